This design comes from an exercise in tuning for a short achievable clock period and few clock cycles on the open sky130 flow, not from production work.
Function was checked by simulation only, so behaviour that the tests miss may differ from the original.
The runs stand in the order in which they began. Some may have run side by side, so a run need not build on the results above it, and the first need not be the original design.
Not every run is shown, and edits may drop behaviour that the tests do not exercise.
Power figures rest on the tool's default switching activity, not on a simulated workload.

<file path="constraint.sdc">
create_clock -name core_clock -period 10.0 [get_ports {clk}]
set_input_delay 2.0000 -clock core_clock [delete_from_list [all_inputs] [get_ports {clk}]]
set_output_delay 2.0000 -clock core_clock [all_outputs]
set_load 0.01 [all_outputs]
</file>
<file path="run.sh">
#!/bin/bash
# synth_recipe.tcl (not shown) runs the flow's synth.tcl, then flattens the netlist and writes it again
# the make line also repeats each setting of config.mk as NAME=value (left out here)
make -C /OpenROAD-flow-scripts/flow DESIGN_CONFIG=/design/flow/config.mk WORK_HOME=/design/flow/orfs CLKGATE_MAP_FILE= SYNTH_SCRIPT=/design/flow/synth_recipe.tcl finish
</file>
<file path="config.mk">
export PLATFORM = sky130hd
export DESIGN_NAME = tfac_core
export DESIGN_NICKNAME = tfac_core
export VERILOG_FILES = /design/flow/design.v
export SDC_FILE = /design/flow/constraint.sdc
export NUM_CORES = 4
export LEC_CHECK = 0
export CAP_MARGIN = 20
export CORE_MARGIN = 2
export CORE_UTILIZATION = 40
export PLACE_DENSITY = 0.6
export SLEW_MARGIN = 20
</file>
<file path="design.v">
module tfac_alu (
    input  wire [2:0]  op,     
    input  wire [15:0] a,
    input  wire [15:0] b,
    output reg  [15:0] res,
    output wire        z,
    output reg         c
);
    localparam ALU_ADD = 3'd0;
    localparam ALU_SUB = 3'd1;
    localparam ALU_AND = 3'd2;
    localparam ALU_OR  = 3'd3;
    localparam ALU_SHL = 3'd4;
    localparam ALU_SHR = 3'd5;
    wire [16:0] sum  = {1'b0, a} + {1'b0, b};
    wire [16:0] diff = {1'b0, a} - {1'b0, b};
    wire [31:0] shl_ext = {16'h0000, a} << b[4:0];
    wire [31:0] shr_ext = {a, 16'h0000} >> b[4:0];
    wire        big     = (b[15:5] != 11'd0);
    always @* begin
        res = 16'h0000;
        c   = 1'b0;
        case (op)
            ALU_ADD: begin res = sum[15:0];  c = sum[16];  end
            ALU_SUB: begin res = diff[15:0]; c = diff[16]; end
            ALU_AND: begin res = a & b; end
            ALU_OR:  begin res = a | b; end
            ALU_SHL: begin
                if (!big) begin
                    res = shl_ext[15:0];
                    c   = (b[4:0] == 5'd0) ? 1'b0 : shl_ext[16];
                end
            end
            ALU_SHR: begin
                if (!big) begin
                    res = shr_ext[31:16];
                    c   = (b[4:0] == 5'd0) ? 1'b0 : shr_ext[15];
                end
            end
            default: ;
        endcase
    end
    assign z = (res == 16'h0000);
endmodule
module tfac_core (
    input  wire        clk,
    input  wire        rst,               
    input  wire        cfg_decode_halt,   
    input  wire        cfg_mem_halt,      
    input  wire [3:0]  bp_en,
    input  wire [63:0] bp_addr,           
    input  wire        resume,            
    output wire        paused,
    output wire        halted,
    output reg         ram_req,
    output reg         ram_we,
    output reg  [12:0] ram_addr,
    output reg  [15:0] ram_wdata,
    input  wire        ram_gnt,
    input  wire [15:0] ram_rdata,         
    output reg         cin_req,
    output reg         cin_int,           
    input  wire        cin_valid,
    input  wire        cin_eof,
    input  wire [15:0] cin_data,
    output reg         cout_valid,
    output reg         cout_int,          
    output reg  [15:0] cout_data,
    input  wire        cout_ready,
    output reg         diag_valid,
    output reg  [2:0]  diag_code,
    output reg  [15:0] diag_addr,
    output reg  [15:0] diag_data,
    input  wire [3:0]  dbg_sel,
    output wire [15:0] dbg_data,
    output wire        flag_z,
    output wire        flag_c,
    output wire [15:0] ir
);
    localparam S_FETCH  = 4'd0;    
    localparam S_ACCESS = 4'd1;    
    localparam S_RAMRD  = 4'd2;    
    localparam S_EXEC   = 4'd3;    
    localparam S_END    = 4'd4;    
    localparam S_PAUSED = 4'd5;
    localparam S_HALTED = 4'd6;
    localparam D_DECODE  = 3'd1;
    localparam D_UNMAP_R = 3'd2;
    localparam D_UNMAP_W = 3'd3;
    localparam D_IO_EXH  = 3'd4;
    reg [15:0] regs [0:15];
    reg        z_q, c_q;
    reg [15:0] ir_q;
    reg [3:0]  state;
    reg [15:0] fetch_addr;    
    reg        mem_diag;      
    reg        acc_fetch;     
    reg        acc_we;
    reg [15:0] acc_addr;
    reg [15:0] acc_wdata;
    assign paused   = (state == S_PAUSED);
    assign halted   = (state == S_HALTED);
    assign dbg_data = regs[dbg_sel];
    assign flag_z   = z_q;
    assign flag_c   = c_q;
    assign ir       = ir_q;
    wire [3:0]  op    = ir_q[3:0];
    wire [3:0]  f74   = ir_q[7:4];      
    wire [3:0]  f118  = ir_q[11:8];     
    wire [3:0]  f1512 = ir_q[15:12];    
    wire [3:0]  rd3   = {1'b0, ir_q[6:4]};
    wire [3:0]  rn3   = {1'b0, ir_q[9:7]};
    wire [15:0] imm6  = {{10{ir_q[15]}}, ir_q[15:10]};
    wire [15:0] imm8  = {{8{ir_q[15]}}, ir_q[15:8]};
    wire is_sys   = (op == 4'h0);
    wire is_halt  = is_sys && (f74 == 4'h0);
    wire is_cmpr  = is_sys && (f74 == 4'h1);
    wire is_push  = is_sys && (f74 == 4'h2);
    wire is_pop   = is_sys && (f74 == 4'h3);
    wire is_jump  = (op == 4'h1) && (f74 <= 4'h4);
    wire is_mov   = (op == 4'h2);
    wire is_ldr   = (op == 4'h3);
    wire is_str   = (op == 4'h4);
    wire is_aluR  = (op >= 4'h5) && (op <= 4'hA);
    wire is_aluI  = (op == 4'hB) || (op == 4'hC);
    wire is_cmpi  = (op == 4'hD);
    wire illegal  = !(is_halt || is_cmpr || is_push || is_pop || is_jump || is_mov ||
                      is_ldr || is_str || is_aluR || is_aluI || is_cmpi);
    reg jump_taken;
    always @* begin
        case (f74)
            4'h0: jump_taken = 1'b1;
            4'h1: jump_taken = z_q;
            4'h2: jump_taken = !z_q;
            4'h3: jump_taken = c_q;
            4'h4: jump_taken = !c_q;
            default: jump_taken = 1'b0;
        endcase
    end
    reg [2:0]  alu_op;
    reg [15:0] alu_a, alu_b;
    always @* begin
        alu_op = 3'd1;                          
        alu_a  = regs[f118];
        alu_b  = regs[f1512];
        if (is_aluR) begin
            case (op)
                4'h5: alu_op = 3'd0;
                4'h6: alu_op = 3'd1;
                4'h7: alu_op = 3'd2;
                4'h8: alu_op = 3'd3;
                4'h9: alu_op = 3'd4;
                default: alu_op = 3'd5;
            endcase
        end else if (is_aluI) begin
            alu_op = (op == 4'hB) ? 3'd0 : 3'd1;
            alu_a  = regs[rn3];
            alu_b  = imm6;
        end else if (is_cmpi) begin
            alu_a  = regs[f74];
            alu_b  = imm8;
        end
    end
    wire [15:0] alu_res;
    wire        alu_z, alu_c;
    tfac_alu u_alu (
        .op  (alu_op),
        .a   (alu_a),
        .b   (alu_b),
        .res (alu_res),
        .z   (alu_z),
        .c   (alu_c)
    );
    wire [15:0] ls_ea  = regs[rn3] + imm6;
    wire [15:0] sp_dec = regs[14] - 16'd1;
    wire acc_ram  = (acc_addr[15:13] == 3'b000);
    wire acc_cin  = !acc_we && ((acc_addr == 16'hF000) || (acc_addr == 16'hF002));
    wire acc_cout =  acc_we && ((acc_addr == 16'hF001) || (acc_addr == 16'hF003));
    always @* begin
        ram_req    = (state == S_ACCESS) && acc_ram;
        ram_we     = acc_we;
        ram_addr   = acc_addr[12:0];
        ram_wdata  = acc_wdata;
        cin_req    = (state == S_ACCESS) && acc_cin;
        cin_int    = acc_addr[1];
        cout_valid = (state == S_ACCESS) && acc_cout;
        cout_int   = acc_addr[1];
        cout_data  = acc_addr[1] ? acc_wdata : {8'h00, acc_wdata[7:0]};
    end
    wire [15:0] cin_word = cin_eof ? 16'h0000 :
                           (acc_addr[1] ? cin_data : {8'h00, cin_data[7:0]});
    reg bp_hit;
    integer k;
    always @* begin
        bp_hit = 1'b0;
        for (k = 0; k < 4; k = k + 1)
            if (bp_en[k] && (bp_addr[16*k +: 16] == fetch_addr))
                bp_hit = 1'b1;
    end
    task finish_read(input [15:0] v);
        begin
            if (acc_fetch) begin
                ir_q  <= v;
                state <= S_EXEC;
            end else begin
                if (is_ldr) begin
                    regs[rd3] <= v;
                end else begin
                    if (f118 == 4'd14)
                        regs[14] <= v + 16'd1;
                    else begin
                        regs[f118] <= v;
                        regs[14]   <= regs[14] + 16'd1;
                    end
                end
                state <= S_END;
            end
        end
    endtask
    task raise(input [2:0] code, input [15:0] addr, input [15:0] data);
        begin
            diag_valid <= 1'b1;
            diag_code  <= code;
            diag_addr  <= addr;
            diag_data  <= data;
        end
    endtask
    integer i;
    always @(posedge clk) begin
        diag_valid <= 1'b0;
        if (rst) begin
            for (i = 0; i < 16; i = i + 1)
                regs[i] <= 16'h0000;
            regs[14]   <= 16'h2000;
            z_q        <= 1'b0;
            c_q        <= 1'b0;
            ir_q       <= 16'h0000;
            state      <= S_FETCH;
            fetch_addr <= 16'h0000;
            mem_diag   <= 1'b0;
            acc_fetch  <= 1'b0;
            acc_we     <= 1'b0;
            acc_addr   <= 16'h0000;
            acc_wdata  <= 16'h0000;
            diag_code  <= 3'd0;
            diag_addr  <= 16'h0000;
            diag_data  <= 16'h0000;
        end else begin
            case (state)
                S_FETCH: begin
                    fetch_addr <= regs[15];
                    regs[15]   <= regs[15] + 16'd1;
                    mem_diag   <= 1'b0;
                    acc_fetch  <= 1'b1;
                    acc_we     <= 1'b0;
                    acc_addr   <= regs[15];
                    state      <= S_ACCESS;
                end
                S_ACCESS: begin
                    if (acc_ram) begin
                        if (ram_gnt)
                            state <= acc_we ? S_END : S_RAMRD;
                    end else if (acc_cin) begin
                        if (cin_valid) begin
                            if (cin_eof) begin
                                raise(D_IO_EXH, acc_addr, 16'h0000);
                                mem_diag <= 1'b1;
                            end
                            finish_read(cin_word);
                        end
                    end else if (acc_cout) begin
                        if (cout_ready)
                            state <= S_END;
                    end else begin
                        mem_diag <= 1'b1;
                        if (acc_we) begin
                            raise(D_UNMAP_W, acc_addr, acc_wdata);
                            state <= S_END;
                        end else begin
                            raise(D_UNMAP_R, acc_addr, 16'h0000);
                            finish_read(16'h0000);
                        end
                    end
                end
                S_RAMRD: finish_read(ram_rdata);
                S_EXEC: begin
                    state <= S_END;
                    if (illegal) begin
                        raise(D_DECODE, fetch_addr, ir_q);
                        if (cfg_decode_halt)
                            state <= S_HALTED;
                    end else if (is_halt) begin
                        state <= S_HALTED;
                    end else if (is_aluR) begin
                        regs[f74] <= alu_res;
                        z_q <= alu_z;
                        c_q <= alu_c;
                    end else if (is_aluI) begin
                        regs[rd3] <= alu_res;
                        z_q <= alu_z;
                        c_q <= alu_c;
                    end else if (is_cmpr || is_cmpi) begin
                        z_q <= alu_z;
                        c_q <= alu_c;
                    end else if (is_mov) begin
                        regs[f74] <= imm8;
                    end else if (is_jump) begin
                        if (jump_taken)
                            regs[15] <= regs[15] + imm8;
                    end else if (is_ldr || is_str) begin
                        acc_fetch <= 1'b0;
                        acc_we    <= is_str;
                        acc_addr  <= ls_ea;
                        acc_wdata <= regs[rd3];
                        state     <= S_ACCESS;
                    end else if (is_push) begin
                        regs[14]  <= sp_dec;
                        acc_fetch <= 1'b0;
                        acc_we    <= 1'b1;
                        acc_addr  <= sp_dec;
                        acc_wdata <= (f118 == 4'd14) ? sp_dec : regs[f118];
                        state     <= S_ACCESS;
                    end else if (is_pop) begin
                        acc_fetch <= 1'b0;
                        acc_we    <= 1'b0;
                        acc_addr  <= regs[14];
                        state     <= S_ACCESS;
                    end
                end
                S_END: begin
                    if (cfg_mem_halt && mem_diag)
                        state <= S_HALTED;
                    else if (bp_hit)
                        state <= S_PAUSED;
                    else
                        state <= S_FETCH;
                end
                S_PAUSED: begin
                    if (resume)
                        state <= S_FETCH;
                end
                S_HALTED: ;
                default: state <= S_HALTED;
            endcase
        end
    end
endmodule
</file>
==> results of run 1 <==
-- where the power goes --
part           internal, mW  total (mW)  switching, mW
sequential             1.93        2.67          0.740
clock                  1.01        1.77          0.761
combinational          2.95        8.06           5.12
total                  5.88        12.5           6.62
-- through the flow --
| step | hold WS [ps] | total power, mW | util, % | setup WS, ps | instance area, µm² |
|---|---|---|---|---|---|
| 2_1_floorplan | 463 | 7.51 | - | 4020 | 33700 |
| 3_3_place_gp | 482 | 10.4 | 43.8 | 2640 | 36600 |
| 3_5_place_dp | 484 | 10.4 | 43.9 | 2710 | 36600 |
| 4_1_cts | 498 | 12.2 | 45.7 | 2710 | 38200 |
| 5_1_grt | 522 | 13.0 | 45.7 | 2050 | 38200 |
| 6_report | 495 | 12.5 | 45.7 | 2320 | 38200 |
-- cells in the final DEF, fill, tap and decap left out, drive strengths merged, types with 15 or more instances in the layout --
cell / count
a211oi: 53
a21oi: 164
a221o: 15
a221oi: 60
a22o: 15
a22oi: 117
a311oi: 40
and2: 45
and3: 44
buf: 124
clkbuf: 47
clkdlybuf4s50: 232
clkinv: 16
dfxtp: 120
edfxtp: 256
ha: 84
inv: 96
mux2: 19
mux2i: 239
mux4: 211
nand2: 307
nand2b: 28
nand3: 110
nand4: 28
nor2: 465
nor2b: 41
nor3: 62
nor4: 20
o2111ai: 16
o211ai: 45
o21ai: 128
o221ai: 45
o22ai: 17
or3: 18
xnor2: 115
xor2: 32
-- how the worst min path moves through the flow --
stage	from	endpoint	slack [ps]	cells after the start
5_1_grt	diag_data[1]$_SDFFE_PP0P_	diag_data[1]$_SDFFE_PP0P_	520	2
3_3_place_gp	diag_code[2]$_SDFFE_PP0P_	diag_code[2]$_SDFFE_PP0P_	480	2
4_1_cts	diag_addr[11]$_SDFFE_PP0P_	diag_addr[11]$_SDFFE_PP0P_	500	2
3_5_place_dp	diag_code[1]$_SDFFE_PP0P_	diag_code[1]$_SDFFE_PP0P_	480	2
2_1_floorplan	acc_addr[9]$_SDFFE_PP0P_	acc_addr[9]$_SDFFE_PP0P_	460	2
6_report	diag_addr[11]$_SDFFE_PP0P_	diag_addr[11]$_SDFFE_PP0P_	490	2
-- cells by family (layout without fill, tap and decap cells) --
group,count (synthesis),count (layout),synth area share [%]
AO/OA/AOI/OAI,854,854,18.4
XOR/XNOR,147,147,3.82
adder cells (fa/ha/maj),88,88,3.35
buffers and inverters,434,527,6.28
flip-flops,376,376,29.9
multiplexers,469,469,21.8
other,0,5,0
AND/OR/NAND/NOR,1208,1208,16.4
-- synthesized netlist by cell type, types with 41 or more instances --
cell	instances	area, µm²
a211oi_1	52	390
a22oi_1	116	871
nor2b_1	41	257
nor3_1	61	305
ha_1	84	1050
o21ai_0	112	561
nand3_1	110	551
buf_4	47	353
inv_1	84	315
mux2i_1	238	2380
a21oi_1	162	811
mux4_2	210	4730
and3_1	44	275
xnor2_1	115	1010
buf_2	61	305
clkbuf_1	187	702
o211ai_1	44	330
edfxtp_1	256	7690
nor2_1	460	1730
dfxtp_1	120	2400
a221oi_1	58	508
nand2_1	306	1150
and2_1	41	257
-- routing by layer --
metal	track usage, %	routed length, µm
met1	48.5	61900
met2	54.2	70000
met3	10.7	21500
met4	21.0	11200
met5	0.170	38
-- worst min-delay path, cell delays in order, from the launching register on --
cell	delay, ps
dfxtp_1	310
nor2_1	90
a311oi_1	50
-- area by class of cell --
cell class	count	share of cell area (%)
flip-flops and latches	376	26.5
inverters	89	0.874
clock inverters	35	1.03
well taps	1080	3.54
diodes	5	0.0327
multi-input cells	2766	56.5
repair buffers	356	8.53
clock buffers	47	3.02
==> out/qor.yml, run 1 <==
placed_design:
  hpwl_mm: 121
  numPortBuffers: 235
  gp_congestion: 1.03
  place_inst: 4666
global_route:
  grt_usage_pct: 36.9
  grt_max_degree: 81
  gr-total-overflow: 0
  grt_pass1_vias: 31200
  grt_pass1_wl_mm: 233
  antenna_found_initial: 5
clocking:
  clock-sinks: 376
  ctsHoldBuffers: 0
  cts_root_buffer: "clkbuf_16"
  cts_buffers: 44
  clk_latency_ps: 620
  htree_levels: 2
  clk_pin_slew_ps: 70
  post_cts.repair.setup_buffers: 0
  ctsResizeCount: 0
  clockBufferDepth: 3
  cts_tree: "built"
floorplanning:
  fp.dieArea_um2: 86700
  die_width_um: 294
  core_um2: 83600
  fp.dieH_um: 294
  initial_core_util_pct: 40.4
  io_pins: 236
  num_rows: 106
finish:
  syn_to_final_growth_pct: 13.3
  multi_input_area_um2: 21600
  nets: 3834
  nFillCells: 8064
  stdcell_count: 4754
  largest_reg_flops: 256
  final_layout_size_suffix_gt1_share_pct: 14.1
  regArea_um2: 10100
critical_path:
  critPathSlowestCell: "o21ai_2"
  path_cells: "nand4b_1 -> and2_1 -> a32oi_1 -> nand2_1 -> o21ai_0 -> buf_4 -> inv_2 -> ha_1 -> inv_1 -> a21boi_0 -> o21ai_0 -> nand2_1 -> a21o_1 -> a221oi_1 -> o221ai_1 -> a21oi_1 -> a211oi_1 -> o21ai_2 -> o221ai_1"
  endpoint: "regs[15][10]$_DFFE_PP_"
  required_ps: 10230
  crit_path_end_kind: "flip-flop"
  r2r_slack_ps: 2320
  arrival_ps: 7910
  critPathTopFamily: "compound AO/OA/AOI/OAI gates"
  startpoint_type: "flip-flop"
  reg2regPathDepth: 19
  rr_startpoint: "ir_q[3]$_SDFFE_PP0P_"
  startpoint: "ir_q[3]$_SDFFE_PP0P_"
  max_stage_delay_ps: 960
  cp_max_fo: 28
  cp.depth: 19
  crit_type: "reg -> reg"
  timing.rr.end: "regs[15][10]$_DFFE_PP_"
  cp_num_buf_inv: 3
sta:
  period_minus_slack_ps: 7680
  worst_slew_pin_slew_ps: 1220
  maxSlewViolCount: 0
  rsz0062_at_grt: "false"
  tns_ps: 0
  slew_headroom_pct: 18.7
  post-route-period-util_pct: 76.8
  fin_skew_ps: 34.2
  finalHoldViolations: 0
  fmax_ghz: 0.130
  setup_viol_count_final: 0
synth:
  synth_edf_count: 256
  syn_area_um2: 33700
  synth_ff_type: "edfxtp_1"
  syn_inst: 3576
  seq_area_frac_synth_pct: 29.9
  async_flop_share_pct: 0
  avgSynthCellArea_um2: 9.43
  yosys.cell_types.count: 107
  synth_warnings: 2
  synth-seq-cells: 376
drt:
  viasPerCell: 7.02
  num_vias: 33400
  drt_iter0_drc: 5533
  wirelength_mm: 165
  wl_per_cell_um: 34.6
  postRouteAntennaNets: 0
  dr.pass1.iters: 6
  drc: 0
outcome:
  status: "complete, no violations"
hold_path:
  hold_path_class: "reg -> reg"
power:
  powerDensity_nw_per_um2: 327
  peakVddDrop_v: 0.000179
  power_leakage_nw: 12.7
run:
  cap_violations: 0
Testbench counts, summed over its fixed seeds: cycles 172,021.
==> run 2: changes to the inputs <==
==> design.v (replaced) <==
module tfac_alu (
    input  wire [2:0]  op,     
    input  wire [15:0] a,
    input  wire [15:0] b,
    output reg  [15:0] res,
    output wire        z,
    output reg         c
);
    localparam ALU_ADD = 3'd0;
    localparam ALU_SUB = 3'd1;
    localparam ALU_AND = 3'd2;
    localparam ALU_OR  = 3'd3;
    localparam ALU_SHL = 3'd4;
    localparam ALU_SHR = 3'd5;
    wire [16:0] sum  = {1'b0, a} + {1'b0, b};
    wire [16:0] diff = {1'b0, a} - {1'b0, b};
    wire [31:0] shl_ext = {16'h0000, a} << b[4:0];
    wire [31:0] shr_ext = {a, 16'h0000} >> b[4:0];
    wire        big     = (b[15:5] != 11'd0);
    always @* begin
        res = 16'h0000;
        c   = 1'b0;
        case (op)
            ALU_ADD: begin res = sum[15:0];  c = sum[16];  end
            ALU_SUB: begin res = diff[15:0]; c = diff[16]; end
            ALU_AND: begin res = a & b; end
            ALU_OR:  begin res = a | b; end
            ALU_SHL: begin
                if (!big) begin
                    res = shl_ext[15:0];
                    c   = (b[4:0] == 5'd0) ? 1'b0 : shl_ext[16];
                end
            end
            ALU_SHR: begin
                if (!big) begin
                    res = shr_ext[31:16];
                    c   = (b[4:0] == 5'd0) ? 1'b0 : shr_ext[15];
                end
            end
            default: ;
        endcase
    end
    assign z = (res == 16'h0000);
endmodule
module tfac_core (
    input  wire        clk,
    input  wire        rst,               
    input  wire        cfg_decode_halt,   
    input  wire        cfg_mem_halt,      
    input  wire [3:0]  bp_en,
    input  wire [63:0] bp_addr,           
    input  wire        resume,            
    output wire        paused,
    output wire        halted,
    output reg         ram_req,
    output reg         ram_we,
    output reg  [12:0] ram_addr,
    output reg  [15:0] ram_wdata,
    input  wire        ram_gnt,
    input  wire [15:0] ram_rdata,         
    output reg         cin_req,
    output reg         cin_int,           
    input  wire        cin_valid,
    input  wire        cin_eof,
    input  wire [15:0] cin_data,
    output reg         cout_valid,
    output reg         cout_int,          
    output reg  [15:0] cout_data,
    input  wire        cout_ready,
    output reg         diag_valid,
    output reg  [2:0]  diag_code,
    output reg  [15:0] diag_addr,
    output reg  [15:0] diag_data,
    input  wire [3:0]  dbg_sel,
    output wire [15:0] dbg_data,
    output wire        flag_z,
    output wire        flag_c,
    output wire [15:0] ir
);
    localparam D_DECODE  = 3'd1;
    localparam D_UNMAP_R = 3'd2;
    localparam D_UNMAP_W = 3'd3;
    localparam D_IO_EXH  = 3'd4;
    localparam CL = 5;                   
    localparam CN = 1 << CL;
    localparam TW = 13 - CL;             
    localparam IO_IDLE = 2'd0;
    localparam IO_CIN  = 2'd1;           
    localparam IO_COUT = 2'd2;           
    localparam IO_FCIN = 2'd3;           
    reg [15:0] regs [0:14];              
    reg [15:0] pc_q;                     
    reg        z_q, c_q;
    reg [15:0] ir_q;
    reg        halted_q, paused_q;
    reg        pause_pend;               
    assign paused   = paused_q;
    assign halted   = halted_q;
    assign dbg_data = (dbg_sel == 4'd15) ? pc_q : regs[dbg_sel];
    assign flag_z   = z_q;
    assign flag_c   = c_q;
    assign ir       = ir_q;
    wire running = !halted_q && !paused_q && !pause_pend;
    reg [15:0]   c_data [0:CN-1];
    reg [TW-1:0] c_tag  [0:CN-1];
    reg [CN-1:0] c_val;
    reg [15:0] fa;                       
    reg        pf_v;                     
    reg [15:0] pf_addr;                  
    reg        ex_v;
    reg [15:0] ex_w;                     
    reg [15:0] ex_a;                     
    reg [15:0] ex_npc;                   
    reg        s1_v;
    reg [15:0] s1_w;
    reg [15:0] s1_a;
    reg [15:0] s1_npc;
    reg        s1_bp;
    reg        lw_v;
    reg [3:0]  lw_reg;                   
    reg        lw_inc;                   
    reg [1:0]  io_st;
    reg        cw_v;                     
    reg        lp_chk;                   
    reg [3:0]  cw_reg;
    reg [15:0] io_addr;
    reg [15:0] io_wdata;
    wire [3:0]  op    = ex_w[3:0];
    wire [3:0]  f74   = ex_w[7:4];
    wire [3:0]  f118  = ex_w[11:8];
    wire [3:0]  f1512 = ex_w[15:12];
    wire [3:0]  rd3   = {1'b0, ex_w[6:4]};
    wire [3:0]  rn3   = {1'b0, ex_w[9:7]};
    wire [15:0] imm6  = {{10{ex_w[15]}}, ex_w[15:10]};
    wire [15:0] imm8  = {{8{ex_w[15]}}, ex_w[15:8]};
    wire is_sys   = (op == 4'h0);
    wire is_halt  = is_sys && (f74 == 4'h0);
    wire is_cmpr  = is_sys && (f74 == 4'h1);
    wire is_push  = is_sys && (f74 == 4'h2);
    wire is_pop   = is_sys && (f74 == 4'h3);
    wire is_jump  = (op == 4'h1) && (f74 <= 4'h4);
    wire is_mov   = (op == 4'h2);
    wire is_ldr   = (op == 4'h3);
    wire is_str   = (op == 4'h4);
    wire is_aluR  = (op >= 4'h5) && (op <= 4'hA);
    wire is_aluI  = (op == 4'hB) || (op == 4'hC);
    wire is_cmpi  = (op == 4'hD);
    wire illegal  = !(is_halt || is_cmpr || is_push || is_pop || is_jump || is_mov ||
                      is_ldr || is_str || is_aluR || is_aluI || is_cmpi);
    wire is_mem   = is_ldr || is_str || is_push || is_pop;
    wire is_wr    = is_str || is_push;
    reg jump_taken;
    always @* begin
        case (f74)
            4'h0: jump_taken = 1'b1;
            4'h1: jump_taken = z_q;
            4'h2: jump_taken = !z_q;
            4'h3: jump_taken = c_q;
            4'h4: jump_taken = !c_q;
            default: jump_taken = 1'b0;
        endcase
    end
    wire [15:0] v118  = (f118  == 4'd15) ? ex_npc : regs[f118];
    wire [15:0] v1512 = (f1512 == 4'd15) ? ex_npc : regs[f1512];
    wire [15:0] v74   = (f74   == 4'd15) ? ex_npc : regs[f74];
    wire [15:0] vrn3  = regs[rn3];
    wire [15:0] vrd3  = regs[rd3];
    wire [15:0] sp    = regs[14];
    wire [15:0] sp_dec = sp - 16'd1;
    wire [15:0] sp_inc = sp + 16'd1;
    reg [2:0]  alu_op;
    reg [15:0] alu_a, alu_b;
    always @* begin
        alu_op = 3'd1;                          
        alu_a  = v118;
        alu_b  = v1512;
        if (is_aluR) begin
            case (op)
                4'h5: alu_op = 3'd0;
                4'h6: alu_op = 3'd1;
                4'h7: alu_op = 3'd2;
                4'h8: alu_op = 3'd3;
                4'h9: alu_op = 3'd4;
                default: alu_op = 3'd5;
            endcase
        end else if (is_aluI) begin
            alu_op = (op == 4'hB) ? 3'd0 : 3'd1;
            alu_a  = vrn3;
            alu_b  = imm6;
        end else if (is_cmpi) begin
            alu_a  = v74;
            alu_b  = imm8;
        end
    end
    wire [15:0] alu_res;
    wire        alu_z, alu_c;
    tfac_alu u_alu (
        .op  (alu_op),
        .a   (alu_a),
        .b   (alu_b),
        .res (alu_res),
        .z   (alu_z),
        .c   (alu_c)
    );
    wire [15:0] ea     = (is_push) ? sp_dec : (is_pop ? sp : vrn3 + imm6);
    wire [15:0] ea_b   = (is_push || is_pop) ? sp : vrn3;
    wire [5:0]  ea_o   = is_push ? 6'h3F : (is_pop ? 6'h00 : ex_w[15:10]);
    wire [6:0]  ea_lo  = {1'b0, ea_b[5:0]} + {1'b0, ea_o};
    wire hz0 = (ea_b[15:13] == 3'b000);
    wire hzp = (hz0 && (ea_b[12:6] != 7'h7F)) || (ea_b[15:6] == 10'h3FF);
    wire hzm = (hz0 && (ea_b[12:6] != 7'h00)) || ((ea_b[15:13] == 3'b001) && (ea_b[12:6] == 7'h00));
    wire [15:0] st_val = is_push ? ((f118 == 4'd14) ? sp_dec : v118) : vrd3;
    wire ea_ram  = (ea_lo[6] == ea_o[5]) ? hz0 : (ea_lo[6] ? hzp : hzm);
    function sum_is(input [15:0] a, input [15:0] b, input [15:0] kk);
        reg [15:0] cy;
        begin
            cy = a ^ b ^ kk;
            sum_is = !cy[0] && ((cy[15:1] ^ ((a[14:0] & b[14:0]) | (cy[14:0] & (a[14:0] ^ b[14:0])))) == 15'd0);
        end
    endfunction
    wire ls_cin  = sum_is(vrn3, imm6, 16'hF000) || sum_is(vrn3, imm6, 16'hF002);
    wire ls_cout = sum_is(vrn3, imm6, 16'hF001) || sum_is(vrn3, imm6, 16'hF003);
    wire ea_cin  = is_pop  ? ((sp == 16'hF000) || (sp == 16'hF002)) : ls_cin;
    wire ea_cout = is_push ? ((sp == 16'hF002) || (sp == 16'hF004)) : ls_cout;
    wire ea_io   = is_wr ? ea_cout : ea_cin;
    reg        sb_v;
    reg [15:0] sb_addr;
    reg [15:0] sb_data;
    wire pop_fwd = is_pop && sb_v && (sp == sb_addr);
    reg        cfg_dh, cfg_mh;
    reg [3:0]  bpen_q;
    reg [63:0] bpa_q;
    always @(posedge clk) begin
        cfg_dh <= cfg_decode_halt;
        cfg_mh <= cfg_mem_halt;
        bpen_q <= bp_en;
        bpa_q  <= bp_addr;
    end
    reg  ex_bp;
    wire bp_hit = ex_bp;
    reg rd_lw;
    always @* begin
        rd_lw = 1'b0;
        if (lw_v) begin
            if (is_aluR || is_cmpr)
                rd_lw = (f118 == lw_reg) || (f1512 == lw_reg);
            else if (is_aluI || is_ldr)
                rd_lw = (rn3 == lw_reg);
            else if (is_str)
                rd_lw = (rn3 == lw_reg) || (rd3 == lw_reg);
            else if (is_cmpi)
                rd_lw = (f74 == lw_reg);
            else if (is_push)
                rd_lw = (lw_reg == 4'd14) || (f118 == lw_reg);
            else if (is_pop)
                rd_lw = (lw_reg == 4'd14);
        end
    end
    reg rd_cw, wr_cw;
    always @* begin
        rd_cw = 1'b0;
        wr_cw = 1'b0;
        if (is_aluR || is_cmpr)
            rd_cw = (f118 == cw_reg) || (f1512 == cw_reg);
        else if (is_aluI)
            rd_cw = (rn3 == cw_reg);
        else if (is_cmpi)
            rd_cw = (f74 == cw_reg);
        if (is_aluR || is_mov)
            wr_cw = (f74 == cw_reg);
        else if (is_aluI)
            wr_cw = (rd3 == cw_reg);
    end
    wire cw_block  = cw_v && (is_mem || illegal || is_halt || rd_cw || wr_cw || bp_hit);
    wire ex_act    = ex_v && running && !rd_lw && !cw_block && !lp_chk;   
    wire port_data = ex_act && is_mem && (io_st == IO_IDLE) && !pop_fwd;
    wire io_wait   = ((io_st == IO_CIN) || (io_st == IO_COUT)) && !cw_v;
    wire ra_ok     = is_ldr && !cfg_mh && !bp_hit;
    wire cin_done  = (io_st == IO_CIN)  && cin_valid;
    wire cout_done = (io_st == IO_COUT) && cout_ready;
    reg        ex_go;
    reg        go_lw;       
    reg        start_io;
    always @* begin
        ex_go    = 1'b0;
        go_lw    = 1'b0;
        start_io = 1'b0;
        if (ex_act) begin
            if (!is_mem)
                ex_go = 1'b1;
            else if (io_wait)
                ex_go = cin_done || cout_done;
            else if (pop_fwd)
                ex_go = 1'b1;
            else if (ea_ram) begin
                ex_go = ram_gnt;
                go_lw = ram_gnt && !is_wr;
            end else if (ea_io) begin
                ex_go    = (is_wr && cout_ready) || (!is_wr && ra_ok);
                start_io = !(is_wr && cout_ready);
            end else
                ex_go = 1'b1;                            
        end
    end
    wire [15:0] cin_word = cin_eof ? 16'h0000 :
                           (io_addr[1] ? cin_data : {8'h00, cin_data[7:0]});
    reg        w_en;   reg [3:0] w_reg;  reg [15:0] w_val;      
    reg        s_en;   reg [15:0] s_val;                        
    reg        f_en;                                            
    reg        redir;                                           
    reg        late_pc;                                         
    reg        dg_en;  reg [2:0] dg_code; reg [15:0] dg_addr, dg_data;
    reg        mdiag;
    reg        do_halt;
    always @* begin
        w_en = 1'b0; w_reg = f74; w_val = alu_res;
        s_en = 1'b0; s_val = sp_inc;
        f_en = 1'b0;
        redir = 1'b0;
        late_pc = 1'b0;
        dg_en = 1'b0; dg_code = D_DECODE; dg_addr = ex_a; dg_data = ex_w;
        mdiag = 1'b0;
        do_halt = 1'b0;
        if (illegal) begin
            dg_en = 1'b1;
            do_halt = cfg_dh;
        end else if (is_halt) begin
            do_halt = 1'b1;
        end else if (is_aluR) begin
            w_en = 1'b1; f_en = 1'b1;
        end else if (is_aluI) begin
            w_en = 1'b1; w_reg = rd3; f_en = 1'b1;
        end else if (is_cmpr || is_cmpi) begin
            f_en = 1'b1;
        end else if (is_mov) begin
            w_en = 1'b1; w_val = imm8;
            redir = (f74 == 4'd15);
        end else if (is_jump) begin
            redir = jump_taken;
        end else if (is_push) begin
            s_en = 1'b1; s_val = sp_dec;
            if (!ea_ram && !ea_cout) begin
                dg_en = 1'b1; dg_code = D_UNMAP_W; dg_addr = ea; dg_data = st_val;
                mdiag = 1'b1;
            end
        end else if (is_str) begin
            if (!ea_ram && !ea_cout) begin
                dg_en = 1'b1; dg_code = D_UNMAP_W; dg_addr = ea; dg_data = st_val;
                mdiag = 1'b1;
            end
        end else begin
            w_reg = is_ldr ? rd3 : f118;
            w_val = io_wait ? cin_word : (pop_fwd ? sb_data : 16'h0000);
            if (pop_fwd) begin
                w_en = (f118 != 4'd15);
                if (f118 == 4'd14)
                    w_val = sb_data + 16'd1;
                else
                    s_en = 1'b1;
                redir = (f118 == 4'd15);
            end else if (!ea_ram) begin
                w_en = !(!io_wait && ea_io);
                if (is_pop && f118 == 4'd14) begin
                    w_val = w_val + 16'd1;
                end else if (is_pop)
                    s_en = 1'b1;
                if (io_wait) begin
                    if (cin_eof) begin
                        dg_en = 1'b1; dg_code = D_IO_EXH; dg_addr = io_addr; dg_data = 16'h0000;
                        mdiag = 1'b1;
                    end
                end else if (!ea_io) begin
                    dg_en = 1'b1; dg_code = D_UNMAP_R; dg_addr = ea; dg_data = 16'h0000;
                    mdiag = 1'b1;
                end
            end else if (is_pop) begin
                s_en = (f118 != 4'd14);
            end
        end
        if (w_en && w_reg == 4'd15 && !redir)
            late_pc = 1'b1;
        if (mdiag && cfg_mh)
            do_halt = 1'b1;
    end
    wire late_alu   = ex_go && late_pc && is_aluR;
    wire late_redir = ex_go && late_pc && !is_aluR;
    wire pop_pc     = go_lw && is_pop && (f118 == 4'd15);
    wire do_pause   = !do_halt && bp_hit;
    wire stop       = ex_go && (do_halt || do_pause);
    wire [3:0]  op1    = s1_w[3:0];
    wire [3:0]  f74_1  = s1_w[7:4];
    wire [3:0]  f118_1 = s1_w[11:8];
    wire [3:0]  f1512_1= s1_w[15:12];
    wire [3:0]  rd3_1  = {1'b0, s1_w[6:4]};
    wire [3:0]  rn3_1  = {1'b0, s1_w[9:7]};
    wire [15:0] imm6_1 = {{10{s1_w[15]}}, s1_w[15:10]};
    wire [15:0] imm8_1 = {{8{s1_w[15]}}, s1_w[15:8]};
    wire is_cmpr1 = (op1 == 4'h0) && (f74_1 == 4'h1);
    wire is_jump1 = (op1 == 4'h1) && (f74_1 <= 4'h4);
    wire is_mov1  = (op1 == 4'h2);
    wire is_aluR1 = (op1 >= 4'h5) && (op1 <= 4'hA);
    wire is_aluI1 = (op1 == 4'hB) || (op1 == 4'hC);
    wire is_cmpi1 = (op1 == 4'hD);
    wire simple1  = (is_aluR1 && f74_1 != 4'd15) || is_aluI1 || is_cmpr1 || is_cmpi1 ||
                    is_mov1 || is_jump1;
    wire wen1     = (is_aluR1 || is_aluI1 || is_mov1) && !(is_mov1 && f74_1 == 4'd15);
    wire [3:0] wreg1 = is_aluI1 ? rd3_1 : f74_1;
    wire fen1     = is_aluR1 || is_aluI1 || is_cmpr1 || is_cmpi1;
    reg jump_taken1;
    always @* begin
        case (f74_1)
            4'h0: jump_taken1 = 1'b1;
            4'h1: jump_taken1 = z_q;
            4'h2: jump_taken1 = !z_q;
            4'h3: jump_taken1 = c_q;
            4'h4: jump_taken1 = !c_q;
            default: jump_taken1 = 1'b0;
        endcase
    end
    wire redir1 = (is_jump1 && jump_taken1) || (is_mov1 && f74_1 == 4'd15);
    wire [15:0] v118_1  = (f118_1  == 4'd15) ? s1_npc : regs[f118_1];
    wire [15:0] v1512_1 = (f1512_1 == 4'd15) ? s1_npc : regs[f1512_1];
    wire [15:0] v74_1   = (f74_1   == 4'd15) ? s1_npc : regs[f74_1];
    wire [15:0] vrn3_1  = regs[rn3_1];
    reg [2:0]  alu_op1;
    reg [15:0] alu_a1, alu_b1;
    always @* begin
        alu_op1 = 3'd1;
        alu_a1  = v118_1;
        alu_b1  = v1512_1;
        if (is_aluR1) begin
            case (op1)
                4'h5: alu_op1 = 3'd0;
                4'h6: alu_op1 = 3'd1;
                4'h7: alu_op1 = 3'd2;
                4'h8: alu_op1 = 3'd3;
                4'h9: alu_op1 = 3'd4;
                default: alu_op1 = 3'd5;
            endcase
        end else if (is_aluI1) begin
            alu_op1 = (op1 == 4'hB) ? 3'd0 : 3'd1;
            alu_a1  = vrn3_1;
            alu_b1  = imm6_1;
        end else if (is_cmpi1) begin
            alu_a1  = v74_1;
            alu_b1  = imm8_1;
        end
    end
    wire [15:0] alu_res1;
    wire        alu_z1, alu_c1;
    tfac_alu u_alu1 (
        .op  (alu_op1),
        .a   (alu_a1),
        .b   (alu_b1),
        .res (alu_res1),
        .z   (alu_z1),
        .c   (alu_c1)
    );
    wire [15:0] w_val1 = is_mov1 ? imm8_1 : alu_res1;
    wire       d0v = is_aluR || is_mov || is_aluI || is_ldr || is_pop;
    wire [3:0] d0  = (is_aluI || is_ldr) ? rd3 : (is_pop ? f118 : f74);
    wire       sp0 = is_push || is_pop;
    wire       fl0 = is_aluR || is_aluI || is_cmpr || is_cmpi;
    wire       ld0 = is_ldr || is_pop;
    reg rd1_d0, rd1_sp, rd1_lw;
    always @* begin
        rd1_d0 = 1'b0; rd1_sp = 1'b0; rd1_lw = 1'b0;
        if (is_aluR1 || is_cmpr1) begin
            rd1_d0 = (f118_1 == d0)     || (f1512_1 == d0);
            rd1_sp = (f118_1 == 4'd14)  || (f1512_1 == 4'd14);
            rd1_lw = (f118_1 == lw_reg) || (f1512_1 == lw_reg);
        end else if (is_aluI1) begin
            rd1_d0 = (rn3_1 == d0);
            rd1_sp = 1'b0;
            rd1_lw = (rn3_1 == lw_reg);
        end else if (is_cmpi1) begin
            rd1_d0 = (f74_1 == d0);
            rd1_sp = (f74_1 == 4'd14);
            rd1_lw = (f74_1 == lw_reg);
        end
    end
    wire pair_ok = s1_v && simple1 && !s1_bp && !cw_v && !illegal && !is_halt &&
                   !(d0v && (rd1_d0 || d0 == 4'd15)) && !(sp0 && rd1_sp) &&
                   !(fl0 && is_jump1) && !(ld0 && wen1 && wreg1 == d0) &&
                   !(lw_v && rd1_lw) && !(is_jump && jump_taken) &&
                   !(is_mem && redir1);
    wire st_kill1 = st_go && s1_v && sum_is(ea_b, {{10{ea_o[5]}}, ea_o}, s1_a);
    wire i1       = ex_go && pair_ok && !stop && !st_kill1;
    wire redir_go1 = ex_act && !is_mem && pair_ok && !bp_hit && redir1;
    wire [15:0] rtgt1 = is_mov1 ? imm8_1 : s1_npc + imm8_1;
    wire redir_go  = ex_act && redir && !(is_mem && !pop_fwd);
    wire [15:0] jtgt     = ex_npc + imm8;
    wire [15:0] rtgt     = is_pop ? sb_data : (is_mov ? imm8 : jtgt);
    wire        any_redir = redir_go || redir_go1;
    wire [15:0] want     = redir_go ? rtgt : (redir_go1 ? rtgt1 : fa);
    wire [15:0] want_inc = want + 16'd1;
    wire [15:0] want_2   = want + 16'd2;
    wire [CL-1:0] cidx   = want[CL-1:0];
    wire [CL-1:0] cidx1  = want_inc[CL-1:0];
    wire        want_ram = (want[15:13] == 3'b000);
    wire        want1_ram = (want_inc[15:13] == 3'b000);
    wire        c_hit    = want_ram && c_val[cidx] && (c_tag[cidx] == want[12:CL]);
    wire        c_hit1   = want1_ram && c_val[cidx1] && (c_tag[cidx1] == want_inc[12:CL]);
    wire        rd_ok    = pf_v && (pf_addr == fa) && (fa[15:13] == 3'b000) && !any_redir;
    wire [15:0] f_word   = rd_ok ? ram_rdata : c_data[cidx];
    wire [15:0] f_word1  = c_data[cidx1];
    wire lw_pc   = lw_v && (lw_reg == 4'd15);
    wire st_go   = ex_go && is_wr && ea_ram;
    wire st_kill = st_go && sum_is(ea_b, {{10{ea_o[5]}}, ea_o}, fa);
    wire st_kill_b = st_go && sum_is(ea_b, {{10{ea_o[5]}}, ea_o}, fa + 16'd1);
    wire kill    = stop || late_redir || pop_pc || st_kill || lp_chk || (st_kill1 && ex_go);
    wire flush   = any_redir || stop || late_redir || pop_pc || lp_chk || (st_kill1 && ex_go);
    wire dlv_ok  = running && !lw_pc && !kill;
    wire av0     = dlv_ok && (c_hit || rd_ok);
    wire av1     = av0 && c_hit1 && !st_kill_b;
    wire rem_s1  = !flush && ex_v && s1_v && ex_go && !i1;         
    wire rem_s0  = !flush && ex_v && !s1_v && !ex_go;              
    wire rem_2   = !flush && ex_v && s1_v && !ex_go;               
    wire rem_0   = !(rem_s1 || rem_s0 || rem_2);
    wire deliver = rem_0 ? av0 : ((rem_s1 || rem_s0) && av0);
    wire acc_fast = !ex_v || !s1_v || (!is_mem && !rd_lw);
    wire [15:0] fq = redir_go ? rtgt :
                     ((acc_fast && rd_ok) ? fa + 16'd1 : fa);
    wire fetch_req = running && !port_data;
    wire slow_fetch = running && !ex_v && !lw_pc && (fa[15:13] != 3'b000) && (io_st == IO_IDLE);
    wire fa_cin     = (fa == 16'hF000) || (fa == 16'hF002);
    wire fcin_done  = (io_st == IO_FCIN) && cin_valid;
    reg bp_want, bp_want1, bp_fa;
    integer k;
    always @* begin
        bp_want = 1'b0;
        bp_want1 = 1'b0;
        bp_fa   = 1'b0;
        for (k = 0; k < 4; k = k + 1) begin
            if (bpen_q[k] && (bpa_q[16*k +: 16] == want))
                bp_want = 1'b1;
            if (bpen_q[k] && (bpa_q[16*k +: 16] == want_inc))
                bp_want1 = 1'b1;
            if (bpen_q[k] && (bpa_q[16*k +: 16] == fa))
                bp_fa = 1'b1;
        end
    end
    always @* begin
        ram_req    = port_data || fetch_req;
        ram_we     = port_data && is_wr && ea_ram;
        ram_addr   = port_data ? ea[12:0] : fq[12:0];
        ram_wdata  = st_val;
        cin_req    = (io_st == IO_CIN) || (io_st == IO_FCIN) ||
                     (port_data && !is_wr && ea_cin);
        cin_int    = (io_st == IO_IDLE) ? ea[1] : io_addr[1];
        cout_valid = (io_st == IO_COUT) || (port_data && is_wr && ea_cout);
        cout_int   = (io_st == IO_IDLE) ? ea[1] : io_addr[1];
        cout_data  = (io_st == IO_IDLE) ? (ea[1] ? st_val : {8'h00, st_val[7:0]}) : io_wdata;
    end
    wire fetch_gnt = fetch_req && ram_gnt;
    integer i;
    always @(posedge clk) begin
        diag_valid <= 1'b0;
        if (rst) begin
            for (i = 0; i < 14; i = i + 1)
                regs[i] <= 16'h0000;
            regs[14]   <= 16'h2000;
            pc_q       <= 16'h0000;
            z_q        <= 1'b0;
            c_q        <= 1'b0;
            ir_q       <= 16'h0000;
            halted_q   <= 1'b0;
            paused_q   <= 1'b0;
            pause_pend <= 1'b0;
            c_val      <= {CN{1'b0}};
            sb_v       <= 1'b0;
            sb_addr    <= 16'h0000;
            sb_data    <= 16'h0000;
            fa         <= 16'h0000;
            pf_v       <= 1'b0;
            pf_addr    <= 16'h0000;
            ex_v       <= 1'b0;
            s1_v       <= 1'b0;
            lw_v       <= 1'b0;
            lw_reg     <= 4'd0;
            lw_inc     <= 1'b0;
            io_st      <= IO_IDLE;
            cw_v       <= 1'b0;
            lp_chk     <= 1'b0;
            cw_reg     <= 4'd0;
            io_addr    <= 16'h0000;
            io_wdata   <= 16'h0000;
            diag_code  <= 3'd0;
            diag_addr  <= 16'h0000;
            diag_data  <= 16'h0000;
        end else begin
            lw_v <= 1'b0;
            if (lw_v) begin
                if (lw_reg == 4'd15) begin
                    pc_q <= ram_rdata;
                    fa   <= ram_rdata;
                end else
                    regs[lw_reg] <= lw_inc ? ram_rdata + 16'd1 : ram_rdata;
            end
            if (pause_pend) begin
                pause_pend <= 1'b0;
                paused_q   <= 1'b1;
            end
            if (pf_v && pf_addr[15:13] == 3'b000 &&
                !(st_go && ea[CL-1:0] == pf_addr[CL-1:0])) begin
                c_data[pf_addr[CL-1:0]] <= ram_rdata;
                c_tag[pf_addr[CL-1:0]]  <= pf_addr[12:CL];
                c_val[pf_addr[CL-1:0]]  <= 1'b1;
            end
            if (st_go && c_val[ea[CL-1:0]] && c_tag[ea[CL-1:0]] == ea[12:CL])
                c_data[ea[CL-1:0]] <= st_val;
            if (st_go) begin
                sb_v    <= 1'b1;
                sb_addr <= ea;
                sb_data <= st_val;
            end
            pf_v    <= fetch_gnt;
            pf_addr <= fq;
            if (start_io) begin
                io_st    <= is_wr ? IO_COUT : IO_CIN;
                io_addr  <= ea;
                io_wdata <= ea[1] ? st_val : {8'h00, st_val[7:0]};
            end
            if (start_io && ex_go) begin
                cw_v   <= 1'b1;
                cw_reg <= rd3;
            end
            if (cin_done || cout_done)
                io_st <= IO_IDLE;
            if (cw_v && cin_done) begin
                cw_v <= 1'b0;
                regs[cw_reg] <= cin_word;
                if (cin_eof) begin
                    diag_valid <= 1'b1;
                    diag_code  <= D_IO_EXH;
                    diag_addr  <= io_addr;
                    diag_data  <= 16'h0000;
                end
            end
            if (ex_go) begin
                ir_q <= ex_w;
                pc_q <= redir ? rtgt : ex_npc;
                if (w_en) begin
                    if (w_reg == 4'd15)
                        pc_q <= w_val;
                    else
                        regs[w_reg] <= w_val;
                end
                if (s_en)
                    regs[14] <= s_val;
                if (f_en) begin
                    z_q <= alu_z;
                    c_q <= alu_c;
                end
                if (dg_en) begin
                    diag_valid <= 1'b1;
                    diag_code  <= dg_code;
                    diag_addr  <= dg_addr;
                    diag_data  <= dg_data;
                end
                if (go_lw) begin
                    lw_v   <= 1'b1;
                    lw_reg <= is_ldr ? rd3 : f118;
                    lw_inc <= is_pop && (f118 == 4'd14);
                end
                if (do_halt)
                    halted_q <= 1'b1;
                else if (do_pause) begin
                    if (go_lw)
                        pause_pend <= 1'b1;
                    else
                        paused_q <= 1'b1;
                end
            end
            if (i1) begin
                ir_q <= s1_w;
                pc_q <= redir1 ? rtgt1 : s1_npc;
                if (wen1)
                    regs[wreg1] <= w_val1;
                if (fen1) begin
                    z_q <= alu_z1;
                    c_q <= alu_c1;
                end
            end
            if (rem_0) begin
                ex_v <= av0;
                s1_v <= av1;
                if (av0) begin
                    ex_w   <= f_word;
                    ex_a   <= want;
                    ex_bp  <= bp_want;
                    ex_npc <= want_inc;
                end
                if (av1) begin
                    s1_w   <= f_word1;
                    s1_a   <= want_inc;
                    s1_bp  <= bp_want1;
                    s1_npc <= want_2;
                end
            end else if (rem_s1) begin
                ex_v   <= 1'b1;
                ex_w   <= s1_w;
                ex_a   <= s1_a;
                ex_bp  <= s1_bp;
                ex_npc <= s1_npc;
                s1_v   <= av0;
            end else if (rem_s0) begin
                s1_v   <= av0;
            end
            if ((rem_s1 || rem_s0) && av0) begin
                s1_w   <= f_word;
                s1_a   <= want;
                s1_bp  <= bp_want;
                s1_npc <= want_inc;
            end
            if (late_redir)
                fa <= w_val;
            else if (lp_chk)
                fa <= pc_q;
            else if (st_kill1 && ex_go)
                fa <= s1_a;
            else if (!(lw_v && lw_reg == 4'd15))
                fa <= (rem_0 && av1) ? want_2 : ((av0 && !rem_2) ? want_inc : want);
            lp_chk <= late_alu && !stop && (alu_res != ex_npc);
            if (slow_fetch) begin
                if (fa_cin) begin
                    io_st   <= IO_FCIN;
                    io_addr <= fa;
                end else begin
                    diag_valid <= 1'b1;
                    diag_code  <= D_UNMAP_R;
                    diag_addr  <= fa;
                    diag_data  <= 16'h0000;
                    ex_v   <= 1'b1;
                    ex_w   <= 16'h0000;
                    ex_a   <= fa;
                ex_bp  <= bp_fa;
                    ex_npc <= fa + 16'd1;
                    fa     <= fa + 16'd1;
                end
            end
            if (fcin_done) begin
                io_st  <= IO_IDLE;
                if (cin_eof) begin
                    diag_valid <= 1'b1;
                    diag_code  <= D_IO_EXH;
                    diag_addr  <= io_addr;
                    diag_data  <= 16'h0000;
                end
                ex_v   <= 1'b1;
                ex_w   <= cin_word;
                ex_a   <= fa;
                ex_bp  <= bp_fa;
                ex_npc <= fa + 16'd1;
                fa     <= fa + 16'd1;
            end
            if (paused_q && resume) begin
                paused_q <= 1'b0;
                fa       <= pc_q;
                pf_v     <= 1'b0;
                c_val    <= {CN{1'b0}};
                sb_v     <= 1'b0;
            end
        end
    end
endmodule
--- a/config.mk
+++ b/config.mk
@@ -7,2 +7,3 @@
 export LEC_CHECK = 0
+export ABC_CLOCK_PERIOD_IN_PS = 4500
 export CAP_MARGIN = 20
@@ -11,2 +12,4 @@
 export PLACE_DENSITY = 0.6
+export SETUP_SLACK_MARGIN = 4.5
 export SLEW_MARGIN = 20
+export TNS_END_PERCENT = 5
==> run 2 against run 1 <==
  * Still clean
  * Register-to-register slack got worse by 50 ps
  * Non-clock buffer count rose by 1214
  * Core utilization is 3.5 points higher
  * Worst setup slack got worse by 50 ps
  * Hold slack got worse by 41 ps
  * Cell area grew to 3.8 times the previous value
  * Die area rose to 3.5 times the previous value
==> out/qor.yml, run 2 <==
clocking:
  cts_root_buffer: "clkbuf_16"
  htree_levels: 4  # +2
  clk_pin_slew_ps: 60  # about the same
  clk_latency_ps: 950  # +330 ps
  cts_tree: "built"
  clockBufferDepth: 4  # +1
  clock-sinks: 1434  # +280%
  cts_buffers: 176  # +300%
synth:
  yosys.cell_types.count: 123  # +15%
  synth_compound_area_share_pct: 15.1  # -3.3 points
  synthMuxAreaShare_pct: 23.3  # +1.4 points
  yosysTopAreaCell: "edfxtp_1"
  synth_fa_ha_area_share_pct: 2.85  # -0.50 points
  synth-xor-area-share_pct: 4.00  # +0.18 points
  synthTopCellsByCount: "1,851 x nand2_1, 1,122 x edfxtp_1, 884 x a21oi_1"
  synth_warnings: 2  # unchanged
  synth_top_area_share_pct: 28.5  # +5.7 points
  synth_comb_area_leader: "multiplexers"
  seq_area_frac_synth_pct: 33.7  # +3.8 points
  synth-seq-cells: 1434  # +280%
  synth-simple-area-share_pct: 16.1  # -0.22 points
  synth_ff_type: "edfxtp_1"
  async_flop_share_pct: 0  # unchanged
  syn_inst: 12400  # +250%
  synth_edf_count: 1122  # +340%
  syn_area_um2: 118000  # +250%
  avgSynthCellArea_um2: 9.53  # +1.0%
  yosysMostFrequentCell: "nand2_1"
  ys_top_cells_by_area: "edfxtp_1 28%, mux4_2 15%, nand2_1 5.9%"
sta:
  finalHoldViolations: 0  # unchanged
  fmax_ghz: 0.129  # -0.64%
  tns_ps: 0  # unchanged
  period_minus_slack_ps: 7730  # +49.6 ps
  rsz0062_at_grt: "true"
  worst_slew_pin_slew_ps: 1340  # +117 ps
  fin_skew_ps: 102  # +67.9 ps
  maxSlewViolCount: 0  # unchanged
  slew_headroom_pct: 8.33  # -10 points
  setup_viol_count_final: 0  # unchanged
  whs_ps: 453  # -41.4 ps
  post-route-period-util_pct: 77.3  # +0.50 points
placed_design:
  placed_area_um2: 129000  # +250%
  hpwl_mm: 518  # +330%
  place_inst: 16200  # +250%
  gp_congestion: 1.12  # +9.0%
  numPortBuffers: 235  # unchanged
finish:
  layout_commonest_cell: "nand2_1"
  regArea_um2: 40000  # +300%
  largest_reg_flops: 512  # +100%
  nets: 13300  # +250%
  final_area_um2: 145000  # +280%
  multi_input_area_um2: 77200  # +260%
  nFillCells: 26800  # +230%
  final_layout_size_suffix_gt1_share_pct: 28.6  # +14 points
  syn_to_final_growth_pct: 22.4
  mostFrequentLayoutCells: "1,814 x nand2_1, 1,122 x edfxtp_1, 988 x buf_4"
  stdcell_count: 17100  # +260%
critical_path:
  crit_path_end_kind: "flip-flop"
  required_ps: 10560  # +330 ps
  r2r_slack_ps: 2270  # -50 ps
  startpoint_type: "flip-flop"
  arrival_ps: 8290  # +380 ps
  cp_max_fo: 32  # +14%
  timing.rr.end: "regs[13][12]$_DFFE_PP_"
  reg2regPathDepth: 24  # +5
  crit_type: "reg -> reg"
global_route:
  grt_pass1_vias: 113000  # +260%
  grt_pass1_wl_mm: 983  # +320%
  antenna_found_initial: 62  # +57
  gr-total-overflow: 0  # unchanged
  grt_usage_pct: 47.4  # +10 points
  grt_max_degree: 152  # +88%
run:
  cap_violations: 0  # unchanged
floorplanning:
  num_rows: 199  # +88%
  io_pins: 236  # unchanged
  die_width_um: 548  # +86%
  fp.dieH_um: 548  # +86%
  core_um2: 294000  # +250%
  fp.dieArea_um2: 300000  # +250%
  initial_core_util_pct: 40.3  # -0.12 points
drt:
  drc: 0  # unchanged
  num_vias: 125000  # +270%
  wirelength_mm: 754  # +360%
  drt_iter0_drc: 22500  # +310%
  dr.pass1.iters: 9  # +3
  wl_met2_mm: 303  # +330%
  postRouteAntennaNets: 0  # unchanged
  wl_met3_mm: 111  # +420%
  viasPerCell: 7.28  # +3.7%
  wl_per_cell_um: 44.1  # +27%
  highest_layer: "met5"
  wirelength_met1_mm: 248  # +300%
outcome:
  status: "complete, no violations"
hold_path:
  min_to: "io_wdata[15]$_SDFFE_PP0P_"
  min_from: "io_wdata[15]$_SDFFE_PP0P_"
  min_path_cells: 2  # unchanged
  hold_path_class: "reg -> reg"
-- run 2: changes by cell type in the layout (fill, tap and decap cells not counted), sizes merged, moves of 250 or more --
cell,delta
nand2,+1547
buf,+1203
edfxtp,+866
a21oi,+723
mux2,+580
mux4,+555
nand3,+425
nor2,+405
nor3,+330
o21ai,+329
a211oi,+250
-- run 2: critical path, cell delays in order (launching register included) --
cell       delay [ps]
dfxtp_4           400
buf_12            190
buf_4             190
buf_4             120
clkbuf_16         150
buf_4             110
mux4_2            630
or4_1             540
o41a_1            470
o21a_1            310
o21a_1            230
o32ai_4           300
buf_12            180
nand2_1            70
clkbuf_8          340
or3_4             580
nor3b_1           210
nand3_2           190
nor2_2            100
a21oi_1           320
nand2_1           200
nor2_1            450
nand2_1           400
nand4_1           230
buf_4             330
-- run 2: kinds of logic (layout without fill, tap and decap cells) --
family,Yosys count,after routing
AND/OR/NAND/NOR,4275,4276
AO/OA/AOI/OAI,2769,2770
multiplexers,1717,1719
buffers and inverters,1450,2144
flip-flops,1434,1434
XOR/XNOR,539,539
adder cells (fa/ha/maj),237,237
other,1,73
-- run 2: layout make-up --
type,instances,area share (%)
multi-input cells,9557,53.3
flip-flops and latches,1434,27.6
repair buffers,1570,10.9
well taps,3919,3.38
clock buffers,240,3.37
inverters,251,0.730
clock inverters,79,0.591
diodes,57,0.0984
repair inverters,4,0.0199
-- run 2: per-layer routing --
layer	up-vias	track usage, %
li1	48100	-
met1	60800	55.1
met2	12000	67.3
met3	3661	17.8
met4	34	43.7
met5	-	0.0633
-- run 2: worst max-delay path by stage --
stage,endpoint,slack (ps),depth (start not counted)
5_1_grt,cout_data[15],2480,13
3_3_place_gp,flip-flop,30,27
4_1_cts,ram_addr[12],2580,27
2_1_floorplan,s1_a[0]$_DFFE_PP_,1890,35
3_5_place_dp,flip-flop,160,27
6_report,regs[13][12]$_DFFE_PP_,2270,24
-- run 2: what timing repair did --
| item | 4_1_cts | 5_1_grt |
|---|---|---|
| hold buffers | 0 | 0 |
| setup buffers | 260 | 236 |
| setup endpoints to repair | 2211 | 2086 |
| gates cloned | 16 | 35 |
| pin swaps | 94 | 142 |
| resized for setup | 474 | 551 |
-- run 2: stage by stage --
step | worst slack (ps) | util, %
finish | 2270 | 49.3
floorplan | 1890 | -
global placement | 33.2 | 43.8
CTS | 2580 | 47.4
detailed placement | 160 | 43.9
global route | 2480 | 49.2
Testbench counts for the RTL of run 2, summed over its fixed seeds: cycles 26,821.
Power of run 2 is not shown: the default activity estimate is doubtful for this run.
==> run 3: changes to the inputs <==
--- a/design.v
+++ b/design.v
@@ -226,2 +226,3 @@
     reg        sb_v;
+    reg        sw_v;                     
     reg [15:0] sb_addr;
@@ -298,4 +299,4 @@
             end else if (ea_io) begin
-                ex_go    = (is_wr && cout_ready) || (!is_wr && ra_ok);
-                start_io = !(is_wr && cout_ready);
+                ex_go    = is_wr ? cout_ready : (cin_valid || ra_ok);
+                start_io = is_wr ? !cout_ready : !cin_valid;
             end else
@@ -304,4 +305,6 @@
     end
+    wire        cin_fmt  = (io_st == IO_IDLE) ? ea[1] : io_addr[1];
     wire [15:0] cin_word = cin_eof ? 16'h0000 :
-                           (io_addr[1] ? cin_data : {8'h00, cin_data[7:0]});
+                           (cin_fmt ? cin_data : {8'h00, cin_data[7:0]});
+    wire        cin_in   = io_wait || (ea_io && !is_wr && cin_valid);
     reg        w_en;   reg [3:0] w_reg;  reg [15:0] w_val;      
@@ -352,3 +355,3 @@
             w_reg = is_ldr ? rd3 : f118;
-            w_val = io_wait ? cin_word : (pop_fwd ? sb_data : 16'h0000);
+            w_val = cin_in ? cin_word : (pop_fwd ? sb_data : 16'h0000);
             if (pop_fwd) begin
@@ -361,3 +364,3 @@
             end else if (!ea_ram) begin
-                w_en = !(!io_wait && ea_io);
+                w_en = !(!cin_in && ea_io);
                 if (is_pop && f118 == 4'd14) begin
@@ -366,5 +369,5 @@
                     s_en = 1'b1;
-                if (io_wait) begin
+                if (cin_in) begin
                     if (cin_eof) begin
-                        dg_en = 1'b1; dg_code = D_IO_EXH; dg_addr = io_addr; dg_data = 16'h0000;
+                        dg_en = 1'b1; dg_code = D_IO_EXH; dg_addr = io_wait ? io_addr : ea; dg_data = 16'h0000;
                         mdiag = 1'b1;
@@ -513,4 +516,6 @@
     wire dlv_ok  = running && !lw_pc && !kill;
-    wire av0     = dlv_ok && (c_hit || rd_ok);
-    wire av1     = av0 && c_hit1 && !st_kill_b;
+    wire sw_hit0 = sw_v && (want == sb_addr);
+    wire sw_hit1 = sw_v && (want_inc == sb_addr);
+    wire av0     = dlv_ok && (c_hit || rd_ok) && !sw_hit0;
+    wire av1     = av0 && c_hit1 && !st_kill_b && !sw_hit1;
     wire rem_s1  = !flush && ex_v && s1_v && ex_go && !i1;         
@@ -524,3 +529,3 @@
     wire fetch_req = running && !port_data;
-    wire slow_fetch = running && !ex_v && !lw_pc && (fa[15:13] != 3'b000) && (io_st == IO_IDLE);
+    wire slow_fetch = running && !ex_v && !lw_pc && !lp_chk && (fa[15:13] != 3'b000) && (io_st == IO_IDLE);
     wire fa_cin     = (fa == 16'hF000) || (fa == 16'hF002);
@@ -571,2 +576,3 @@
             sb_v       <= 1'b0;
+            sw_v       <= 1'b0;
             sb_addr    <= 16'h0000;
@@ -603,4 +609,3 @@
             end
-            if (pf_v && pf_addr[15:13] == 3'b000 &&
-                !(st_go && ea[CL-1:0] == pf_addr[CL-1:0])) begin
+            if (pf_v && pf_addr[15:13] == 3'b000) begin
                 c_data[pf_addr[CL-1:0]] <= ram_rdata;
@@ -609,4 +614,5 @@
             end
-            if (st_go && c_val[ea[CL-1:0]] && c_tag[ea[CL-1:0]] == ea[12:CL])
-                c_data[ea[CL-1:0]] <= st_val;
+            if (sw_v && c_val[sb_addr[CL-1:0]] && c_tag[sb_addr[CL-1:0]] == sb_addr[12:CL])
+                c_data[sb_addr[CL-1:0]] <= sb_data;
+            sw_v <= st_go;
             if (st_go) begin
@@ -762,2 +768,3 @@
                 sb_v     <= 1'b0;
+                sw_v     <= 1'b0;
             end
==> run 3 against run 2 <==
  * Synthesized cell count shrank 3.2%
  * Count of clock-buffer cells in the layout shrank 6
  * Still clean
  * Cell area is essentially flat
  * Hold slack gained 30 ps
  * Routed wire length shrank 1.5%
  * Flip-flop and latch count grew 6
  * Highest routed layer unchanged
  * Core utilization is essentially flat
  * Register-to-register slack gained 190 ps
==> out/qor.yml, run 3 <==
global_route:
  grt_pass1_wl_mm: 970  # -1.4%
  antenna_found_initial: 79  # +27%
  grt_usage_pct: 47.0  # -0.35 points
  gr-total-overflow: 0  # unchanged
  grt_pass1_vias: 110000  # -2.8%
  grt_max_degree: 108  # -29%
drt:
  wl_per_cell_um: 44.4  # +0.75%
  postRouteAntennaNets: 0  # unchanged
  drc: 0  # unchanged
  drt_iter0_drc: 22100  # -1.8%
  wirelength_mm: 743  # -1.5%
  wl_met3_mm: 111  # +0.12%
  dr.pass1.iters: 9  # unchanged
  wirelength_met1_mm: 256  # +3.3%
  num_vias: 121000  # -2.5%
  highest_layer: "met5"
  wl_met2_mm: 297  # -1.8%
  viasPerCell: 7.26  # -0.28%
clocking:
  clk_latency_ps: 940  # about the same
  cts_tree: "built"
  cts_root_buffer: "clkbuf_16"
  clk_pin_slew_ps: 70  # about the same
  clock-sinks: 1440  # +0.42%
  clockBufferDepth: 4  # unchanged
  ctsHoldBuffers: 0  # unchanged
  htree_levels: 4  # unchanged
  cts_buffers: 178  # +1.1%
synth:
  yosys.cell_types.count: 115  # -6.5%
  synth_warnings: 2  # unchanged
  synth_top_area_share_pct: 28.6  # +0.11 points
  async_flop_share_pct: 0  # unchanged
  yosysMostFrequentCell: "nand2_1"
  syn_area_um2: 118000  # -0.40%
  seq_area_frac_synth_pct: 34.0  # +0.24 points
  synth_edf_count: 1122  # unchanged
  avgSynthCellArea_um2: 9.81  # +2.9%
  yosysTopAreaCell: "edfxtp_1"
  synth_ff_type: "edfxtp_1"
  syn_inst: 12000  # -3.2%
  synthTopCellsByCount: "1,635 x nand2_1, 1,122 x edfxtp_1, 896 x clkbuf_1"
  synth-seq-cells: 1440  # +0.42%
  ys_top_cells_by_area: "edfxtp_1 29%, mux4_2 16%, mux2_2 5.4%"
sta:
  rsz0062_at_grt: "true"
  post-route-period-util_pct: 75.4  # -1.9 points
  finalHoldViolations: 0  # unchanged
  maxSlewViolCount: 0  # unchanged
  worst_slew_pin_slew_ps: 1300  # -35.3 ps
  fmax_ghz: 0.133  # +2.5%
  fin_skew_ps: 86.9  # -15.2 ps
  setup_viol_count_final: 0  # unchanged
  whs_ps: 483  # +30.0 ps
  slew_headroom_pct: 13.2  # +4.9 points
  tns_ps: 0  # unchanged
  period_minus_slack_ps: 7540  # -190 ps
hold_path:
  hold_path_class: "reg -> reg"
critical_path:
  arrival_ps: 8350  # +60 ps
  crit_type: "reg -> reg"
  max_stage_delay_ps: 610  # -20 ps
  critPathSlowestCell: "or4_4"
  required_ps: 10810  # +250 ps
  cp_common_cell: "buf_6"
  startpoint_type: "flip-flop"
  crit_path_end_kind: "flip-flop"
  cp_max_fo: 33  # +3.1%
power:
  powerDensity_nw_per_um2: 332
  peakVddDrop_v: 0.000321
  power_leakage_nw: 52.3
  p_total_mw: 48.1
finish:
  mostFrequentLayoutCells: "1,585 x nand2_1, 1,122 x edfxtp_1, 986 x buf_4"
  stdcell_count: 16700  # -2.2%
  nets: 13000  # -2.8%
  largest_reg_flops: 512  # unchanged
  syn_to_final_growth_pct: 22.8
  layout_commonest_cell: "nand2_1"
  nFillCells: 26800  # +0.0037%
  final_layout_size_suffix_gt1_share_pct: 30.2  # +1.6 points
placed_design:
  hpwl_mm: 514  # -0.81%
  numPortBuffers: 235  # unchanged
  place_inst: 15700  # -2.9%
  gp_congestion: 1.13  # +1.2%
floorplanning:
  die_width_um: 547  # -0.20%
  num_rows: 199  # unchanged
  fp.dieH_um: 547  # -0.20%
  fp.dieArea_um2: 299000  # -0.39%
  core_um2: 294000  # -0.17%
  initial_core_util_pct: 40.2  # -0.092 points
  io_pins: 236  # unchanged
outcome:
  status: "complete, no violations"
run:
  cap_violations: 0  # unchanged
## run 3: critical path, delay by kind of cell, from the launching register on
family | cells | cell delay (ps)
adders and majority gates | 1 | 200
DFF | 1 | 530
xor gates and xnor gates | 2 | 410
AOI/OAI and AO/OA | 10 | 2680
and+or+nand+nor | 8 | 2100
buffers and inverters | 10 | 1460
## run 3: metal layers
layer,vias up,GRT usage (%)
li1,46700,-
met1,60200,57.8
met2,11500,65.8
met3,2977,17.8
met4,35,36.9
met5,-,0.285
## run 3: cells by family after synthesis
kind of cell,after synthesis,synth area share [%]
AOI/OAI and AO/OA,2690,14.6
xor gates and xnor gates,565,4.26
adders and majority gates,236,2.85
buffers and inverters,1421,4.71
DFF,1440,34.0
muxes,1852,25.2
other,1,0.00318
and+or+nand+nor,3817,14.4
## run 3: layout make-up
class,instances,area [µm²],area share (%)
timing repair inverter,1,16.3,0.0112
sequential,1440,40200,27.7
timing repair buffer,1556,15800,10.9
inverter,257,1080,0.748
multi-input combinational,9183,77000,53.2
tap,3919,4900,3.39
clock buffer,234,4840,3.35
clock inverter,92,890,0.614
antenna,46,115,0.0795
## run 3: repair_timing
item                                    in CTS  in global routing
gates cloned                                36                 35
setup buffers                              353                205
pin swaps                                  173                157
endpoints found under the setup margin    1697               1713
gates resized for setup                    754                551
## run 3: final timing paths
check | startpoint | endpoint | slack (ps) | cells after the start
worst min register to register | pause_pend$_SDFF_PP0_ | paused_q$_SDFF_PP0_ | 480 | 2
worst max-delay path | ex_w[0]$_DFFE_PN_ | fa[2]$_SDFF_PP0_ | 2460 | 31
worst min-delay path | pause_pend$_SDFF_PP0_ | paused_q$_SDFF_PP0_ | 480 | 2
worst max register to register | ex_w[0]$_DFFE_PN_ | fa[2]$_SDFF_PP0_ | 2460 | 31
## run 3: through the flow
step,utilization (%),cell area (µm²),worst slack (ps)
after floorplan,-,118000,1410
after global placement,43.3,127000,682
after detailed placement,43.3,127000,983
after CTS,47.6,140000,2600
final,49.3,145000,2460
after global routing,49.3,145000,2460
## run 3: power breakdown
group / total [mW] / internal, mW / switching [mW]
clock network: 6.69 / 3.70 / 2.98
logic: 33.6 / 11.6 / 21.9
registers: 7.86 / 6.96 / 0.899
Testbench counts for the RTL of run 3, summed over its fixed seeds: cycles 26,787.
==> run 4: changes to the inputs <==
--- a/config.mk
+++ b/config.mk
@@ -10,4 +10,4 @@
 export CORE_MARGIN = 2
-export CORE_UTILIZATION = 40
-export PLACE_DENSITY = 0.6
+export CORE_UTILIZATION = 45
+export PLACE_DENSITY = 0.65
 export SETUP_SLACK_MARGIN = 4.5
==> run 4 against run 3 <==
  * Now fails the layout checks on max-capacitance violations, max-slew violations
  * Maximum frequency fell by 0.41%
  * Routed wire length fell by 6.9%
  * Combinational power fell by 3%
  * Sequential share of layout area rose by 0.41 points
  * Cell count fell by 3.3%
  * Non-clock buffer count fell by 122
  * Cell area fell by 1.5%
  * Critical endpoint is now cout_data[10]
  * Largest cell class unchanged
  * Highest routed layer unchanged
==> out/qor.yml, run 4 <==
outcome:
  status: "failed layout checks"
  violations: "max-capacitance violations, max-slew violations"
critical_path:
  crit_path_end_kind: "output port"
  critPathSlowestCell: "ha_1"
  max_stage_delay_ps: 780  # +170 ps
  cp_max_fo: 15  # -55%
  critPathTopFamily: "buffers and inverters"
  arrival_ps: 5570  # -2780 ps
  timing.rr.end: "fa[8]$_SDFF_PP0_"
  crit_type: "reg -> out"
  path_cells: "buf_12 -> buf_12 -> inv_1 -> ha_1 -> nand3_1 -> nor3_1 -> xnor2_1 -> nand2_1 -> a21oi_1 -> a21oi_1 -> buf_4 -> and2_1 -> mux2_2 -> clkdlybuf4s50_1"
  startpoint_type: "flip-flop"
  rr_startpoint: "s1_w[7]$_DFFE_PP_"
  required_ps: 8000  # -2810 ps
  cp_num_buf_inv: 5  # -5
  r2r_slack_ps: 2460  # about the same
  reg2regPathDepth: 26  # -16%
power:
  p_total_mw: 47.2  # -2.0%
  power_leakage_nw: 51.3  # -1.9%
  peakVddDrop_v: 0.000469  # +46%
  powerDensity_nw_per_um2: 331  # -0.48%
floorplanning:
  fp.dieArea_um2: 266000  # -11%
  num_rows: 187  # -6.0%
  die_width_um: 516  # -5.7%
  fp.dieH_um: 516  # -5.7%
  io_pins: 236  # unchanged
  initial_core_util_pct: 45.3  # +5.2 points
  core_um2: 260000  # -11%
synth:
  yosysMostFrequentCell: "nand2_1"
  yosysTopAreaCell: "edfxtp_1"
  synth_edf_count: 1122  # unchanged
  ys_top_cells_by_area: "edfxtp_1 29%, mux4_2 16%, mux2_2 5.4%"
  synth_warnings: 2  # unchanged
  async_flop_share_pct: 0  # unchanged
  syn_area_um2: 118000  # unchanged
  syn_inst: 12000  # unchanged
  synthTopCellsByCount: "1,635 x nand2_1, 1,122 x edfxtp_1, 896 x clkbuf_1"
  synth_top_area_share_pct: 28.6  # unchanged
  synth_ff_type: "edfxtp_1"
  yosys.cell_types.count: 115  # unchanged
  avgSynthCellArea_um2: 9.81  # unchanged
  seq_area_frac_synth_pct: 34.0  # unchanged
  synth-seq-cells: 1440  # unchanged
finish:
  layout_commonest_cell: "nand2_1"
  final_layout_size_suffix_gt1_share_pct: 28.9  # -1.3 points
  largest_reg_flops: 512  # unchanged
  mostFrequentLayoutCells: "1,588 x nand2_1, 1,122 x edfxtp_1, 882 x buf_4"
  nets: 12800  # -0.99%
  syn_to_final_growth_pct: 21.0
sta:
  worst_slew_pin_slew_ps: 1660  # +356 ps
  layout_setup_ws_ps: 2430  # -31.3 ps
  post-route-period-util_pct: 75.7  # +0.31 points
  slew_headroom_pct: -11.3  # -25 points
  tns_ps: 0  # unchanged
  fmax_ghz: 0.132  # -0.41%
  period_minus_slack_ps: 7570  # +31.3 ps
  rsz0062_at_grt: "true"
  setup_viol_count_final: 0  # unchanged
  finalHoldViolations: 0  # unchanged
  fin_skew_ps: 100  # +13.3 ps
  maxSlewViolCount: 5  # +5
global_route:
  grt_usage_pct: 49.6  # +2.6 points
  grt_max_degree: 137  # +27%
  grt_pass1_wl_mm: 918  # -5.4%
  gr-total-overflow: 0  # unchanged
  grt_pass1_vias: 110000  # -0.018%
  antenna_found_initial: 57  # -28%
drt:
  drt_iter0_drc: 23100  # +4.6%
  postRouteAntennaNets: 0  # unchanged
  dr.pass1.iters: 8  # -1
  wirelength_mm: 692  # -6.9%
  wl_per_cell_um: 42.8  # -3.7%
  viasPerCell: 7.49  # +3.2%
  drc: 0  # unchanged
  num_vias: 121000  # -0.20%
clocking:
  clk_latency_ps: 930  # about the same
  clock-sinks: 1440  # unchanged
  ctsHoldBuffers: 0  # unchanged
  cts_buffers: 173  # -2.8%
  cts_tree: "built"
  clk_pin_slew_ps: 70  # about the same
  cts_root_buffer: "clkbuf_16"
  clockBufferDepth: 3  # -1
  htree_levels: 4  # unchanged
hold_path:
  min_to: "diag_data[6]$_SDFF_PP0_"
  min_path_cells: 2  # unchanged
  min_from: "diag_data[6]$_SDFF_PP0_"
  hold_path_class: "reg -> reg"
placed_design:
  post-place-ws_ps: 530  # -454 ps
  numPortBuffers: 235  # unchanged
  gp_congestion: 1.14  # +0.65%
  hpwl_mm: 472  # -8.2%
run:
  cap_violations: 1  # +1
==> run 4: area by class of cell <==
class,instances,area (µm²)
antenna,44,110
clock buffer,215,4670
clock inverter,105,1440
fill,22600,118000
inverter,257,1040
multi-input combinational,9181,76300
sequential,1440,40100
tap,3496,4370
timing repair buffer,1434,14600
timing repair inverter,2,17.5
==> run 4: repair_timing <==
| item | 4_1_cts | 5_1_grt |
|---|---|---|
| gates resized for setup | 634 | 516 |
| hold endpoints to repair | 0 | 0 |
| gates cloned | 47 | 26 |
| setup endpoints to repair | 1834 | 1873 |
| setup buffers | 270 | 182 |
| pin swaps | 101 | 123 |
==> run 4: stage by stage <==
step	area [µm²]	utilization, %	hold WS [ps]	cells
after global placement	126000	48.5	462	15300
after detailed placement	126000	48.5	465	15300
final	143000	54.8	476	16200
after floorplan	118000	-	440	12000
after global routing	143000	54.8	494	16100
after CTS	138000	53.2	478	15900
==> run 4: cells by family after synthesis <==
family / Yosys count / synth area share, %
other: 1 / 0.00318
AOI/OAI and AO/OA: 2690 / 14.6
buffers and inverters: 1421 / 4.71
and+or+nand+nor: 3817 / 14.4
adders and majority gates: 236 / 2.85
muxes: 1852 / 25.2
DFF: 1440 / 34.0
xor gates and xnor gates: 565 / 4.26
==> run 4: report_power, final <==
group | switching, mW | internal [mW] | total [mW] | leakage [nW]
Sequential | 0.767 | 6.96 | 7.73 | 13.2
Clock | 3.01 | 3.94 | 6.95 | 2.94
Combinational | 21.2 | 11.3 | 32.5 | 35.2
==> run 4: how the worst max path moves through the flow <==
stage	from	endpoint	slack, ps	cells past startpoint
floorplan	ex_w[0]$_DFFE_PN_	s1_a[0]$_DFFE_PP_	1410	35
global placement	ex_w[4]$_DFFE_PN_	fa[8]$_SDFF_PP0_	670	22
detailed placement	ex_w[4]$_DFFE_PN_	fa[8]$_SDFF_PP0_	530	22
CTS	flip-flop	regs[11][15]$_DFFE_PP_	2690	28
global route	ex_w[2]$_DFFE_PN_	ram_addr[4]	2540	19
finish	regs[14][0]$_DFFE_PP_	cout_data[10]	2430	14
==> run 4: worst register-to-register path, cell delays in order (launching register included) <==
cell,delay (ps)
edfxtp_1,530
buf_4,440
and4b_1,330
a22o_1,330
buf_4,320
a221oi_4,510
nand3_4,280
buf_4,260
o32ai_4,480
a21oi_4,80
inv_4,100
ha_4,170
inv_4,70
or4_4,560
nor4_4,260
buf_4,180
xnor2_4,110
and4_4,190
a2111oi_4,370
o2111ai_2,220
buf_4,210
nor4_4,300
o211ai_4,200
and4_4,280
a32oi_1,260
a31oi_1,120
a211o_1,280
==> run 4: layer usage <==
layer  track usage (%)  vias up  part of all wire, %
met5              1.50        -                 0.19
met4              40.4       56                   11
met3              21.2     3444                   16
met2              69.1    12400                   40
met1              59.3    58900                   33
li1                  -    46500                    -

## port drivers added, routing unchanged
The flow's constraints put no driver on any port. The routed layouts listed below were extracted and timed again, unchanged, in two steps.
Step 1 sets driving cells, clkbuf_16 on the clock port and buf_2 on the other inputs (assumed; they add their load-dependent delay and slew).
Step 2, shift: input delay + t, output delay - t, t = (earliest + latest rising clock arrival at the registers) / 2. This alone moves slack from input paths to output paths.
Three values: no drivers, after step 1, after step 2; two values: the first two.
run	t, ns	slack for setup (ns)	clock arrival spread, ns
run 1	0.665	2.319 / 2.319 / 2.319	0.035 / 0.035
run 2	1.021	2.270 / 2.270 / 2.008	0.102 / 0.102
run 3	1.014	2.459 / 2.355 / 2.459	0.090 / 0.090
run 4	1.000	2.428 / 2.312 / 2.464	0.101 / 0.101
For run 2, which loses most, drivers alone change the setup slack by 0.000 ns; drivers and shift together by -0.262 ns.
